This design comes from an exercise in tuning for a short achievable clock period and few clock cycles on the open sky130 flow, not from production work.
In this exercise RTL edits were held to simulation tests only and were not proved equivalent to the original.
The runs stand in the order in which they began. Some may have run side by side, so a run need not build on the results above it, and the first need not be the original design.
Some runs may be left out. An edit can pass the tests and still lose a function that they never use.

==> design/flow/design.v <==
module fonzie_core (
    input  wire        clk,
    input  wire        rst,           
    input  wire        step_req,      
    output wire        ready,         
    output reg         done,          
    output reg  [1:0]  status,        
    input  wire        reg_we,
    input  wire [3:0]  reg_id,
    input  wire [31:0] reg_wdata,
    output wire [31:0] r_a0,
    output wire [31:0] r_a1,
    output wire [31:0] r_a2,
    output wire [31:0] r_a3,
    output wire [31:0] r_r,
    output wire [31:0] r_ip,
    output wire [31:0] r_sp,
    output wire [31:0] r_fl,
    output wire [31:0] r_ex,
    output reg         mem_re,
    output reg         mem_we,
    output reg  [11:0] mem_addr,
    output reg  [31:0] mem_wdata,
    input  wire [31:0] mem_rdata
);
    localparam [31:0] MEM_SIZE   = 32'd2560;
    localparam [31:0] CODE_BASE  = 32'd512;
    localparam [31:0] STACK_SIZE = 32'd256;
    localparam [3:0] ID_R  = 4'd4, ID_IP = 4'd5, ID_SP = 4'd6, ID_FL = 4'd7, ID_EX = 4'd8;
    localparam [7:0] OP_HALT = 8'h01, OP_MOV_RR = 8'h02, OP_MOV_RM = 8'h03,
                     OP_MOV_MR = 8'h04, OP_MOV_RI = 8'h05, OP_INC = 8'h06,
                     OP_DEC = 8'h07, OP_SUB_RR = 8'h08, OP_SUB_RM = 8'h09,
                     OP_SUB_RI = 8'h0A, OP_ADD_RR = 8'h0B, OP_ADD_RM = 8'h0C,
                     OP_ADD_RI = 8'h0D, OP_MUL_RR = 8'h0E, OP_MUL_RM = 8'h0F,
                     OP_MUL_RI = 8'h10, OP_DIV_RR = 8'h11, OP_DIV_RM = 8'h12,
                     OP_DIV_RI = 8'h13, OP_CMP_RR = 8'h14, OP_CMP_RM = 8'h15,
                     OP_JE = 8'h16, OP_JNE = 8'h17, OP_JG = 8'h18, OP_JGE = 8'h19,
                     OP_JL = 8'h1A, OP_JLE = 8'h1B, OP_CALL = 8'h1C, OP_RET = 8'h1D;
    localparam [31:0] EX_INVALID_ADDRESS  = 32'h01,
                      EX_INVALID_REGISTER = 32'h02,
                      EX_STACK_OVERFLOW   = 32'h04,
                      EX_CARRY            = 32'h08,
                      EX_DIVISION_BY_ZERO = 32'h10,
                      EX_INVALID_OPCODE   = 32'h20;
    localparam [1:0] ST_OK = 2'd0, ST_EXCEPTION = 2'd1, ST_STOPPED = 2'd2;
    localparam [3:0] S_IDLE = 4'd0, S_FETCH0 = 4'd1, S_WAIT0 = 4'd2, S_FETCH1 = 4'd3,
                     S_WAIT1 = 4'd4, S_FETCH2 = 4'd5, S_DECODE = 4'd6, S_MEMWAIT = 4'd7,
                     S_MEMRD = 4'd8, S_EXEC = 4'd9, S_MUL = 4'd10, S_DIV = 4'd11;
    reg [31:0] regs [0:8];
    reg [31:0] stack [0:63];
    reg [3:0]  state;
    reg [47:0] ibuf;         
    reg [31:0] opb;          
    reg [31:0] opa;          
    reg [5:0]  count;        
    reg [63:0] acc;          
    reg [31:0] mcand;        
    assign ready = (state == S_IDLE);
    assign r_a0 = regs[0];
    assign r_a1 = regs[1];
    assign r_a2 = regs[2];
    assign r_a3 = regs[3];
    assign r_r  = regs[4];
    assign r_ip = regs[5];
    assign r_sp = regs[6];
    assign r_fl = regs[7];
    assign r_ex = regs[8];
    wire [31:0] p  = regs[ID_IP];
    wire [31:0] sp = regs[ID_SP];
    wire [7:0]  opcode = ibuf[47:40];
    wire [7:0]  b1     = ibuf[39:32];
    wire [7:0]  b2     = ibuf[31:24];
    wire [7:0]  b5     = ibuf[7:0];
    wire [31:0] f2_5   = ibuf[31:0];      
    wire [31:0] f1_4   = ibuf[39:8];      
    function [2:0] op_len;
        input [7:0] op;
        begin
            case (op)
                OP_HALT, OP_RET:                                    op_len = 3'd1;
                OP_INC, OP_DEC:                                     op_len = 3'd2;
                OP_MOV_RR, OP_SUB_RR, OP_ADD_RR, OP_MUL_RR,
                OP_DIV_RR, OP_CMP_RR:                               op_len = 3'd3;
                OP_JE, OP_JNE, OP_JG, OP_JGE, OP_JL, OP_JLE, OP_CALL: op_len = 3'd5;
                OP_MOV_RM, OP_MOV_MR, OP_MOV_RI, OP_SUB_RM, OP_SUB_RI,
                OP_ADD_RM, OP_ADD_RI, OP_MUL_RM, OP_MUL_RI, OP_DIV_RM,
                OP_DIV_RI, OP_CMP_RM:                               op_len = 3'd6;
                default:                                            op_len = 3'd0;
            endcase
        end
    endfunction
    wire [2:0]  len      = op_len(opcode);
    wire [31:0] p_next   = p + {29'd0, len};
    wire is_rr = (opcode == OP_MOV_RR) || (opcode == OP_SUB_RR) || (opcode == OP_ADD_RR) ||
                 (opcode == OP_MUL_RR) || (opcode == OP_DIV_RR) || (opcode == OP_CMP_RR);
    wire is_ri = (opcode == OP_MOV_RI) || (opcode == OP_SUB_RI) || (opcode == OP_ADD_RI) ||
                 (opcode == OP_MUL_RI) || (opcode == OP_DIV_RI);
    wire is_r1 = (opcode == OP_INC) || (opcode == OP_DEC);
    wire is_jcc = (opcode >= OP_JE) && (opcode <= OP_JLE);
    wire r1_ok = (b1 <= 8'd8);
    wire r2_ok = (b2 <= 8'd8);
    wire r5_ok = (b5 <= 8'd8);
    wire [31:0] x_r1 = regs[b1[3:0]];
    wire [31:0] x_r2 = regs[b2[3:0]];
    wire [31:0] x_r5 = regs[b5[3:0]];
    function valid_addr;
        input [31:0] a;
        valid_addr = (a < MEM_SIZE - 32'd4);
    endfunction
    wire fl_s = regs[ID_FL][0];
    wire fl_g = regs[ID_FL][1];
    reg  taken;
    always @(*) begin
        case (opcode)
            OP_JE:   taken = !fl_s && !fl_g;
            OP_JNE:  taken = fl_s || fl_g;
            OP_JG:   taken = fl_g;
            OP_JGE:  taken = fl_g || (!fl_s && !fl_g);
            OP_JL:   taken = fl_s;
            OP_JLE:  taken = fl_s || (!fl_s && !fl_g);
            OP_CALL: taken = 1'b1;
            default: taken = 1'b0;
        endcase
    end
    wire push_bad = (sp[1:0] != 2'b00) || (sp > STACK_SIZE - 32'd4);
    wire pop_bad  = (sp[1:0] != 2'b00) || (sp > STACK_SIZE);
    wire [31:0] sp_dec = sp - 32'd4;
    wire [32:0] add_res = {1'b0, opa} + {1'b0, opb};
    wire [32:0] sub_res = {1'b0, opa} - {1'b0, opb};
    wire [32:0] div_trial = acc[63:31] - {1'b0, mcand};
    integer i;
    task finish;
        input [1:0]  st;
        input [31:0] new_ip;
        begin
            regs[ID_IP] <= new_ip;
            status      <= st;
            done        <= 1'b1;
            state       <= S_IDLE;
        end
    endtask
    task raise;
        input [31:0] mask;
        begin
            regs[ID_EX] <= regs[ID_EX] | mask;
            status      <= ST_EXCEPTION;
            done        <= 1'b1;
            state       <= S_IDLE;
        end
    endtask
    always @(posedge clk) begin
        if (rst) begin
            for (i = 0; i < 9; i = i + 1)
                regs[i] <= 32'd0;
            regs[ID_IP] <= CODE_BASE;
            for (i = 0; i < 64; i = i + 1)
                stack[i] <= 32'd0;
            state     <= S_IDLE;
            done      <= 1'b0;
            status    <= ST_OK;
            mem_re    <= 1'b0;
            mem_we    <= 1'b0;
            mem_addr  <= 12'd0;
            mem_wdata <= 32'd0;
            ibuf      <= 48'd0;
            opa       <= 32'd0;
            opb       <= 32'd0;
            count     <= 6'd0;
            acc       <= 64'd0;
            mcand     <= 32'd0;
        end else begin
            done   <= 1'b0;
            mem_re <= 1'b0;
            mem_we <= 1'b0;
            case (state)
                S_IDLE: begin
                    if (reg_we && reg_id <= ID_EX)
                        regs[reg_id] <= reg_wdata;
                    if (step_req) begin
                        if (regs[ID_EX] != 32'd0) begin
                            status <= ST_EXCEPTION;
                            done   <= 1'b1;
                        end else begin
                            state <= S_FETCH0;
                        end
                    end
                end
                S_FETCH0: begin
                    if (p >= MEM_SIZE) begin
                        raise(EX_INVALID_ADDRESS);
                    end else begin
                        mem_re   <= 1'b1;
                        mem_addr <= p[11:0];
                        state    <= S_WAIT0;
                    end
                end
                S_WAIT0: begin
                    state <= S_FETCH1;
                end
                S_FETCH1: begin
                    ibuf[47:16] <= mem_rdata;
                    ibuf[15:0]  <= 16'd0;
                    if (op_len(mem_rdata[31:24]) == 3'd0) begin
                        raise(EX_INVALID_OPCODE);
                    end else if (p + {29'd0, op_len(mem_rdata[31:24])} > MEM_SIZE) begin
                        raise(EX_INVALID_ADDRESS);
                    end else if (op_len(mem_rdata[31:24]) > 3'd4) begin
                        mem_re   <= 1'b1;
                        mem_addr <= p[11:0] + 12'd4;
                        state    <= S_WAIT1;
                    end else begin
                        state <= S_DECODE;
                    end
                end
                S_WAIT1: begin
                    state <= S_FETCH2;
                end
                S_FETCH2: begin
                    ibuf[15:0] <= mem_rdata[31:16];
                    state      <= S_DECODE;
                end
                S_DECODE: begin
                    opa <= x_r1;
                    if (opcode == OP_HALT) begin
                        finish(ST_STOPPED, p);
                    end else if (opcode == OP_RET) begin
                        if (sp < 32'd4)
                            finish(ST_STOPPED, p);
                        else if (pop_bad)
                            raise(EX_STACK_OVERFLOW);
                        else begin
                            regs[ID_SP] <= sp_dec;
                            finish(ST_OK, stack[sp_dec[7:2]]);
                        end
                    end else if (is_jcc || opcode == OP_CALL) begin
                        if (!taken)
                            finish(ST_OK, p_next);
                        else if (!valid_addr(f1_4))
                            raise(EX_INVALID_ADDRESS);
                        else if (push_bad)
                            raise(EX_STACK_OVERFLOW);
                        else begin
                            stack[sp[7:2]] <= p_next;
                            regs[ID_SP]    <= sp + 32'd4;
                            finish(ST_OK, f1_4);
                        end
                    end else if (opcode == OP_MOV_MR) begin
                        if (!valid_addr(f1_4))
                            raise(EX_INVALID_ADDRESS);
                        else if (!r5_ok)
                            raise(EX_INVALID_REGISTER);
                        else begin
                            mem_we    <= 1'b1;
                            mem_addr  <= f1_4[11:0];
                            mem_wdata <= x_r5;
                            finish(ST_OK, p_next);
                        end
                    end else if (!r1_ok) begin
                        raise(EX_INVALID_REGISTER);
                    end else if (is_r1) begin
                        opb   <= 32'd1;
                        state <= S_EXEC;
                    end else if (is_rr) begin
                        if (!r2_ok)
                            raise(EX_INVALID_REGISTER);
                        else begin
                            opb   <= x_r2;
                            state <= S_EXEC;
                        end
                    end else if (is_ri) begin
                        opb   <= f2_5;
                        state <= S_EXEC;
                    end else begin  
                        if (!valid_addr(f2_5))
                            raise(EX_INVALID_ADDRESS);
                        else begin
                            mem_re   <= 1'b1;
                            mem_addr <= f2_5[11:0];
                            state    <= S_MEMWAIT;
                        end
                    end
                end
                S_MEMWAIT: begin
                    state <= S_MEMRD;
                end
                S_MEMRD: begin
                    state <= S_EXEC;
                    opb   <= mem_rdata;
                end
                S_EXEC: begin
                    case (opcode)
                        OP_MOV_RR, OP_MOV_RM, OP_MOV_RI: begin
                            regs[b1[3:0]] <= opb;
                            finish(ST_OK, p_next);
                        end
                        OP_INC: begin
                            if (add_res[32])
                                raise(EX_CARRY);
                            else begin
                                regs[b1[3:0]] <= add_res[31:0];
                                finish(ST_OK, p_next);
                            end
                        end
                        OP_DEC: begin
                            if (sub_res[32])
                                raise(EX_CARRY);
                            else begin
                                regs[b1[3:0]] <= sub_res[31:0];
                                finish(ST_OK, p_next);
                            end
                        end
                        OP_ADD_RR, OP_ADD_RM, OP_ADD_RI: begin
                            if (add_res[32])
                                raise(EX_CARRY);
                            else begin
                                regs[ID_R] <= add_res[31:0];
                                finish(ST_OK, p_next);
                            end
                        end
                        OP_SUB_RR, OP_SUB_RM, OP_SUB_RI: begin
                            if (sub_res[32])
                                raise(EX_CARRY);
                            else begin
                                regs[ID_R] <= sub_res[31:0];
                                finish(ST_OK, p_next);
                            end
                        end
                        OP_CMP_RR, OP_CMP_RM: begin
                            if (opa > opb)
                                regs[ID_FL] <= 32'd2;
                            else if (opa < opb)
                                regs[ID_FL] <= 32'd1;
                            else
                                regs[ID_FL] <= 32'd0;
                            finish(ST_OK, p_next);
                        end
                        OP_MUL_RR, OP_MUL_RM, OP_MUL_RI: begin
                            acc   <= {32'd0, opa};
                            mcand <= opb;
                            count <= 6'd0;
                            state <= S_MUL;
                        end
                        default: begin  
                            if (opb == 32'd0)
                                raise(EX_DIVISION_BY_ZERO);
                            else begin
                                acc   <= {32'd0, opa};
                                mcand <= opb;
                                count <= 6'd0;
                                state <= S_DIV;
                            end
                        end
                    endcase
                end
                S_MUL: begin
                    if (count == 6'd32) begin
                        if (acc[63:32] != 32'd0)
                            raise(EX_CARRY);
                        else begin
                            regs[ID_R] <= acc[31:0];
                            finish(ST_OK, p_next);
                        end
                    end else begin
                        if (acc[0])
                            acc <= {({1'b0, acc[63:32]} + {1'b0, mcand}), acc[31:1]};
                        else
                            acc <= {1'b0, acc[63:1]};
                        count <= count + 6'd1;
                    end
                end
                S_DIV: begin
                    if (count == 6'd32) begin
                        regs[ID_R] <= acc[31:0];
                        finish(ST_OK, p_next);
                    end else begin
                        if (!div_trial[32])
                            acc <= {div_trial[31:0], acc[30:0], 1'b1};
                        else
                            acc <= {acc[62:0], 1'b0};
                        count <= count + 6'd1;
                    end
                end
                default: state <= S_IDLE;
            endcase
        end
    end
endmodule
==> design/flow/run.sh <==
#!/bin/bash
# synth_recipe.tcl (not shown) runs the flow's synth.tcl, then flattens the netlist and writes it again
# the make line also repeats each setting of config.mk as NAME=value (left out here)
make -C /OpenROAD-flow-scripts/flow DESIGN_CONFIG=/design/flow/config.mk WORK_HOME=/design/flow/orfs CLKGATE_MAP_FILE= SYNTH_SCRIPT=/design/flow/synth_recipe.tcl finish
==> design/flow/config.mk <==
export PLATFORM = sky130hd
export DESIGN_NAME = fonzie_core
export DESIGN_NICKNAME = fonzie_core
export VERILOG_FILES = /design/flow/design.v
export SDC_FILE = /design/flow/constraint.sdc
export NUM_CORES = 4
export LEC_CHECK = 0
export CAP_MARGIN = 20
export CORE_MARGIN = 2
export CORE_UTILIZATION = 40
export SLEW_MARGIN = 20
==> design/flow/constraint.sdc <==
create_clock -name core_clock -period 8.0 [get_ports {clk}]
set_input_delay 1.6000 -clock core_clock [delete_from_list [all_inputs] [get_ports {clk}]]
set_output_delay 1.6000 -clock core_clock [all_outputs]
set_load 0.01 [all_outputs]
==> impl_metrics.yaml, run 1 <==
outcome:
  status: "no timing/DRC/antenna violations"
grt:
  grt_pass1_wl_um: 755000
  antenna_found_initial: 76
  first_global_vias: 94652
  grt_overflow: 0
  grt_use_total: 0.300
  grt_max_degree: 124
clock_tree:
  htree_levels: 5
  cts_tree: "built"
  path_clk_slew_ns: 0.06
  root_buffer: "clkbuf_16"
  clk_latency_ns: 0.94
  clock-sinks: 2834
  post_cts.repair.setup_buffers: 0
  numCtsBuffers: 309
  post_cts_resize_count: 0
  cts_hold_buf: 0
  clockBufferDepth: 4
layout:
  fin_nets: 10998
  drive_above_1_share: 0.206
  area_growth_pct: 14.9
  fin_cells: 15679
sta:
  skew_ns: 0.0674
  period_share: 0.914
  rsz0062_at_grt: "false"
  worst_slack_ns: 0.691
  hold_viol_final: 0
  worst_slew_pin_slew_ns: 1.37
  slew-limit-headroom: 0.0837
  finalSetupViolations: 0
  fmax_mhz: 137
  slew_violations: 0
  hold_ws_ns: 0.449
  fin_crit_ns: 7.31
routing:
  drc: 0
  ant_nets: 0
  wl_um: 545000
  vias: 98852
  routed_via_density: 6.30
  routedWlPerCell_um: 34.8
  first_pass_iters: 6
  drt_iter0_drc: 13686
floorplan:
  core_um2: 352000
  io_pins: 410
  num_rows: 218
  die-area_um2: 358000
  start_util: 0.401
  die_y_um: 598
  die_w_um: 598
setup_path:
  crit_slowest_cell: "clkdlybuf4s50_1"
  path_buf_inv: 7
  setup.worst_path.end_class: "register"
  crit_required_ns: 8.61
  arrival_ns: 7.92
  crit_path_start_kind: "primary input"
  slowest_delay_ns: 0.75
  crit_chain: "clkdlybuf4s50_1, inv_1, ha_1, xnor2_1, o21ai_0, mux2_2, and2_1, ha_1, inv_1, fa_1, nor2b_1, o2111ai_1, buf_4, o31a_1, nor4_1, o2111ai_1, nor4_4, o21a_1, and4bb_2, buf_4, mux2_2, mux2i_4, buf_12, inv_1"
  critPathMaxFanout: 15
  critPathKind: "primary input to register"
  critPathMostFrequentCell: "inv_1"
  cp_top_family: "buffers and inverters"
placement:
  place_hpwl_um: 368000
  port-buffer-count: 409
  place_ws_ns: -0.0236
  placed_cells: 15075
  place_congestion: 0.994
min_path:
  hold_path.class: "register to register"
yosys:
  synth_largest_area_cell: "edfxtp_1"
  post_synth_and_or_nand_nor_area_fraction: 0.107
  ys_seq_elements: 2834
  synth_edf_count: 2560
  muxShareOfSynthArea: 0.196
  syn-instance-count: 10581
  synth_ff_type: "edfxtp_1"
  synth_commonest_cells: "nor2_1 (2601), edfxtp_1 (2560), mux4_2 (1122), clkbuf_1 (811), nand2_1 (589)"
  synth_cell_types: 107
  synth_fa_ha_area_frac: 0.0145
  synth_area_leaders: "edfxtp_1 (54%), mux4_2 (18%), nor2_1 (6.9%), dfxtp_1 (3.9%), clkbuf_1 (2.2%)"
  synth-compound-area-share: 0.0571
  synth.most_common_cell: "nor2_1"
  syn_avg_cell_area_um2: 13.3
  async_flop_share: 0
  synth_xor_xnor_area_share: 0.00894
  synth_nets: 10813
  yosysWarnings: 1
  seq_area_frac_synth: 0.584
  syn_area_um2: 141000
  yosysTopAreaCellShare: 0.545
  synth_comb_area_leader: "multiplexers"
flow_run:
  drv_cap: 0
layer usage:
layer	track usage	wire length (um)	vias up
met4	0.183	39200	30
met2	0.472	254000	6305
met3	0.0625	56500	1162
li1	-	-	40218
met1	0.381	196000	51137
met5	0.00428	197	-
placed cells by master (no fill, tap or decap), drive strengths merged, types with 39 or more instances in the layout:
cell type	instances
ha	154
nand2	590
o211ai	57
inv	223
a211oi	125
mux2	84
xor2	39
a22oi	75
nor2b	55
clkdlybuf4s50	408
clkbuf	379
nor3	96
mux2i	140
xnor2	105
nand3	68
dfxtp	274
a21oi	390
buf	452
diode	54
clkinv	119
a21o	47
o21ai	167
nor2	2601
nand4	41
mux4	1122
nor4	61
edfxtp	2560
worst paths after layout:
check	start	endpoint	cells past startpoint	slack (ns)
setup reg to reg	opb[17]	regs[5][31]	15	1.51
setup / recovery	mem_rdata[25]	regs[14][11]	24	0.69
hold / removal	mem_wdata[23]	mem_wdata[23]	2	0.45
hold reg to reg	mem_wdata[23]	mem_wdata[23]	2	0.45
stage by stage:
stage | cell area (um^2) | TNS (ns) | utilization
finish | 162000 | 0 | 0.461
global route | 162000 | 0 | 0.461
CTS | 162000 | 0 | 0.461
detailed placement | 152000 | -0.227 | 0.433
global placement | 152000 | -4.24 | 0.432
floorplan | 141000 | 0 | -
state kept, by name (all words and copies together), names as in the netlist, named ones only:
name       flops
opb           32
mem_addr      12
status         2
mcand         32
ibuf          48
opa           32
mem_re         1
mem_wdata     32
stack       2048
count          6
regs         512
done           1
state          4
acc           64
mem_we         1
final cells by class:
| cell class | instances | area (um^2) |
|---|---|---|
| clock inverters | 171 | 1660 |
| multi-input cells | 6555 | 54900 |
| fillers | 31013 | 190000 |
| well taps | 4620 | 5780 |
| clock buffers | 379 | 8200 |
| inverters | 206 | 774 |
| diodes | 54 | 135 |
| repair buffers | 860 | 8390 |
| flip-flops and latches | 2834 | 82400 |
kinds of logic (layout without fill, tap and decap cells):
family | count (synthesis) | after routing
and+or+nand+nor | 3698 | 3698
DFF | 2834 | 2834
muxes | 1346 | 1346
AOI/OAI and AO/OA | 1207 | 1207
buffers and inverters | 1192 | 1616
adders and majority gates | 160 | 160
xor gates and xnor gates | 144 | 144
other | 0 | 54
worst register-to-register path: cells and delay by family, from the launching register on:
family,cells,cell delay (ns)
AO/OA/AOI/OAI,6,2.47
AND/OR/NAND/NOR,5,1.84
buffers and inverters,3,0.83
flip-flops,1,0.55
adder cells (fa/ha/maj),1,0.49
Testbench counts, summed over its fixed seeds: cycles 112,481.
Power of run 1 is not shown: the default activity estimate is doubtful for this run.
==> run 2, diff against run 1 <==
==> design/flow/design.v (replaced) <==
module fonzie_core (
    input  wire        clk,
    input  wire        rst,           
    input  wire        step_req,      
    output wire        ready,         
    output reg         done,          
    output reg  [1:0]  status,        
    input  wire        reg_we,
    input  wire [3:0]  reg_id,
    input  wire [31:0] reg_wdata,
    output wire [31:0] r_a0,
    output wire [31:0] r_a1,
    output wire [31:0] r_a2,
    output wire [31:0] r_a3,
    output wire [31:0] r_r,
    output wire [31:0] r_ip,
    output wire [31:0] r_sp,
    output wire [31:0] r_fl,
    output wire [31:0] r_ex,
    output wire        mem_re,
    output wire        mem_we,
    output reg  [11:0] mem_addr,
    output wire [31:0] mem_wdata,
    input  wire [31:0] mem_rdata
);
    localparam [31:0] CODE_BASE = 32'd512;
    localparam [5:0] EX_INVALID_ADDRESS  = 6'h01,
                     EX_INVALID_REGISTER = 6'h02,
                     EX_STACK_OVERFLOW   = 6'h04,
                     EX_CARRY            = 6'h08,
                     EX_DIVISION_BY_ZERO = 6'h10,
                     EX_INVALID_OPCODE   = 6'h20;
    localparam [1:0] ST_OK = 2'd0, ST_EXCEPTION = 2'd1, ST_STOPPED = 2'd2;
    localparam [2:0] S_IDLE = 3'd0, S_DEC = 3'd1, S_W1 = 3'd2, S_DAT = 3'd3,
                     S_MUL = 3'd4, S_DIV0 = 3'd5, S_DIV = 3'd6, S_FIX = 3'd7;
    reg [31:0] regs [0:8];
    reg [11:0] stack [0:63];      
    reg [2:0]  state;
    reg [11:0] pf_addr;           
    reg        pf_ok;             
    reg [31:0] ibuf;              
    reg [31:0] opa;               
    reg [11:0] pnext;             
    reg [31:0] sh_val;
    reg [3:0]  sh_idx;
    reg [11:0] sh_p;
    reg [31:0] acc;
    reg [31:0] mc;
    reg        mc_ovf;            
    reg [31:0] mpl;
    reg        m_ovq;             
    reg [63:0] dacc;
    reg [31:0] dvs;
    reg [31:0] dva;
    reg [4:0]  dcnt;
    reg [33:0] dvs3;
    assign ready = (state == S_IDLE);
    assign r_a0 = regs[0];
    assign r_a1 = regs[1];
    assign r_a2 = regs[2];
    assign r_a3 = regs[3];
    assign r_r  = regs[4];
    assign r_ip = regs[5];
    assign r_sp = regs[6];
    assign r_fl = regs[7];
    assign r_ex = regs[8];
    wire [31:0] p  = regs[5];
    wire [31:0] sp = regs[6];
    wire [31:0] ex = regs[8];
    wire [11:0] p12 = p[11:0];
    function [31:0] rsel;
        input [3:0] id;
        begin
            case (id)
                4'd0: rsel = regs[0];
                4'd1: rsel = regs[1];
                4'd2: rsel = regs[2];
                4'd3: rsel = regs[3];
                4'd4: rsel = regs[4];
                4'd5: rsel = regs[5];
                4'd6: rsel = regs[6];
                4'd7: rsel = regs[7];
                default: rsel = regs[8];
            endcase
        end
    endfunction
    function [2:0] op_len;
        input [7:0] op;
        begin
            case (op)
                8'h01, 8'h1D:                                op_len = 3'd1;
                8'h06, 8'h07:                                op_len = 3'd2;
                8'h02, 8'h08, 8'h0B, 8'h0E, 8'h11, 8'h14:    op_len = 3'd3;
                8'h16, 8'h17, 8'h18, 8'h19, 8'h1A, 8'h1B,
                8'h1C:                                       op_len = 3'd5;
                8'h03, 8'h04, 8'h05, 8'h09, 8'h0A, 8'h0C,
                8'h0D, 8'h0F, 8'h10, 8'h12, 8'h13, 8'h15:    op_len = 3'd6;
                default:                                     op_len = 3'd0;
            endcase
        end
    endfunction
    function [32:0] ks_add;
        input [31:0] a;
        input [31:0] b;
        input        cin;
        reg [31:0] g, t, gg, pp;
        integer i, k;
        begin
            g  = a & b;
            t  = a ^ b;
            gg = g;
            pp = t;
            gg[0] = g[0] | (t[0] & cin);
            for (k = 1; k < 32; k = k * 2)
                for (i = 31; i >= k; i = i - 1) begin
                    gg[i] = gg[i] | (pp[i] & gg[i-k]);
                    pp[i] = pp[i] & pp[i-k];
                end
            ks_add = {gg[31], t ^ {gg[30:0], cin}};
        end
    endfunction
    function valid_addr;
        input [31:0] a;
        valid_addr = (a < 32'd2556);
    endfunction
    wire [7:0] d_op = mem_rdata[31:24];
    wire [7:0] d_b1 = mem_rdata[23:16];
    wire [7:0] d_b2 = mem_rdata[15:8];
    wire [2:0] d_len = op_len(d_op);
    wire [7:0] i_op = ibuf[31:24];
    wire [7:0] i_b1 = ibuf[23:16];
    wire [7:0]  w_b4  = mem_rdata[31:24];
    wire [7:0]  w_b5  = mem_rdata[23:16];
    wire [31:0] f1_4  = {ibuf[23:0], w_b4};           
    wire [31:0] f2_5  = {ibuf[15:0], mem_rdata[31:16]};   
    wire hit = pf_ok && (pf_addr == p12);
    wire p_ok = (p < 32'd2560);
    wire ex_zero = (ex == 32'd0);
    wire fl_s = regs[7][0];
    wire fl_g = regs[7][1];
    function taken_f;
        input [7:0] op;
        begin
            case (op)
                8'h16:   taken_f = !fl_s && !fl_g;
                8'h17:   taken_f = fl_s || fl_g;
                8'h18:   taken_f = fl_g;
                8'h19:   taken_f = fl_g || (!fl_s && !fl_g);
                8'h1A:   taken_f = fl_s;
                8'h1B:   taken_f = fl_s || (!fl_s && !fl_g);
                8'h1C:   taken_f = 1'b1;
                default: taken_f = 1'b0;
            endcase
        end
    endfunction
    wire push_bad = (sp[1:0] != 2'b00) || (sp > 32'd252);
    wire pop_bad  = (sp[1:0] != 2'b00) || (sp > 32'd256);
    wire [5:0]  pop_idx = sp[7:2] - 6'd1;
    wire [11:0] pop_val = stack[pop_idx];
    wire [11:0] p_1 = p12 + 12'd1;
    wire [11:0] p_2 = p12 + 12'd2;
    wire [11:0] p_3 = p12 + 12'd3;
    wire [11:0] p_4 = p12 + 12'd4;
    wire [11:0] p_5 = p12 + 12'd5;
    wire [11:0] p_6 = p12 + 12'd6;
    reg  [11:0] d_pn;
    always @(*) begin
        case (d_len)
            3'd1:    d_pn = p_1;
            3'd2:    d_pn = p_2;
            3'd3:    d_pn = p_3;
            3'd5:    d_pn = p_5;
            default: d_pn = p_6;
        endcase
    end
    wire nofit1 = (p12 > 12'd2559);
    wire nofit2 = (p12 > 12'd2558);
    wire nofit3 = (p12 > 12'd2557);
    wire nofit5 = (p12 > 12'd2555);
    wire nofit6 = (p12 > 12'd2554);
    reg  d_nofit;
    always @(*) begin
        case (d_len)
            3'd1:    d_nofit = nofit1;
            3'd2:    d_nofit = nofit2;
            3'd3:    d_nofit = nofit3;
            3'd5:    d_nofit = nofit5;
            default: d_nofit = nofit6;
        endcase
    end
    wire d_mov  = (d_op == 8'h02);
    wire d_sub  = (d_op == 8'h08);
    wire d_add  = (d_op == 8'h0B);
    wire d_mul  = (d_op == 8'h0E);
    wire d_div  = (d_op == 8'h11);
    wire d_cmp  = (d_op == 8'h14);
    wire d_inc  = (d_op == 8'h06);
    wire d_dec  = (d_op == 8'h07);
    wire d_rr   = d_mov | d_sub | d_add | d_mul | d_div | d_cmp;
    wire d_jmp  = (d_op >= 8'h16) && (d_op <= 8'h1C);
    wire d_taken = taken_f(d_op);
    wire i_mov  = (i_op == 8'h03) || (i_op == 8'h05);
    wire i_sub  = (i_op == 8'h09) || (i_op == 8'h0A);
    wire i_add  = (i_op == 8'h0C) || (i_op == 8'h0D);
    wire i_mul  = (i_op == 8'h0F) || (i_op == 8'h10);
    wire i_div  = (i_op == 8'h12) || (i_op == 8'h13);
    wire i_cmp  = (i_op == 8'h15);
    wire i_rm   = (i_op == 8'h03) || (i_op == 8'h09) || (i_op == 8'h0C) ||
                  (i_op == 8'h0F) || (i_op == 8'h12) || (i_op == 8'h15);
    wire i_jmp  = (i_op >= 8'h16) && (i_op <= 8'h1C);
    wire i_mr   = (i_op == 8'h04);
    wire dmode = (state == S_IDLE) || (state == S_DEC);
    wire [31:0] xr1_d = rsel(d_b1[3:0]);
    wire [31:0] xr2_d = rsel(d_b2[3:0]);
    wire [32:0] d_sum  = ks_add(xr1_d, xr2_d, 1'b0);
    wire [32:0] d_sumn = ks_add(xr1_d, ~xr2_d, 1'b1);
    wire [32:0] d_diff = {!d_sumn[32], d_sumn[31:0]};
    wire        d_eq   = (xr1_d == xr2_d);
    wire [31:0] d_incv = xr1_d + 32'd1;
    wire [31:0] d_decv = xr1_d - 32'd1;
    wire        d_incc = (xr1_d == 32'hFFFFFFFF);
    wire        d_decc = (xr1_d == 32'd0);
    wire [31:0] i_opb  = (state == S_W1) ? f2_5 : mem_rdata;
    wire [32:0] i_sum  = ks_add(opa, i_opb, 1'b0);
    wire [32:0] i_sumn = ks_add(opa, ~i_opb, 1'b1);
    wire [32:0] i_diff = {!i_sumn[32], i_sumn[31:0]};
    wire        i_eq   = (opa == i_opb);
    wire e_mul = dmode ? d_mul : i_mul;
    wire e_div = dmode ? d_div : i_div;
    wire        e_carry = dmode ? ((d_add & d_sum[32]) | (d_sub & d_diff[32]) |
                                   (d_inc & d_incc) | (d_dec & d_decc))
                                : ((i_add & i_sum[32]) | (i_sub & i_diff[32]));
    wire [31:0] d_val = d_mov ? xr2_d :
                        d_add ? d_sum[31:0] :
                        d_sub ? d_diff[31:0] :
                        d_inc ? d_incv :
                        d_dec ? d_decv :
                                {30'd0, !d_diff[32] && !d_eq, d_diff[32]};
    wire [31:0] i_val = i_mov ? i_opb :
                        i_add ? i_sum[31:0] :
                        i_sub ? i_diff[31:0] :
                                {30'd0, !i_diff[32] && !i_eq, i_diff[32]};
    wire [31:0] e_val = dmode ? d_val : i_val;
    wire [3:0]  d_idx = (d_mov | d_inc | d_dec) ? d_b1[3:0] : (d_cmp ? 4'd7 : 4'd4);
    wire [3:0]  i_idx = i_mov ? i_b1[3:0] : (i_cmp ? 4'd7 : 4'd4);
    wire [3:0]  e_idx = dmode ? d_idx : i_idx;
    wire [31:0] alu_a = dmode ? xr1_d : opa;
    wire [31:0] alu_b = dmode ? xr2_d : i_opb;
    wire        a_lt  = dmode ? d_diff[32] : i_diff[32];
    wire [7:0]  m_chunk = mpl[7:0];
    wire [39:0] m_pp    = mc * m_chunk;
    wire [40:0] m_sum   = {9'd0, acc} + {1'b0, m_pp};
    wire        m_ovf   = (m_sum[40:32] != 9'd0) || (mc_ovf && (m_chunk != 8'd0));
    wire        m_last  = (mpl[31:8] == 24'd0);
    function [4:0] msb;
        input [31:0] v;
        integer k;
        begin
            msb = 5'd0;
            for (k = 0; k < 32; k = k + 1)
                if (v[k]) msb = k[4:0];
        end
    endfunction
    wire [4:0] msb_a = msb(dva);
    wire [4:0] msb_b = msb(dvs);
    wire [4:0] d_i0  = (msb_a - msb_b) | 5'd3;        
    wire [4:0] d_sh  = 5'd31 - d_i0;
    wire [33:0] ra  = {dacc[63:30]};
    wire [34:0] ta1 = {1'b0, ra} - {3'b0, dvs};
    wire [34:0] ta2 = {1'b0, ra} - {2'b0, dvs, 1'b0};
    wire [34:0] ta3 = {1'b0, ra} - {1'b0, dvs3};
    wire [63:0] da  = !ta3[34] ? {ta3[31:0], dacc[29:0], 2'd3} :
                      !ta2[34] ? {ta2[31:0], dacc[29:0], 2'd2} :
                      !ta1[34] ? {ta1[31:0], dacc[29:0], 2'd1} :
                                 {ra[31:0],  dacc[29:0], 2'd0};
    wire [33:0] rb  = {da[63:30]};
    wire [34:0] tb1 = {1'b0, rb} - {3'b0, dvs};
    wire [34:0] tb2 = {1'b0, rb} - {2'b0, dvs, 1'b0};
    wire [34:0] tb3 = {1'b0, rb} - {1'b0, dvs3};
    wire [63:0] dr2 = !tb3[34] ? {tb3[31:0], da[29:0], 2'd3} :
                      !tb2[34] ? {tb2[31:0], da[29:0], 2'd2} :
                      !tb1[34] ? {tb1[31:0], da[29:0], 2'd1} :
                                 {rb[31:0],  da[29:0], 2'd0};
    reg [2:0]  nx_state;
    reg        c_fin;             
    reg        c_stop;            
    reg        c_gate;            
    reg [5:0]  c_exm;             
    reg        c_late;            
    reg        c_wr;              
    reg [3:0]  c_idx;
    reg [31:0] c_val;
    reg [31:0] c_ipv;
    reg        c_spinc, c_spdec;
    reg        c_push;
    reg        c_store;
    reg        c_ld0;             
    reg        c_ldmul, c_lddiv;  
    reg [11:0] c_addr;
    task exec_op;
        begin
            if (e_mul) begin
                c_ldmul  = 1'b1;
                nx_state = S_MUL;
            end else if (e_div) begin
                c_lddiv  = 1'b1;
                nx_state = S_DIV0;
            end else begin
                c_wr   = 1'b1;
                c_fin  = 1'b1;
                c_late = 1'b1;         
            end
        end
    endtask
    always @(*) begin
        nx_state = state;
        c_fin    = 1'b0;
        c_stop   = 1'b0;
        c_gate   = 1'b0;
        c_exm    = 6'd0;
        c_late   = 1'b0;
        c_wr     = 1'b0;
        c_idx    = e_idx;
        c_val    = e_val;
        c_ipv    = {20'd0, pnext};
        c_spinc  = 1'b0;
        c_spdec  = 1'b0;
        c_push   = 1'b0;
        c_store  = 1'b0;
        c_ld0    = 1'b0;
        c_ldmul  = 1'b0;
        c_lddiv  = 1'b0;
        c_addr   = pnext;
        case (state)
            S_IDLE, S_DEC: begin
                if (d_len[2] && !(d_jmp && !d_taken))
                    c_addr = p_4;
                else if (d_op == 8'h1D)
                    c_addr = pop_val;
                else
                    c_addr = d_pn;
                c_ipv = {20'd0, d_pn};
                if (state == S_IDLE && !step_req) begin
                    c_addr = (reg_we && reg_id == 4'd5) ? reg_wdata[11:0] : p12;
                end else if (state == S_IDLE && !ex_zero) begin
                    c_gate = 1'b1;
                    c_addr = p12;
                end else if (state == S_IDLE && !p_ok) begin
                    c_exm  = EX_INVALID_ADDRESS;
                    c_addr = p12;
                end else if (state == S_IDLE && !hit) begin
                    nx_state = S_DEC;
                    c_addr   = p12;
                end else if (d_len == 3'd0) begin
                    c_exm = EX_INVALID_OPCODE;
                end else if (d_nofit) begin
                    c_exm = EX_INVALID_ADDRESS;
                end else if (d_op == 8'h01) begin
                    c_stop = 1'b1;
                end else if (d_op == 8'h1D) begin
                    if (sp < 32'd4)
                        c_stop = 1'b1;
                    else if (pop_bad)
                        c_exm = EX_STACK_OVERFLOW;
                    else begin
                        c_spdec = 1'b1;
                        c_fin   = 1'b1;
                        c_ipv   = {20'd0, pop_val};
                    end
                end else if (d_jmp) begin
                    if (!d_taken) begin
                        c_fin = 1'b1;
                    end else begin
                        c_ld0    = 1'b1;
                        nx_state = S_W1;
                    end
                end else if (d_op == 8'h04) begin
                    c_ld0    = 1'b1;
                    nx_state = S_W1;
                end else if (d_b1 > 8'd8) begin
                    c_exm = EX_INVALID_REGISTER;
                end else if (d_inc || d_dec) begin
                    exec_op;
                end else if (d_rr) begin
                    if (d_b2 > 8'd8)
                        c_exm = EX_INVALID_REGISTER;
                    else
                        exec_op;
                end else begin
                    c_ld0    = 1'b1;
                    nx_state = S_W1;
                end
            end
            S_W1: begin
                if (i_jmp) begin
                    c_addr = f1_4[11:0];
                    c_ipv  = f1_4;
                    if (!valid_addr(f1_4))
                        c_exm = EX_INVALID_ADDRESS;
                    else if (push_bad)
                        c_exm = EX_STACK_OVERFLOW;
                    else begin
                        c_push  = 1'b1;
                        c_spinc = 1'b1;
                        c_fin   = 1'b1;
                    end
                end else if (i_mr) begin
                    c_addr = f1_4[11:0];
                    if (!valid_addr(f1_4))
                        c_exm = EX_INVALID_ADDRESS;
                    else if (w_b5 > 8'd8)
                        c_exm = EX_INVALID_REGISTER;
                    else begin
                        c_store = 1'b1;
                        c_fin   = 1'b1;
                    end
                end else if (i_rm) begin
                    c_addr = f2_5[11:0];
                    if (!valid_addr(f2_5))
                        c_exm = EX_INVALID_ADDRESS;
                    else
                        nx_state = S_DAT;
                end else begin
                    exec_op;
                end
            end
            S_DAT: begin
                exec_op;
            end
            S_MUL: begin
                c_idx = 4'd4;
                c_val = m_sum[31:0];
                if (m_ovq)
                    c_exm = EX_CARRY;
                else if (m_last) begin
                    c_wr   = 1'b1;
                    c_fin  = 1'b1;
                    c_late = 1'b1;
                end
            end
            S_DIV0: begin
                c_idx = 4'd4;
                c_val = 32'd0;
                if (dvs == 32'd0)
                    c_exm = EX_DIVISION_BY_ZERO;
                else if (msb_a < msb_b) begin
                    c_wr  = 1'b1;
                    c_fin = 1'b1;
                end else
                    nx_state = S_DIV;
            end
            S_DIV: begin
                c_idx = 4'd4;
                c_val = dr2[31:0];
                if (dcnt == 5'd1) begin
                    c_wr  = 1'b1;
                    c_fin = 1'b1;
                end
            end
            S_FIX: begin
                c_gate = 1'b1;
            end
            default: nx_state = S_IDLE;
        endcase
        if (c_exm != 6'd0 || c_fin || c_stop || c_gate)
            nx_state = S_IDLE;
    end
    wire late_cond = (state == S_MUL) ? m_ovf : e_carry;
    wire kill      = c_late && late_cond;
    assign mem_we    = c_store;
    assign mem_re    = !c_store;
    assign mem_wdata = rsel(w_b5[3:0]);
    always @(*) mem_addr = c_addr;
    integer i;
    always @(posedge clk) begin
        if (rst) begin
            for (i = 0; i < 9; i = i + 1)
                regs[i] <= 32'd0;
            regs[5] <= CODE_BASE;
            for (i = 0; i < 64; i = i + 1)
                stack[i] <= 12'd0;
            state   <= S_IDLE;
            done    <= 1'b0;
            status  <= ST_OK;
            pf_addr <= 12'd0;
            pf_ok   <= 1'b0;
            ibuf    <= 32'd0;
            opa     <= 32'd0;
            pnext   <= 12'd0;
            sh_val  <= 32'd0;
            sh_idx  <= 4'd0;
            sh_p    <= 12'd0;
            acc     <= 32'd0;
            mc      <= 32'd0;
            mc_ovf  <= 1'b0;
            mpl     <= 32'd0;
            m_ovq   <= 1'b0;
            dacc    <= 64'd0;
            dvs     <= 32'd0;
            dva     <= 32'd0;
            dcnt    <= 5'd0;
            dvs3    <= 34'd0;
        end else begin
            state   <= kill ? S_FIX : nx_state;
            done    <= ((c_exm != 6'd0) || c_fin || c_stop || c_gate) && !kill;
            status  <= ((c_exm != 6'd0) || c_gate) ? ST_EXCEPTION :
                       c_stop ? ST_STOPPED : ST_OK;
            pf_addr <= c_addr;
            pf_ok   <= !c_store;
            if (state == S_IDLE && !step_req && reg_we && reg_id <= 4'd8)
                regs[reg_id] <= reg_wdata;
            if (c_wr)
                regs[c_idx] <= c_val;
            if (c_fin)
                regs[5] <= c_ipv;
            if (c_exm != 6'd0)
                regs[8] <= regs[8] | {26'd0, c_exm};
            sh_val <= (dmode && (d_inc || d_dec)) ? xr1_d : regs[4];
            sh_idx <= (dmode && (d_inc || d_dec)) ? d_b1[3:0] : 4'd4;
            sh_p   <= p12;
            if (state == S_FIX) begin
                regs[sh_idx] <= sh_val;
                regs[5]      <= {20'd0, sh_p};
                regs[8]      <= {26'd0, EX_CARRY};
            end
            if (c_spinc)
                regs[6] <= sp + 32'd4;
            if (c_spdec)
                regs[6] <= sp - 32'd4;
            if (c_push)
                stack[sp[7:2]] <= pnext;
            if (c_ld0) begin
                ibuf  <= mem_rdata;
                opa   <= xr1_d;
                pnext <= d_pn;
            end
            if (c_ldmul) begin
                if (a_lt) begin
                    mc  <= alu_b;
                    mpl <= alu_a;
                end else begin
                    mc  <= alu_a;
                    mpl <= alu_b;
                end
                acc    <= 32'd0;
                mc_ovf <= 1'b0;
                m_ovq  <= 1'b0;
                if (dmode) pnext <= d_pn;
            end
            if (state == S_MUL) begin
                acc    <= m_sum[31:0];
                mc     <= {mc[23:0], 8'd0};
                mc_ovf <= mc_ovf || (mc[31:24] != 8'd0);
                mpl    <= {8'd0, mpl[31:8]};
                m_ovq  <= m_ovf;
            end
            if (c_lddiv) begin
                dva <= alu_a;
                dvs <= alu_b;
                if (dmode) pnext <= d_pn;
            end
            if (state == S_DIV0) begin
                dacc <= {32'd0, dva} << d_sh;
                dcnt <= {2'd0, d_i0[4:2]} + 5'd1;
                dvs3 <= {2'd0, dvs} + {1'b0, dvs, 1'b0};
            end
            if (state == S_DIV) begin
                dacc <= dr2;
                dcnt <= dcnt - 5'd1;
            end
        end
    end
endmodule
--- a/design/flow/config.mk
+++ b/design/flow/config.mk
@@ -8,4 +8,5 @@
 export CAP_MARGIN = 20
 export CORE_MARGIN = 2
 export CORE_UTILIZATION = 40
+export SETUP_SLACK_MARGIN = 2.0
 export SLEW_MARGIN = 20
==> run 2 against run 1 <==
Net effect: first-iteration DRC count increased by 5.5%; critical endpoint is now mem_addr[11]; area after synthesis shrank 24%; sequential cell count is 1370 lower; still clean; wire length is 2.1% lower.
==> impl_metrics.yaml, run 2 <==
clock_tree:
  htree_levels: 4
  cts_tree: "built"
  cts_hold_buf: 0
  path_clk_slew_ns: 0.05
  clock-sinks: 1464
  root_buffer: "clkbuf_16"
  clk_latency_ns: 0.91
  numCtsBuffers: 163
  clockBufferDepth: 3
layout:
  largest_reg_flops: 768
  area_growth_pct: 27.4
  final_util: 0.513
  fin_nets: 13097
  drive_above_1_share: 0.237
  layout_commonest_cell: "edfxtp_1"
  fin_cells: 16034
  reg_top3: "stack x768, regs x288, dacc x64"
  largest-register: "stack"
  final_cell_mix: "edfxtp_1 (1056), nand2_1 (1046), buf_4 (949), and2_1 (923), nor2_1 (769)"
floorplan:
  core_um2: 266000
  num_rows: 189
  io_pins: 410
  die_w_um: 521
  die-area_um2: 272000
  die_y_um: 521
  start_util: 0.403
sta:
  fmax_mhz: 148
  worst_slack_ns: 1.23
  slew-limit-headroom: 0.148
  worst_slew_pin_slew_ns: 1.24
  slew_violations: 0
  rsz0062_at_grt: "true"
  tns_ns: 0
  finalSetupViolations: 0
  hold_viol_final: 0
  period_share: 0.846
  fin_crit_ns: 6.77
  skew_ns: 0.104
routing:
  first_pass_iters: 9
  drt_iter0_drc: 14443
  routedWlPerCell_um: 33.3
  drc: 0
  routed_via_density: 6.52
  ant_nets: 0
  wl_um: 534000
  vias: 104598
outcome:
  status: "no timing/DRC/antenna violations"
yosys:
  synth_area_leaders: "edfxtp_1 (30%), dfxtp_1 (7.6%), mux4_2 (5.6%), and2_1 (5.5%), ha_1 (5.4%)"
  synth_ff_type: "edfxtp_1"
  synth_commonest_cells: "nand2_1 (1084), edfxtp_1 (1056), and2_1 (933), nor2_1 (818), a21oi_1 (780)"
  synth_nets: 12134
  synth.most_common_cell: "nand2_1"
  ys_seq_elements: 1464
  syn_avg_cell_area_um2: 9.41
  async_flop_share: 0
  seq_area_frac_synth: 0.372
  synth_largest_area_cell: "edfxtp_1"
  yosysWarnings: 1
  syn_area_um2: 107000
  yosysTopAreaCellShare: 0.296
  synth_cell_types: 110
  syn-instance-count: 11376
  synth_edf_count: 1056
setup_path:
  arrival_ns: 5.17
  slowest_delay_ns: 0.52
  critPathMostFrequentCell: "ha_4"
  rr_worst_depth: 26
  crit_chain: "buf_8, buf_12, clkinv_8, ha_4, mux2_4, mux4_2, nand2_4, nand2b_4, nor2_4, ha_4, a21o_1, a21oi_2, mux2i_4, and4_4, nand3_4, xnor2_2, o21ai_1, o211ai_1, o221ai_1, o21ai_2, buf_2"
  crit_required_ns: 6.40
  critPathMaxFanout: 5
  crit_slowest_cell: "mux4_2"
  rrSetupSlack_ns: 1.33
  cp_top_family: "multiplexers"
  worstReg2RegEnd: "regs[6][25]"
  path_buf_inv: 4
  critPathKind: "primary input to primary output"
  r2r-start: "mpl[3]"
  setup.worst_path.end_class: "primary output"
  crit_path_start_kind: "primary input"
placement:
  placed_cells: 15280
  place_hpwl_um: 387000
  place_congestion: 1.06
  port-buffer-count: 409
  place_ws_ns: -0.0350
min_path:
  min_from: "dvs3[31]"
  hold_path.class: "register to register"
  holdPathStages: 2
  holdPathEnd: "dvs3[31]"
grt:
  grt_max_degree: 139
  grt_overflow: 0
  first_global_vias: 99362
  grt_use_total: 0.376
  grt_pass1_wl_um: 741000
  antenna_found_initial: 46
flow_run:
  drv_cap: 0
[run 2: how the worst max path moves through the flow]
stage                  start            to  slack [ns]  cells past startpoint
2_1_floorplan   mem_rdata[9]   regs[4][31]        1.61                     26
3_3_place_gp    mem_rdata[8]   regs[0][29]        0.15                     25
3_5_place_dp    mem_rdata[8]   regs[4][14]       -0.04                     26
4_1_cts        mem_rdata[25]  mem_addr[11]        1.32                     21
5_1_grt        mem_rdata[25]  mem_addr[11]        1.14                     21
6_report       mem_rdata[25]  mem_addr[11]        1.23                     21
[run 2: repair_timing]
action,in CTS,in global routing
pin swaps,295,294
resized for setup,905,538
setup endpoints to repair,1976,747
cloned,21,7
setup buffers,247,152
[run 2: cell type report]
| cell class | count | area [um^2] |
|---|---|---|
| Antenna cell | 30 | 75.1 |
| Timing Repair inverter | 1 | 5.00 |
| Inverter | 565 | 2190 |
| Multi-Input combinational cell | 8491 | 68100 |
| Fill cell | 23941 | 129000 |
| Clock buffer | 211 | 4430 |
| Timing Repair Buffer | 1653 | 16100 |
| Clock inverter | 86 | 1080 |
| Tap cell | 3533 | 4420 |
| Sequential cell | 1464 | 40000 |
[run 2: worst reg2reg max path, delay by kind of cell (launching register included)]
family	cells	cell delay (ns)
AND/OR/NAND/NOR	3	0.35
AO/OA/AOI/OAI	10	2.22
flip-flops	1	0.37
buffers and inverters	8	1.00
adder cells (fa/ha/maj)	5	2.55
[run 2: through the flow]
| step | area, um^2 | hold slack (ns) |
|---|---|---|
| after detailed placement | 120000 | 0.445 |
| after global routing | 136000 | 0.470 |
| after floorplan | 108000 | 0.429 |
| after CTS | 132000 | 0.453 |
| final | 136000 | 0.449 |
| after global placement | 120000 | 0.443 |
[run 2: cells by family after synthesis]
| kind of cell | share of synthesized area |
|---|---|
| mux | 0.0845 |
| buf+inv | 0.0509 |
| compound gates | 0.191 |
| simple gates | 0.182 |
| fa+ha+maj | 0.0959 |
| xor+xnor | 0.0233 |
| flops | 0.372 |
[run 2: layer usage]
metal | vias up | share of wire | global-route usage
li1 | 43766 | - | -
met1 | 51607 | 0.38 | 0.487
met2 | 7414 | 0.43 | 0.562
met3 | 1791 | 0.11 | 0.0950
met4 | 20 | 0.077 | 0.239
met5 | - | 0.00027 | 0
Testbench counts for the RTL of run 2, summed over its fixed seeds: cycles 23,017.
Power of run 2 is not shown: the default activity estimate is doubtful for this run.
==> run 3, diff against run 2 <==
==> design/flow/design.v (replaced) <==
module fonzie_core (
    input  wire        clk,
    input  wire        rst,           
    input  wire        step_req,      
    output wire        ready,         
    output reg         done,          
    output reg  [1:0]  status,        
    input  wire        reg_we,
    input  wire [3:0]  reg_id,
    input  wire [31:0] reg_wdata,
    output wire [31:0] r_a0,
    output wire [31:0] r_a1,
    output wire [31:0] r_a2,
    output wire [31:0] r_a3,
    output wire [31:0] r_r,
    output wire [31:0] r_ip,
    output wire [31:0] r_sp,
    output wire [31:0] r_fl,
    output wire [31:0] r_ex,
    output wire        mem_re,
    output wire        mem_we,
    output reg  [11:0] mem_addr,
    output wire [31:0] mem_wdata,
    input  wire [31:0] mem_rdata
);
    localparam [31:0] CODE_BASE = 32'd512;
    localparam [5:0] EX_INVALID_ADDRESS  = 6'h01,
                     EX_INVALID_REGISTER = 6'h02,
                     EX_STACK_OVERFLOW   = 6'h04,
                     EX_CARRY            = 6'h08,
                     EX_DIVISION_BY_ZERO = 6'h10,
                     EX_INVALID_OPCODE   = 6'h20;
    localparam [1:0] ST_OK = 2'd0, ST_EXCEPTION = 2'd1, ST_STOPPED = 2'd2;
    localparam [2:0] S_IDLE = 3'd0, S_DEC = 3'd1, S_W1 = 3'd2, S_DAT = 3'd3,
                     S_MUL = 3'd4, S_DIV0 = 3'd5, S_DIV = 3'd6, S_FIX = 3'd7;
    reg [31:0] regs [0:8];
    reg [11:0] stack [0:63];      
    reg [2:0]  state;
    reg [11:0] pf_addr;           
    reg        pf_ok;             
    reg        tv;                
    reg [15:0] tl;
    reg [31:0] ibuf;              
    reg [31:0] opa;               
    reg [3:0]  opa_idx;           
    reg [7:0]  xop;               
    reg [11:0] pnext;             
    reg [15:0] tsave;             
    reg        tsv;
    reg [31:0] sh_val;
    reg [3:0]  sh_idx;
    reg [11:0] sh_p;
    reg [31:0] acc;
    reg [31:0] mc;
    reg        mc_ovf;            
    reg [31:0] mpl;
    reg        m_ovq;             
    reg [39:0] m_pp;              
    reg        m_ppv;             
    reg        m_povf;            
    reg        m_plast;           
    reg [63:0] dacc;
    reg [31:0] dvs;
    reg [31:0] dva;
    reg [4:0]  dcnt;
    reg [33:0] dvs3;
    assign ready = (state == S_IDLE);
    assign r_a0 = regs[0];
    assign r_a1 = regs[1];
    assign r_a2 = regs[2];
    assign r_a3 = regs[3];
    assign r_r  = regs[4];
    assign r_ip = regs[5];
    assign r_sp = regs[6];
    assign r_fl = regs[7];
    assign r_ex = regs[8];
    wire [31:0] p  = regs[5];
    wire [31:0] sp = regs[6];
    wire [31:0] ex = regs[8];
    wire [11:0] p12 = p[11:0];
    function [31:0] rsel;
        input [3:0] id;
        begin
            case (id)
                4'd0: rsel = regs[0];
                4'd1: rsel = regs[1];
                4'd2: rsel = regs[2];
                4'd3: rsel = regs[3];
                4'd4: rsel = regs[4];
                4'd5: rsel = regs[5];
                4'd6: rsel = regs[6];
                4'd7: rsel = regs[7];
                default: rsel = regs[8];
            endcase
        end
    endfunction
    function [2:0] op_len;
        input [7:0] op;
        begin
            case (op)
                8'h01, 8'h1D:                                op_len = 3'd1;
                8'h06, 8'h07:                                op_len = 3'd2;
                8'h02, 8'h08, 8'h0B, 8'h0E, 8'h11, 8'h14:    op_len = 3'd3;
                8'h16, 8'h17, 8'h18, 8'h19, 8'h1A, 8'h1B,
                8'h1C:                                       op_len = 3'd5;
                8'h03, 8'h04, 8'h05, 8'h09, 8'h0A, 8'h0C,
                8'h0D, 8'h0F, 8'h10, 8'h12, 8'h13, 8'h15:    op_len = 3'd6;
                default:                                     op_len = 3'd0;
            endcase
        end
    endfunction
    function [32:0] ks_add;
        input [31:0] a;
        input [31:0] b;
        input        cin;
        reg [31:0] g, t, gg, pp;
        integer i, k;
        begin
            g  = a & b;
            t  = a ^ b;
            gg = g;
            pp = t;
            gg[0] = g[0] | (t[0] & cin);
            for (k = 1; k < 32; k = k * 2)
                for (i = 31; i >= k; i = i - 1) begin
                    gg[i] = gg[i] | (pp[i] & gg[i-k]);
                    pp[i] = pp[i] & pp[i-k];
                end
            ks_add = {gg[31], t ^ {gg[30:0], cin}};
        end
    endfunction
    function valid_addr;
        input [31:0] a;
        valid_addr = (a < 32'd2556);
    endfunction
    reg  w1q;                     
    wire in_w1 = w1q;
    wire dmode = (state == S_IDLE) || (state == S_DEC);
    wire [7:0] rd0 = mem_rdata[31:24];
    wire [7:0] rd1 = mem_rdata[23:16];
    wire [7:0] rd2 = mem_rdata[15:8];
    wire [7:0] rd3 = mem_rdata[7:0];
    wire [7:0] B0 = in_w1 ? ibuf[31:24] : tv ? tl[15:8] : rd0;
    wire [7:0] B1 = in_w1 ? ibuf[23:16] : tv ? tl[7:0]  : rd1;
    wire [7:0] B2 = in_w1 ? ibuf[15:8]  : tv ? rd0      : rd2;
    wire [7:0] B3 = in_w1 ? ibuf[7:0]   : tv ? rd1      : rd3;
    wire [7:0] B4 = in_w1 ? rd0 : rd2;
    wire [7:0] B5 = in_w1 ? rd1 : rd3;
    wire       full = in_w1 || tv;
    wire [31:0] f1_4 = {B1, B2, B3, B4};      
    wire [31:0] f2_5 = {B2, B3, B4, B5};      
    wire [2:0] len = op_len(B0);
    wire [11:0] p_2 = p12 + 12'd2;
    wire [11:0] p_4 = p12 + 12'd4;
    wire [11:0] p_5 = p12 + 12'd5;
    wire [11:0] p_8 = p12 + 12'd8;
    reg  [11:0] pn;                           
    always @(*) begin
        case (len)
            3'd1:    pn = p12 + 12'd1;
            3'd2:    pn = p_2;
            3'd3:    pn = p12 + 12'd3;
            3'd5:    pn = p_5;
            default: pn = p12 + 12'd6;
        endcase
    end
    reg nofit;
    always @(*) begin
        case (len)
            3'd1:    nofit = (p12 > 12'd2559);
            3'd2:    nofit = (p12 > 12'd2558);
            3'd3:    nofit = (p12 > 12'd2557);
            3'd5:    nofit = (p12 > 12'd2555);
            default: nofit = (p12 > 12'd2554);
        endcase
    end
    reg        nt_ok;
    reg [15:0] nt;
    always @(*) begin
        nt_ok = 1'b0;
        nt    = {rd2, rd3};
        if (in_w1) begin
            nt_ok = 1'b1;                     
        end else if (len == 3'd2) begin
            nt_ok = 1'b1;
            nt    = tv ? {rd0, rd1} : {rd2, rd3};
        end else if (len == 3'd3 && tv) begin
            nt_ok = 1'b1;
            nt    = {rd1, rd2};
        end
    end
    wire [11:0] seq_addr = !nt_ok ? pn : in_w1 ? p_8 : (len == 3'd2) ? p_4 : p_5;
    wire hit     = pf_ok && (pf_addr == (tv ? p_2 : p12));
    wire p_ok    = (p < 32'd2560);
    wire ex_zero = (ex == 32'd0);
    wire fl_s = regs[7][0];
    wire fl_g = regs[7][1];
    reg  taken;
    always @(*) begin
        case (B0)
            8'h16:   taken = !fl_s && !fl_g;
            8'h17:   taken = fl_s || fl_g;
            8'h18:   taken = fl_g;
            8'h19:   taken = fl_g || (!fl_s && !fl_g);
            8'h1A:   taken = fl_s;
            8'h1B:   taken = fl_s || (!fl_s && !fl_g);
            8'h1C:   taken = 1'b1;
            default: taken = 1'b0;
        endcase
    end
    wire push_bad = (sp[1:0] != 2'b00) || (sp > 32'd252);
    wire pop_bad  = (sp[1:0] != 2'b00) || (sp > 32'd256);
    wire [5:0]  pop_idx = sp[7:2] - 6'd1;
    wire [11:0] pop_val = stack[pop_idx];
    wire o_rr   = (B0 == 8'h02) || (B0 == 8'h08) || (B0 == 8'h0B) ||
                  (B0 == 8'h0E) || (B0 == 8'h11) || (B0 == 8'h14);
    wire o_ri   = (B0 == 8'h05) || (B0 == 8'h0A) || (B0 == 8'h0D) ||
                  (B0 == 8'h10) || (B0 == 8'h13);
    wire o_rm   = (B0 == 8'h03) || (B0 == 8'h09) || (B0 == 8'h0C) ||
                  (B0 == 8'h0F) || (B0 == 8'h12) || (B0 == 8'h15);
    wire o_mov  = (B0 == 8'h02) || (B0 == 8'h05);
    wire o_sub  = (B0 == 8'h08) || (B0 == 8'h0A);
    wire o_add  = (B0 == 8'h0B) || (B0 == 8'h0D);
    wire o_mul  = (B0 == 8'h0E) || (B0 == 8'h10);
    wire o_div  = (B0 == 8'h11) || (B0 == 8'h13);
    wire o_cmp  = (B0 == 8'h14);
    wire o_inc  = (B0 == 8'h06);
    wire o_dec  = (B0 == 8'h07);
    wire o_jmp  = (B0 >= 8'h16) && (B0 <= 8'h1C);
    wire o_mr   = (B0 == 8'h04);
    wire x_mov  = (xop == 8'h03);
    wire x_sub  = (xop == 8'h09);
    wire x_add  = (xop == 8'h0C);
    wire x_mul  = (xop == 8'h0F);
    wire x_div  = (xop == 8'h12);
    wire x_cmp  = (xop == 8'h15);
    wire [31:0] xr1 = rsel(B1[3:0]);
    wire [31:0] xr2 = rsel(B2[3:0]);
    wire [32:0] r_sum  = ks_add(xr1, xr2, 1'b0);
    wire [32:0] r_sumn = ks_add(xr1, ~xr2, 1'b1);
    wire        r_lt   = !r_sumn[32];
    wire        r_eq   = (xr1 == xr2);
    wire [32:0] i_sum  = ks_add(xr1, f2_5, 1'b0);
    wire [32:0] i_sumn = ks_add(xr1, ~f2_5, 1'b1);
    wire        i_lt   = !i_sumn[32];
    wire [31:0] incv   = xr1 + 32'd1;
    wire [31:0] decv   = xr1 - 32'd1;
    wire        incc   = (xr1 == 32'hFFFFFFFF);
    wire        decc   = (xr1 == 32'd0);
    wire [32:0] m_add  = ks_add(opa, mem_rdata, 1'b0);
    wire [32:0] m_subn = ks_add(opa, ~mem_rdata, 1'b1);
    wire        m_lt   = !m_subn[32];
    wire        m_eq   = (opa == mem_rdata);
    wire        e1_carry = (o_add & (o_rr ? r_sum[32] : i_sum[32])) |
                           (o_sub & (o_rr ? r_lt : i_lt)) |
                           (o_inc & incc) | (o_dec & decc);
    wire [31:0] e1_val = (B0 == 8'h02) ? xr2 :
                         (B0 == 8'h05) ? f2_5 :
                         (B0 == 8'h0B) ? r_sum[31:0] :
                         (B0 == 8'h0D) ? i_sum[31:0] :
                         (B0 == 8'h08) ? r_sumn[31:0] :
                         (B0 == 8'h0A) ? i_sumn[31:0] :
                         o_inc ? incv :
                         o_dec ? decv :
                                 {30'd0, !r_lt && !r_eq, r_lt};
    wire [3:0]  e1_idx = (o_mov | o_inc | o_dec) ? B1[3:0] : (o_cmp ? 4'd7 : 4'd4);
    wire        x_carry = (x_add & m_add[32]) | (x_sub & m_lt);
    wire [31:0] x_val = x_mov ? mem_rdata :
                        x_add ? m_add[31:0] :
                        x_sub ? m_subn[31:0] :
                                {30'd0, !m_lt && !m_eq, m_lt};
    wire [3:0]  x_idx = x_mov ? opa_idx : (x_cmp ? 4'd7 : 4'd4);
    wire [31:0] md_a  = (state == S_DAT) ? opa : xr1;
    wire [31:0] md_b  = (state == S_DAT) ? mem_rdata : o_rr ? xr2 : f2_5;
    wire        md_lt = (state == S_DAT) ? m_lt : o_rr ? r_lt : i_lt;
    wire [7:0]  m_chunk = mpl[7:0];
    wire [39:0] m_ppn   = mc * m_chunk;
    wire [40:0] m_sum   = {9'd0, acc} + {1'b0, m_pp};
    wire        m_ovf   = (m_sum[40:32] != 9'd0) || m_povf;
    function [4:0] msb;
        input [31:0] v;
        integer k;
        begin
            msb = 5'd0;
            for (k = 0; k < 32; k = k + 1)
                if (v[k]) msb = k[4:0];
        end
    endfunction
    wire [4:0] msb_a = msb(dva);
    wire [4:0] msb_b = msb(dvs);
    wire [4:0] d_i0  = (msb_a - msb_b) | 5'd3;        
    wire [4:0] d_sh  = 5'd31 - d_i0;
    wire [33:0] ra  = {dacc[63:30]};
    wire [34:0] ta1 = {1'b0, ra} - {3'b0, dvs};
    wire [34:0] ta2 = {1'b0, ra} - {2'b0, dvs, 1'b0};
    wire [34:0] ta3 = {1'b0, ra} - {1'b0, dvs3};
    wire [63:0] da  = !ta3[34] ? {ta3[31:0], dacc[29:0], 2'd3} :
                      !ta2[34] ? {ta2[31:0], dacc[29:0], 2'd2} :
                      !ta1[34] ? {ta1[31:0], dacc[29:0], 2'd1} :
                                 {ra[31:0],  dacc[29:0], 2'd0};
    wire [33:0] rb  = {da[63:30]};
    wire [34:0] tb1 = {1'b0, rb} - {3'b0, dvs};
    wire [34:0] tb2 = {1'b0, rb} - {2'b0, dvs, 1'b0};
    wire [34:0] tb3 = {1'b0, rb} - {1'b0, dvs3};
    wire [63:0] dr2 = !tb3[34] ? {tb3[31:0], da[29:0], 2'd3} :
                      !tb2[34] ? {tb2[31:0], da[29:0], 2'd2} :
                      !tb1[34] ? {tb1[31:0], da[29:0], 2'd1} :
                                 {rb[31:0],  da[29:0], 2'd0};
    reg [2:0]  nx_state;
    reg        c_fin;             
    reg        c_stop;            
    reg        c_gate;            
    reg [5:0]  c_exm;             
    reg        c_late;            
    reg        c_wr;              
    reg [3:0]  c_idx;
    reg [31:0] c_val;
    reg [31:0] c_ipv;
    reg        c_spinc, c_spdec;
    reg        c_push;
    reg        c_store;
    reg        c_ld0;             
    reg        c_lddat;           
    reg        c_ldmul, c_lddiv;  
    reg        c_tv;              
    reg [15:0] c_tl;
    reg [11:0] c_addr;
    task exec1;
        begin
            if (o_mul) begin
                c_ldmul  = 1'b1;
                nx_state = S_MUL;
            end else if (o_div) begin
                c_lddiv  = 1'b1;
                nx_state = S_DIV0;
            end else begin
                c_wr   = 1'b1;
                c_fin  = 1'b1;
                c_late = 1'b1;            
                c_tv   = nt_ok;
                c_tl   = nt;
                c_addr = seq_addr;
            end
        end
    endtask
    wire [11:0] md_addr = tsv ? (pnext + 12'd2) : pnext;
    always @(*) begin
        nx_state = state;
        c_fin    = 1'b0;
        c_stop   = 1'b0;
        c_gate   = 1'b0;
        c_exm    = 6'd0;
        c_late   = 1'b0;
        c_wr     = 1'b0;
        c_idx    = e1_idx;
        c_val    = e1_val;
        c_ipv    = {20'd0, pn};
        c_spinc  = 1'b0;
        c_spdec  = 1'b0;
        c_push   = 1'b0;
        c_store  = 1'b0;
        c_ld0    = 1'b0;
        c_lddat  = 1'b0;
        c_ldmul  = 1'b0;
        c_lddiv  = 1'b0;
        c_tv     = 1'b0;
        c_tl     = nt;
        c_addr   = pn;
        case (state)
            S_IDLE, S_DEC, S_W1: begin
                if (state == S_IDLE && !step_req) begin
                    c_tv   = tv;
                    c_tl   = tl;
                    c_addr = (reg_we && reg_id == 4'd5) ? reg_wdata[11:0] :
                             tv ? p_2 : p12;
                    if (reg_we && reg_id == 4'd5)
                        c_tv = 1'b0;
                end else if (state == S_IDLE && !ex_zero) begin
                    c_gate = 1'b1;
                    c_tv   = tv;
                    c_tl   = tl;
                    c_addr = tv ? p_2 : p12;
                end else if (state == S_IDLE && !p_ok) begin
                    c_exm  = EX_INVALID_ADDRESS;
                    c_addr = p12;
                end else if (state == S_IDLE && !hit) begin
                    nx_state = S_DEC;
                    c_addr   = p12;
                end else if (len == 3'd0) begin
                    c_exm = EX_INVALID_OPCODE;
                end else if (nofit) begin
                    c_exm = EX_INVALID_ADDRESS;
                end else if (B0 == 8'h01) begin
                    c_stop = 1'b1;
                end else if (B0 == 8'h1D) begin
                    c_addr = pop_val;
                    if (sp < 32'd4)
                        c_stop = 1'b1;
                    else if (pop_bad)
                        c_exm = EX_STACK_OVERFLOW;
                    else begin
                        c_spdec = 1'b1;
                        c_fin   = 1'b1;
                        c_ipv   = {20'd0, pop_val};
                    end
                end else if (o_jmp && !taken) begin
                    c_fin = 1'b1;
                end else if ((o_jmp || o_mr || o_ri || o_rm) && !full) begin
                    c_ld0    = 1'b1;
                    nx_state = S_W1;
                    c_addr   = p_4;
                end else if (o_jmp) begin
                    c_addr = f1_4[11:0];
                    c_ipv  = f1_4;
                    if (!valid_addr(f1_4))
                        c_exm = EX_INVALID_ADDRESS;
                    else if (push_bad)
                        c_exm = EX_STACK_OVERFLOW;
                    else begin
                        c_push  = 1'b1;
                        c_spinc = 1'b1;
                        c_fin   = 1'b1;
                    end
                end else if (o_mr) begin
                    c_addr = f1_4[11:0];
                    if (!valid_addr(f1_4))
                        c_exm = EX_INVALID_ADDRESS;
                    else if (B5 > 8'd8)
                        c_exm = EX_INVALID_REGISTER;
                    else begin
                        c_store = 1'b1;
                        c_fin   = 1'b1;
                    end
                end else if (B1 > 8'd8) begin
                    c_exm = EX_INVALID_REGISTER;
                end else if (o_inc || o_dec || o_ri) begin
                    exec1;
                end else if (o_rr) begin
                    if (B2 > 8'd8)
                        c_exm = EX_INVALID_REGISTER;
                    else
                        exec1;
                end else begin
                    c_addr = f2_5[11:0];
                    if (!valid_addr(f2_5))
                        c_exm = EX_INVALID_ADDRESS;
                    else begin
                        c_lddat  = 1'b1;
                        nx_state = S_DAT;
                    end
                end
            end
            S_DAT: begin
                c_idx = x_idx;
                c_val = x_val;
                if (x_mul) begin
                    c_ldmul  = 1'b1;
                    nx_state = S_MUL;
                    c_addr   = md_addr;
                end else if (x_div) begin
                    c_lddiv  = 1'b1;
                    nx_state = S_DIV0;
                    c_addr   = md_addr;
                end else begin
                    c_wr   = 1'b1;
                    c_fin  = 1'b1;
                    c_late = 1'b1;
                    c_ipv  = {20'd0, pnext};
                    c_tv   = tsv;
                    c_tl   = tsave;
                    c_addr = md_addr;
                end
            end
            S_MUL: begin
                c_idx  = 4'd4;
                c_val  = m_sum[31:0];
                c_ipv  = {20'd0, pnext};
                c_addr = md_addr;
                if (m_ovq)
                    c_exm = EX_CARRY;
                else if (m_ppv && m_plast) begin
                    c_wr   = 1'b1;
                    c_fin  = 1'b1;
                    c_late = 1'b1;
                    c_tv   = tsv;
                    c_tl   = tsave;
                end
            end
            S_DIV0: begin
                c_idx  = 4'd4;
                c_val  = 32'd0;
                c_ipv  = {20'd0, pnext};
                c_addr = md_addr;
                if (dvs == 32'd0)
                    c_exm = EX_DIVISION_BY_ZERO;
                else if (msb_a < msb_b) begin
                    c_wr  = 1'b1;
                    c_fin = 1'b1;
                    c_tv  = tsv;
                    c_tl  = tsave;
                end else
                    nx_state = S_DIV;
            end
            S_DIV: begin
                c_idx  = 4'd4;
                c_val  = dr2[31:0];
                c_ipv  = {20'd0, pnext};
                c_addr = md_addr;
                if (dcnt == 5'd1) begin
                    c_wr  = 1'b1;
                    c_fin = 1'b1;
                    c_tv  = tsv;
                    c_tl  = tsave;
                end
            end
            default: begin    
                c_gate = 1'b1;
                c_addr = sh_p;
            end
        endcase
        if (c_exm != 6'd0 || c_fin || c_stop || c_gate)
            nx_state = S_IDLE;
        if (c_store)
            c_tv = 1'b0;
    end
    wire late_cond = (state == S_MUL) ? m_ovf : (state == S_DAT) ? x_carry : e1_carry;
    wire [11:0] e1_addr = (B0 == 8'h1D) ? pop_val :
                          (o_jmp && !taken) ? pn :
                          ((o_jmp || o_mr || o_ri || o_rm) && !full) ? p_4 :
                          (o_jmp || o_mr) ? f1_4[11:0] :
                          o_rm ? f2_5[11:0] : seq_addr;
    reg [11:0] r_addr;
    always @(*) begin
        case (state)
            S_IDLE, S_DEC, S_W1: begin
                if (state == S_IDLE && !step_req)
                    r_addr = (reg_we && reg_id == 4'd5) ? reg_wdata[11:0] :
                             tv ? p_2 : p12;
                else if (state == S_IDLE && !ex_zero)
                    r_addr = tv ? p_2 : p12;
                else if (state == S_IDLE && (!p_ok || !hit))
                    r_addr = p12;
                else
                    r_addr = e1_addr;
            end
            S_FIX:   r_addr = sh_p;
            default: r_addr = md_addr;
        endcase
    end
    wire kill      = c_late && late_cond;
    assign mem_we    = c_store;
    assign mem_re    = !c_store;
    assign mem_wdata = rsel(B5[3:0]);
    always @(*) mem_addr = r_addr;
    integer i;
    always @(posedge clk) begin
        if (rst) begin
            for (i = 0; i < 9; i = i + 1)
                regs[i] <= 32'd0;
            regs[5] <= CODE_BASE;
            for (i = 0; i < 64; i = i + 1)
                stack[i] <= 12'd0;
            state   <= S_IDLE;
            w1q     <= 1'b0;
            done    <= 1'b0;
            status  <= ST_OK;
            pf_addr <= 12'd0;
            pf_ok   <= 1'b0;
            tv      <= 1'b0;
            tl      <= 16'd0;
            ibuf    <= 32'd0;
            opa     <= 32'd0;
            opa_idx <= 4'd0;
            xop     <= 8'd0;
            pnext   <= 12'd0;
            tsave   <= 16'd0;
            tsv     <= 1'b0;
            sh_val  <= 32'd0;
            sh_idx  <= 4'd0;
            sh_p    <= 12'd0;
            acc     <= 32'd0;
            mc      <= 32'd0;
            mc_ovf  <= 1'b0;
            mpl     <= 32'd0;
            m_ovq   <= 1'b0;
            m_pp    <= 40'd0;
            m_ppv   <= 1'b0;
            m_povf  <= 1'b0;
            m_plast <= 1'b0;
            dacc    <= 64'd0;
            dvs     <= 32'd0;
            dva     <= 32'd0;
            dcnt    <= 5'd0;
            dvs3    <= 34'd0;
        end else begin
            state   <= kill ? S_FIX : nx_state;
            w1q     <= !kill && (nx_state == S_W1);
            done    <= ((c_exm != 6'd0) || c_fin || c_stop || c_gate) && !kill;
            status  <= ((c_exm != 6'd0) || c_gate) ? ST_EXCEPTION :
                       c_stop ? ST_STOPPED : ST_OK;
            pf_addr <= r_addr;
            pf_ok   <= !c_store;
            tv      <= c_tv && (nx_state == S_IDLE);
            tl      <= c_tl;
            if (state == S_IDLE && !step_req && reg_we && reg_id <= 4'd8)
                regs[reg_id] <= reg_wdata;
            if (c_wr)
                regs[c_idx] <= c_val;
            if (c_fin)
                regs[5] <= c_ipv;
            if (c_exm != 6'd0)
                regs[8] <= regs[8] | {26'd0, c_exm};
            if (c_spinc)
                regs[6] <= sp + 32'd4;
            if (c_spdec)
                regs[6] <= sp - 32'd4;
            if (c_push)
                stack[sp[7:2]] <= pn;
            sh_val <= (dmode && (o_inc || o_dec)) ? xr1 : regs[4];
            sh_idx <= (dmode && (o_inc || o_dec)) ? B1[3:0] : 4'd4;
            sh_p   <= p12;
            if (state == S_FIX) begin
                regs[sh_idx] <= sh_val;
                regs[5]      <= {20'd0, sh_p};
                regs[8]      <= {26'd0, EX_CARRY};
            end
            if (c_ld0)
                ibuf <= mem_rdata;
            if (c_lddat || c_ldmul || c_lddiv) begin
                if (state != S_DAT) begin
                    pnext <= pn;
                    tsv   <= nt_ok;
                    tsave <= nt;
                end
            end
            if (c_lddat) begin
                opa     <= xr1;
                opa_idx <= B1[3:0];
                xop     <= B0;
            end
            if (c_ldmul) begin
                if (md_lt) begin
                    mc  <= md_b;
                    mpl <= md_a;
                end else begin
                    mc  <= md_a;
                    mpl <= md_b;
                end
                acc    <= 32'd0;
                mc_ovf <= 1'b0;
                m_ovq  <= 1'b0;
                m_ppv  <= 1'b0;
            end
            if (state == S_MUL) begin
                m_pp    <= m_ppn;
                m_povf  <= mc_ovf && (m_chunk != 8'd0);
                m_plast <= (mpl[31:8] == 24'd0);
                m_ppv   <= 1'b1;
                mc      <= {mc[23:0], 8'd0};
                mc_ovf  <= mc_ovf || (mc[31:24] != 8'd0);
                mpl     <= {8'd0, mpl[31:8]};
                if (m_ppv) begin
                    acc   <= m_sum[31:0];
                    m_ovq <= m_ovf;
                end
            end
            if (c_lddiv) begin
                dva <= md_a;
                dvs <= md_b;
            end
            if (state == S_DIV0) begin
                dacc <= {32'd0, dva} << d_sh;
                dcnt <= {2'd0, d_i0[4:2]} + 5'd1;
                dvs3 <= {2'd0, dvs} + {1'b0, dvs, 1'b0};
            end
            if (state == S_DIV) begin
                dacc <= dr2;
                dcnt <= dcnt - 5'd1;
            end
        end
    end
endmodule
==> design/flow/flow/run.sh (new file) <==
#!/bin/bash
# The standard layout, with buf_4 as the port buffers (every port still gets
# one) and sizing not held to each cell's footprint.
set -euo pipefail
bash standard.sh "BUFFER_PORTS_ARGS=-buffer_cell sky130_fd_sc_hd__buf_4" MATCH_CELL_FOOTPRINT=0 finish > standard.log 2>&1
==> design/flow/standard.sh (new file) <==
#!/bin/bash
# synth_recipe.tcl (not shown) runs the flow's synth.tcl, then flattens the netlist and writes it again
# the make line also repeats each setting of config.mk as NAME=value (left out here)
make -C /OpenROAD-flow-scripts/flow DESIGN_CONFIG=/design/flow/config.mk WORK_HOME=/design/flow/orfs CLKGATE_MAP_FILE= SYNTH_SCRIPT=/design/flow/synth_recipe.tcl "${@:-finish}"
removed: design/flow/run.sh
==> run 3 against run 2 <==
Net effect: register-to-register slack worse by 0.23 ns; critical path depth is 7 lower; global-route usage is 3.4 points higher; via count is 18% higher; design area is 9.2% higher; area after synthesis is 9.8% higher; maximum frequency is 7.1% lower; first-iteration DRC count is 27% higher; critical endpoint is now mem_addr[2]; highest routed layer unchanged.
==> impl_metrics.yaml, run 3 <==
placement:
  port-buffer-count: 409
  place_congestion: 1.08
  place_hpwl_um: 478000
sta:
  hold_viol_final: 0
  slew-limit-headroom: 0.0623
  worst_slew_pin_slew_ns: 1.37
  skew_ns: 0.125
  slew_violations: 0
  rsz0062_at_grt: "true"
  period_share: 0.911
  tns_ns: 0
  finalSetupViolations: 0
  fin_crit_ns: 7.29
  fmax_mhz: 137
floorplan:
  core_um2: 293000
  die-area_um2: 298000
  die_w_um: 546
  io_pins: 410
  num_rows: 199
  start_util: 0.401
  die_y_um: 546
setup_path:
  rr_worst_depth: 32
  r2r-start: "dvs[25]"
  worstReg2RegEnd: "dacc[61]"
  rrSetupSlack_ns: 1.10
  critPathKind: "register to primary output"
  crit_path_start_kind: "register"
  setup.worst_path.end_class: "primary output"
  arrival_ns: 5.69
  crit_required_ns: 6.40
  critPathMaxFanout: 21
grt:
  grt_overflow: 0
  antenna_found_initial: 59
  first_global_vias: 112182
  grt_pass1_wl_um: 880000
  grt_use_total: 0.410
  grt_max_degree: 154
routing:
  routedWlPerCell_um: 35.1
  first_pass_iters: 8
  drc: 0
  wl_um: 652000
  ant_nets: 0
  routed_via_density: 6.63
  vias: 122989
  drt_iter0_drc: 18283
min_path:
  min_from: "dvs3[19]"
  holdPathEnd: "dvs3[19]"
  holdPathStages: 2
  hold_path.class: "register to register"
yosys:
  synth_ff_type: "edfxtp_1"
  synth_commonest_cells: "nor2_1 (1875), nand2_1 (1322), edfxtp_1 (1056), a21oi_1 (1037), clkbuf_1 (815)"
  synth_edf_count: 1056
  synth_cell_types: 118
  ys_seq_elements: 1554
  yosysTopAreaCellShare: 0.270
  synth_nets: 14193
  synth_area_leaders: "edfxtp_1 (27%), dfxtp_1 (8.5%), nor2_1 (6.0%), ha_1 (6.0%), mux4_2 (4.8%)"
  seq_area_frac_synth: 0.354
  syn_avg_cell_area_um2: 8.80
  synth.most_common_cell: "nor2_1"
  async_flop_share: 0
  syn-instance-count: 13364
  synth_largest_area_cell: "edfxtp_1"
  yosysWarnings: 1
  syn_area_um2: 118000
layout:
  reg_top3: "stack x768, regs x288, dacc x64"
  largest-register: "stack"
  final_cell_mix: "nor2_1 (1800), buf_4 (1560), nand2_1 (1257), edfxtp_1 (1056), a21oi_1 (940)"
  drive_above_1_share: 0.255
  n_fill_cell: 27761
  final_util: 0.508
  layout_commonest_cell: "nor2_1"
  area_growth_pct: 26.7
  fin_nets: 15269
  largest_reg_flops: 768
clock_tree:
  clock-sinks: 1554
  htree_levels: 4
  numCtsBuffers: 191
  path_clk_slew_ns: 0.06
  clockBufferDepth: 4
  cts_hold_buf: 0
  cts_tree: "built"
  root_buffer: "clkbuf_16"
  clk_latency_ns: 0.96
outcome:
  status: "no timing/DRC/antenna violations"
flow_run:
  drv_cap: 0
[run 3: cell count changes in the layout (fill, tap and decap cells not counted), sizes merged, moves of 72 or more]
| cell | delta |
|---|---|
| and2 | -762 |
| a22oi | +78 |
| buf | +616 |
| nand3 | +76 |
| xnor2 | +84 |
| dfxtp | +90 |
| o21ai | +181 |
| clkdlybuf4s50 | -379 |
| a21oi | +256 |
| ha | +101 |
| nor2 | +1059 |
| nand2 | +236 |
| nor3 | +72 |
[run 3: metrics by stage]
stage               instance area, um^2  setup slack, ns  hold WS, ns  std cells
floorplan                        119000            0.922        0.429      13364
global placement                 132000           -0.521        0.438      17739
detailed placement               132000           -0.599        0.444      17740
CTS                              141000            0.702        0.452      18224
global route                     149000            0.600        0.460      18532
finish                           149000            0.714        0.452      18542
[run 3: kinds of logic after synthesis]
family                     count (synthesis)  share of synthesized area
buffers and inverters                   1553                     0.0523
DFF                                     1554                      0.354
AOI/OAI and AO/OA                       3942                      0.222
xor gates and xnor gates                 402                     0.0303
and+or+nand+nor                         4632                      0.175
adders and majority gates                758                     0.0930
muxes                                    523                     0.0721
[run 3: layout make-up]
cell class / instances / area, um^2 / area share
Timing Repair Buffer: 1899 / 17100 / 0.115
Tap cell: 3919 / 4900 / 0.0329
Multi-Input combinational cell: 10260 / 76900 / 0.516
Inverter: 534 / 2070 / 0.0139
Sequential cell: 1554 / 41800 / 0.280
Clock buffer: 231 / 5030 / 0.0337
Clock inverter: 111 / 1170 / 0.00785
Antenna cell: 34 / 85.1 / 0.000571
[run 3: what timing repair did]
item / 4_1_cts / 5_1_grt
hold endpoints to repair: 0 / 0
setup buffers: 134 / 244
endpoints found under the setup margin: 1561 / 1639
pin swaps: 142 / 572
resized for setup: 390 / 1299
cloned: 8 / 38
[run 3: worst max-delay path by stage]
| stage | from | cells past startpoint | to | slack, ns |
|---|---|---|---|---|
| floorplan | mem_rdata[10] | 27 | regs[0][30] | 0.92 |
| global placement | mem_rdata[27] | 25 | regs[3][22] | -0.52 |
| detailed placement | mem_rdata[27] | 25 | regs[8][22] | -0.60 |
| CTS | mem_rdata[30] | 23 | mem_addr[9] | 0.70 |
| global route | mem_rdata[30] | 24 | mem_addr[9] | 0.60 |
| finish | regs[6][2] | 14 | mem_addr[2] | 0.71 |
[run 3: worst max-delay path: stages (launching register included)]
cell,delay [ns]
edfxtp_1,0.44
inv_1,0.32
ha_4,0.23
nor3b_2,0.57
xor2_2,0.96
and2_1,0.32
a211oi_1,0.07
a31oi_1,0.63
a21oi_1,0.15
o21ai_0,0.13
a31oi_2,0.11
o31a_1,0.34
o221ai_2,0.20
buf_4,0.19
buf_4,0.13
[run 3: per-layer routing]
layer  GRT usage  wire length (um)
met1       0.548            252000
met2       0.579            265000
met4       0.244             48300
met3       0.126             85100
met5     0.00385               664
Testbench counts for the RTL of run 3, summed over its fixed seeds: cycles 21,086.
Power of run 3 is not shown: the default activity estimate is doubtful for this run.
==> run 4, diff against run 3 <==
--- a/design/flow/design.v
+++ b/design/flow/design.v
@@ -45,6 +45,7 @@
     reg [3:0]  opa_idx;           
     reg [7:0]  xop;               
     reg [11:0] pnext;             
+    reg [11:0] pnext2;            
     reg [15:0] tsave;             
     reg        tsv;
     reg [31:0] sh_val;
@@ -150,18 +151,19 @@
     wire [31:0] f1_4 = {B1, B2, B3, B4};      
     wire [31:0] f2_5 = {B2, B3, B4, B5};      
     wire [2:0] len = op_len(B0);
-    wire [11:0] p_2 = p12 + 12'd2;
-    wire [11:0] p_4 = p12 + 12'd4;
-    wire [11:0] p_5 = p12 + 12'd5;
-    wire [11:0] p_8 = p12 + 12'd8;
+    reg  [11:0] pk1, pk2, pk3, pk4, pk5, pk6, pk8;
+    wire [11:0] p_2 = pk2;
+    wire [11:0] p_4 = pk4;
+    wire [11:0] p_5 = pk5;
+    wire [11:0] p_8 = pk8;
     reg  [11:0] pn;                           
     always @(*) begin
         case (len)
-            3'd1:    pn = p12 + 12'd1;
-            3'd2:    pn = p_2;
-            3'd3:    pn = p12 + 12'd3;
-            3'd5:    pn = p_5;
-            default: pn = p12 + 12'd6;
+            3'd1:    pn = pk1;
+            3'd2:    pn = pk2;
+            3'd3:    pn = pk3;
+            3'd5:    pn = pk5;
+            default: pn = pk6;
         endcase
     end
     reg nofit;
@@ -343,7 +345,7 @@
             end
         end
     endtask
-    wire [11:0] md_addr = tsv ? (pnext + 12'd2) : pnext;
+    wire [11:0] md_addr = tsv ? pnext2 : pnext;
     always @(*) begin
         nx_state = state;
         c_fin    = 1'b0;
@@ -529,6 +531,10 @@
                           ((o_jmp || o_mr || o_ri || o_rm) && !full) ? p_4 :
                           (o_jmp || o_mr) ? f1_4[11:0] :
                           o_rm ? f2_5[11:0] : seq_addr;
+    wire [11:0] ip_nx = (state == S_FIX) ? sh_p :
+                        c_fin ? c_ipv[11:0] :
+                        (state == S_IDLE && !step_req && reg_we && reg_id == 4'd5) ?
+                            reg_wdata[11:0] : p12;
     reg [11:0] r_addr;
     always @(*) begin
         case (state)
@@ -573,6 +579,14 @@
             opa_idx <= 4'd0;
             xop     <= 8'd0;
             pnext   <= 12'd0;
+            pnext2  <= 12'd0;
+            pk1     <= CODE_BASE[11:0] + 12'd1;
+            pk2     <= CODE_BASE[11:0] + 12'd2;
+            pk3     <= CODE_BASE[11:0] + 12'd3;
+            pk4     <= CODE_BASE[11:0] + 12'd4;
+            pk5     <= CODE_BASE[11:0] + 12'd5;
+            pk6     <= CODE_BASE[11:0] + 12'd6;
+            pk8     <= CODE_BASE[11:0] + 12'd8;
             tsave   <= 16'd0;
             tsv     <= 1'b0;
             sh_val  <= 32'd0;
@@ -599,6 +613,13 @@
             status  <= ((c_exm != 6'd0) || c_gate) ? ST_EXCEPTION :
                        c_stop ? ST_STOPPED : ST_OK;
             pf_addr <= r_addr;
+            pk1     <= ip_nx + 12'd1;
+            pk2     <= ip_nx + 12'd2;
+            pk3     <= ip_nx + 12'd3;
+            pk4     <= ip_nx + 12'd4;
+            pk5     <= ip_nx + 12'd5;
+            pk6     <= ip_nx + 12'd6;
+            pk8     <= ip_nx + 12'd8;
             pf_ok   <= !c_store;
             tv      <= c_tv && (nx_state == S_IDLE);
             tl      <= c_tl;
@@ -628,7 +649,8 @@
                 ibuf <= mem_rdata;
             if (c_lddat || c_ldmul || c_lddiv) begin
                 if (state != S_DAT) begin
-                    pnext <= pn;
+                    pnext  <= pn;
+                    pnext2 <= pn + 12'd2;
                     tsv   <= nt_ok;
                     tsave <= nt;
                 end
==> design/flow/run.sh (new file) <==
#!/bin/bash
# synth_recipe.tcl (not shown) runs the flow's synth.tcl, then flattens the netlist and writes it again
# the make line also repeats each setting of config.mk as NAME=value (left out here)
make -C /OpenROAD-flow-scripts/flow DESIGN_CONFIG=/design/flow/config.mk WORK_HOME=/design/flow/orfs CLKGATE_MAP_FILE= SYNTH_SCRIPT=/design/flow/synth_recipe.tcl finish
removed: design/flow/flow/run.sh
removed: design/flow/standard.sh
==> run 4 against run 3 <==
Net effect: setup slack worse by 0.27 ns; still clean; final cell count up 1.4%; first-iteration DRC count down 4.1%; design area up 0.31%; sequential share of layout area up 1.0 points; register-to-register slack worse by 0.66 ns; wire length down 2.6%; die area up 1.6%.
==> impl_metrics.yaml, run 4 <==
placement:
  port-buffer-count: 409
  placed_cells: 18106
  place_hpwl_um: 475000
  place_congestion: 1.07
  dpl_cell_area_um2: 138000
yosys:
  synth_largest_area_cell: "edfxtp_1"
  synth_edf_count: 1056
  yosysTopAreaCellShare: 0.265
  yosysWarnings: 1
  async_flop_share: 0
  synth.most_common_cell: "nor2_1"
  synth_area_leaders: "edfxtp_1 (27%), dfxtp_1 (9.8%), nor2_1 (6.1%), ha_1 (5.9%), mux4_2 (4.8%)"
  synth_nets: 14210
  ys_seq_elements: 1641
  synth_cell_types: 122
  seq_area_frac_synth: 0.363
  syn-instance-count: 13384
  synth_commonest_cells: "nor2_1 (1956), nand2_1 (1482), a21oi_1 (1067), edfxtp_1 (1056), clkbuf_1 (754)"
  synth_ff_type: "edfxtp_1"
  syn_area_um2: 120000
  syn_avg_cell_area_um2: 8.93
sta:
  worst_slew_pin_slew_ns: 1.36
  hold_viol_final: 0
  slew-limit-headroom: 0.0890
  fmax_mhz: 132
  fin_crit_ns: 7.56
  finalSetupViolations: 0
  slew_violations: 0
  skew_ns: 0.0839
  period_share: 0.945
  hold_ws_ns: 0.447
  rsz0062_at_grt: "true"
grt:
  grt_pass1_wl_um: 875000
  first_global_vias: 113824
  grt_use_total: 0.403
  grt_overflow: 0
  antenna_found_initial: 54
  grt_max_degree: 132
floorplan:
  io_pins: 410
  die_y_um: 551
  core_um2: 297000
  start_util: 0.402
  die-area_um2: 303000
  num_rows: 200
  die_w_um: 551
layout:
  drive_above_1_share: 0.204
  final_area_um2: 149000
  fin_cells: 18797
  final_cell_mix: "nor2_1 (1900), nand2_1 (1449), buf_4 (1428), edfxtp_1 (1056), a21oi_1 (1002)"
  layout_commonest_cell: "nor2_1"
  area_growth_pct: 25.1
  largest-register: "stack"
  largest_reg_flops: 768
  fin_nets: 15482
  n_fill_cell: 27938
  seq_area_um2: 43400
  multiInputGateArea_um2: 74500
  reg_top3: "stack x768, regs x288, dacc x64"
setup_path:
  critPathMaxFanout: 8
  crit_end: "regs[6][0]"
  setup.worst_path.end_class: "register"
  critPathKind: "register to register"
  rrSetupSlack_ns: 0.44
  rr_worst_depth: 37
  crit_slowest_cell: "o311ai_4"
  crit_required_ns: 8.73
  r2r-start: "dacc[30]"
  slowest_delay_ns: 0.69
  worstReg2RegEnd: "regs[6][0]"
  crit_path_start_kind: "register"
  arrival_ns: 8.29
  crit_path_start: "dacc[30]"
routing:
  vias: 121515
  routedWlPerCell_um: 33.8
  routed_via_density: 6.46
  drt_iter0_drc: 17526
  wl_um: 635000
  drc: 0
  ant_nets: 0
  first_pass_iters: 12
clock_tree:
  htree_levels: 4
  root_buffer: "clkbuf_16"
  cts_tree: "built"
  numCtsBuffers: 191
  clockBufferDepth: 4
  clock-sinks: 1641
  clk_latency_ns: 0.93
  path_clk_slew_ns: 0.06
outcome:
  status: "no timing/DRC/antenna violations"
min_path:
  hold_path.class: "register to register"
flow_run:
  drv_cap: 0
[run 4: critical path: cells and delay by family, from the launching register on]
family                   cells  cell delay (ns)
AO/OA/AOI/OAI               23             4.94
buffers and inverters        8             1.05
flip-flops                   1             0.32
multiplexers                 1             0.17
AND/OR/NAND/NOR              2             0.09
adder cells (fa/ha/maj)      3             0.79
[run 4: cell families after synthesis]
group	synth area share
xor gates and xnor gates	0.0307
muxes	0.0806
and+or+nand+nor	0.176
buffers and inverters	0.0494
adders and majority gates	0.0911
DFF	0.363
AOI/OAI and AO/OA	0.209
[run 4: area by class of cell]
type,instances,area share
diodes,43,0.000720
flip-flops and latches,1641,0.291
multi-input cells,10255,0.498
clock buffers,254,0.0357
well taps,3939,0.0330
repair buffers,2042,0.122
inverters,525,0.0136
clock inverters,98,0.00687
[run 4: routing by layer]
metal	track usage	up-vias	part of all wire	routed length, um
met5	0.00141	-	0.00034	214
met4	0.268	24	0.083	52600
met3	0.118	2023	0.12	76100
met2	0.588	8265	0.41	263000
met1	0.517	59441	0.38	243000
li1	-	51762	-	-
[run 4: how the worst min path moves through the flow]
stage	endpoint	depth (start not counted)	slack (ns)	startpoint
6_report	dvs3[25]	2	0.45	dvs3[25]
5_1_grt	dvs3[32]	2	0.47	dvs3[32]
4_1_cts	dvs3[25]	2	0.45	dvs3[25]
3_5_place_dp	dvs3[25]	2	0.45	dvs3[25]
3_3_place_gp	pnext2[9]	2	0.44	pnext2[9]
2_1_floorplan	pnext2[9]	2	0.43	pnext2[9]
[run 4: through the flow]
stage                     setup slack (ns)   util  setup TNS [ns]
after CTS                            0.344  0.495               0
after detailed placement            -0.558  0.463          -20.77
after floorplan                       1.03      -               0
final                                0.442  0.503               0
after global routing                 0.196  0.503               0
after global placement              -0.559  0.463          -18.71
[run 4: what timing repair did]
item	CTS	global route
gates cloned	5	3
pin swaps	167	135
hold buffers	0	0
gates resized for setup	430	322
setup buffers	199	89
setup endpoints to repair	1684	1315
Testbench counts for the RTL of run 4, summed over its fixed seeds: cycles 21,086.
Power of run 4 is not shown: the default activity estimate is doubtful for this run.

==> what the ideal ports hide <==
The results above use ideal ports. As a check the final layouts listed here were re-extracted and re-timed, cells and wires unchanged. Step 1: set_driving_cell puts a clkbuf_16 on clk and a buf_2 on each other input, an assumption about the parent block. Step 2 times the ports against the registers' clock, not the clock port: input delays grow and output delays shrink by t, the midpoint of the rising clock arrivals with the driver on. Slacks: ideal / step 1 / step 2; pairs: ideal / step 1.
| run | shift t [ns] | slack for setup (ns) | worst hold slack (ns) | worst data-port slew with drivers (ns) |
|---|---|---|---|---|
| run 1 | 1.003 | 0.691 / 0.760 / -0.243 | 0.449 / 0.449 / 0.449 | 0.17 |
| run 2 | 0.952 | 1.233 / 1.175 / 0.668 | 0.449 / 0.449 / 0.449 | 0.17 |
| run 3 | 1.006 | 0.714 / 0.544 / 0.060 | 0.452 / 0.452 / 0.452 | 0.30 |
| run 4 | 0.998 | 0.442 / 0.442 / -0.231 | 0.447 / 0.447 / 0.447 | 0.18 |
Met with ideal ports but missed after step 2: setup timing in run 1 and run 4. The setup slack of run 1, which loses most, moves by +0.069 ns with the drivers and by -0.934 ns with both steps.
